From an optimization exercise on the open Yosys and OpenROAD flow, aimed at a short achievable clock period and few clock cycles; shortcuts taken in it are not production practice.
At most, simulation tests tie the RTL to the original design; equivalence was not proved.
The runs stand in the order in which they began. Some may have run side by side, so a run need not build on the results above it, and the first need not be the original design.
Some runs may be left out. An edit can pass the tests and still lose a function that they never use.
No functional check of the RTL was part of runs 3 and 4.
Power is estimated from default activity; no workload was simulated.

**design/flow/config.mk**
```make
export PLATFORM = sky130hd
export DESIGN_NAME = zcs8_core
export DESIGN_NICKNAME = zcs8_core
export VERILOG_FILES = /design/flow/design.v
export SDC_FILE = /design/flow/constraint.sdc
export NUM_CORES = 4
export LEC_CHECK = 0
export CAP_MARGIN = 20
export CORE_MARGIN = 2
export CORE_UTILIZATION = 40
export SLEW_MARGIN = 20
```
**design/flow/constraint.sdc**
```tcl
create_clock -name core_clock -period 10.0 [get_ports {clk}]
set_input_delay 2.0000 -clock core_clock [delete_from_list [all_inputs] [get_ports {clk}]]
set_output_delay 2.0000 -clock core_clock [all_outputs]
set_load 0.01 [all_outputs]
```
**design/flow/design.v**
```verilog
module zcs8_core (
    input  wire        clk,
    input  wire        rst,
    output wire        imem_req,
    output wire [15:0] imem_addr,
    input  wire        imem_ack,
    input  wire [7:0]  imem_rdata,
    input  wire        imem_err,
    output wire        dmem_req,
    output wire        dmem_we,
    output wire [15:0] dmem_addr,
    output wire [7:0]  dmem_wdata,
    input  wire        dmem_ack,
    input  wire [7:0]  dmem_rdata,
    input  wire        dmem_err,
    output wire        halted,
    output wire        faulted,
    output wire [1:0]  fault_code,
    output wire        fault_ram,
    output wire        fault_write,
    output wire [15:0] fault_info,
    output wire [7:0]  reg_a,
    output wire [7:0]  reg_b,
    output wire [7:0]  reg_c,
    output wire [7:0]  reg_d,
    output wire [7:0]  reg_e,
    output wire [7:0]  reg_h,
    output wire [7:0]  reg_l,
    output wire [7:0]  reg_t,
    output wire [15:0] reg_sp,
    output wire [15:0] reg_pc,
    output wire        flag_z,
    output wire        flag_s,
    output wire        flag_p,
    output wire        flag_cy
);
    localparam [2:0] S_FETCH  = 3'd0,    
                     S_DECODE = 3'd1,    
                     S_IMM    = 3'd2,    
                     S_DMEM   = 3'd3,    
                     S_HALT   = 3'd4,
                     S_FAULT  = 3'd5;
    localparam [2:0] R_A = 3'd0, R_H = 3'd5, R_L = 3'd6;
    localparam [2:0] OP_ADD = 3'd0, OP_ADC = 3'd1, OP_SUB = 3'd2, OP_SBB = 3'd3,
                     OP_AND = 3'd4, OP_OR  = 3'd5, OP_XOR = 3'd6, OP_NOT = 3'd7;
    reg  [2:0]  state;
    reg  [7:0]  rf [0:6];           
    reg  [7:0]  t;
    reg  [15:0] sp;
    reg  [15:0] pc;
    reg         fz, fs, fp, fcy;
    reg  [7:0]  ir;
    reg  [15:0] daddr;
    reg         dwe;
    reg  [7:0]  dwdata;
    reg  [2:0]  ddest;              
    reg         dpush;              
    reg  [1:0]  fcode;
    reg         fram;
    reg         fwrite;
    reg  [15:0] finfo;
    wire [15:0] hl = {rf[R_H], rf[R_L]};
    wire [1:0] hi2 = ir[7:6];
    wire [2:0] src = ir[5:3];
    wire [2:0] ctl = ir[2:0];
    wire [1:0] fsel = ir[5:4];
    wire       sense = ir[3];
    wire is_ldi  = (hi2 == 2'b00) && (src == 3'd0) && (ctl != 3'd7);
    wire is_push = (hi2 == 2'b00) && (ctl == 3'd7) && (src != 3'd7);
    wire is_pop  = (hi2 == 2'b00) && (src == 3'd7) && (ctl != 3'd7);
    wire is_lsp  = (ir == 8'h3F);
    wire is_lpc  = (ir == 8'h24);
    wire is_mov  = (hi2 == 2'b01) && (src != 3'd7) && (ctl != 3'd7);
    wire is_stm  = (hi2 == 2'b01) && (ctl == 3'd7) && (src != 3'd7);
    wire is_ldm  = (hi2 == 2'b01) && (src == 3'd7) && (ctl != 3'd7);
    wire is_jmp  = (hi2 == 2'b11) && (ctl == 3'd4);
    wire is_hlt  = (ir == 8'hFF);
    wire is_alu  = ((hi2 == 2'b10) || ((hi2 == 2'b11) && (ctl != 3'd4) && !is_hlt))
                   && (src != 3'd7);
    wire alu_to_acc = (hi2 == 2'b10);
    wire [7:0] alu_a = rf[R_A];
    wire [7:0] alu_t = rf[src];
    reg  [9:0] inter;
    always @(*) begin
        case (ctl)
            OP_ADD: inter = {2'b00, alu_a} + {2'b00, alu_t};
            OP_ADC: inter = {2'b00, alu_a} + {2'b00, alu_t} + {9'd0, fcy};
            OP_SUB: inter = {2'b00, alu_a} - {2'b00, alu_t};
            OP_SBB: inter = {2'b00, alu_a} - {2'b00, alu_t} - {9'd0, fcy};
            OP_AND: inter = {2'b00, alu_a & alu_t};
            OP_OR:  inter = {2'b00, alu_a | alu_t};
            OP_XOR: inter = {2'b00, alu_a ^ alu_t};
            OP_NOT: inter = {2'b00, ~alu_a};
        endcase
    end
    wire alu_z  = (inter == 10'd0);
    wire alu_cy = inter[9] | inter[8];
    wire alu_s  = inter[7];
    wire alu_p  = ~inter[0];
    reg jflag;
    always @(*) begin
        case (fsel)
            2'd0: jflag = fz;
            2'd1: jflag = fs;
            2'd2: jflag = fp;
            default: jflag = fcy;
        endcase
    end
    integer i;
    always @(posedge clk) begin
        if (rst) begin
            state  <= S_FETCH;
            for (i = 0; i < 7; i = i + 1)
                rf[i] <= 8'h00;
            t      <= 8'h00;
            sp     <= 16'h0000;
            pc     <= 16'h0000;
            fz     <= 1'b0;
            fs     <= 1'b0;
            fp     <= 1'b0;
            fcy    <= 1'b0;
            ir     <= 8'h00;
            daddr  <= 16'h0000;
            dwe    <= 1'b0;
            dwdata <= 8'h00;
            ddest  <= 3'd0;
            dpush  <= 1'b0;
            fcode  <= 2'd0;
            fram   <= 1'b0;
            fwrite <= 1'b0;
            finfo  <= 16'h0000;
        end else begin
            case (state)
                S_FETCH: begin
                    if (imem_ack) begin
                        if (imem_err) begin
                            state <= S_FAULT;
                            fcode <= 2'd1;
                            finfo <= pc;
                        end else begin
                            ir    <= imem_rdata;
                            pc    <= pc + 16'd1;
                            state <= S_DECODE;
                        end
                    end
                end
                S_DECODE: begin
                    state <= S_FETCH;
                    if (is_ldi) begin
                        state <= S_IMM;
                    end else if (is_push) begin
                        daddr  <= sp;
                        dwe    <= 1'b1;
                        dwdata <= rf[src];
                        dpush  <= 1'b1;
                        state  <= S_DMEM;
                    end else if (is_pop) begin
                        sp     <= sp + 16'd1;
                        daddr  <= sp + 16'd1;
                        dwe    <= 1'b0;
                        ddest  <= ctl;
                        dpush  <= 1'b0;
                        state  <= S_DMEM;
                    end else if (is_lsp) begin
                        sp <= hl;
                    end else if (is_lpc) begin
                        pc <= hl;
                    end else if (is_mov) begin
                        t       <= rf[src];
                        rf[ctl] <= rf[src];
                    end else if (is_stm) begin
                        daddr  <= hl;
                        dwe    <= 1'b1;
                        dwdata <= rf[src];
                        dpush  <= 1'b0;
                        state  <= S_DMEM;
                    end else if (is_ldm) begin
                        daddr  <= hl;
                        dwe    <= 1'b0;
                        ddest  <= ctl;
                        dpush  <= 1'b0;
                        state  <= S_DMEM;
                    end else if (is_jmp) begin
                        if (jflag == sense)
                            pc <= hl;
                    end else if (is_hlt) begin
                        state <= S_HALT;
                    end else if (is_alu) begin
                        t   <= alu_t;
                        fz  <= alu_z;
                        fs  <= alu_s;
                        fp  <= alu_p;
                        fcy <= alu_cy;
                        if (alu_to_acc)
                            rf[R_A] <= inter[7:0];
                    end else begin
                        state <= S_FAULT;
                        fcode <= 2'd2;
                        finfo <= {8'h00, ir};
                    end
                end
                S_IMM: begin
                    if (imem_ack) begin
                        if (imem_err) begin
                            state <= S_FAULT;
                            fcode <= 2'd1;
                            finfo <= pc;
                        end else begin
                            rf[ctl] <= imem_rdata;
                            pc      <= pc + 16'd1;
                            state   <= S_FETCH;
                        end
                    end
                end
                S_DMEM: begin
                    if (dmem_ack) begin
                        if (dmem_err) begin
                            state  <= S_FAULT;
                            fcode  <= 2'd1;
                            fram   <= 1'b1;
                            fwrite <= dwe;
                            finfo  <= daddr;
                        end else begin
                            if (!dwe)
                                rf[ddest] <= dmem_rdata;
                            if (dpush)
                                sp <= sp - 16'd1;
                            state <= S_FETCH;
                        end
                    end
                end
                default: ;    
            endcase
        end
    end
    assign imem_req   = (state == S_FETCH) || (state == S_IMM);
    assign imem_addr  = pc;
    assign dmem_req   = (state == S_DMEM);
    assign dmem_we    = dwe;
    assign dmem_addr  = daddr;
    assign dmem_wdata = dwdata;
    assign halted      = (state == S_HALT);
    assign faulted     = (state == S_FAULT);
    assign fault_code  = fcode;
    assign fault_ram   = fram;
    assign fault_write = fwrite;
    assign fault_info  = finfo;
    assign reg_a  = rf[0];
    assign reg_b  = rf[1];
    assign reg_c  = rf[2];
    assign reg_d  = rf[3];
    assign reg_e  = rf[4];
    assign reg_h  = rf[5];
    assign reg_l  = rf[6];
    assign reg_t  = t;
    assign reg_sp = sp;
    assign reg_pc = pc;
    assign flag_z  = fz;
    assign flag_s  = fs;
    assign flag_p  = fp;
    assign flag_cy = fcy;
endmodule
```
**design/flow/run.sh**
```bash
#!/bin/bash
# synth_recipe.tcl (not shown) runs the flow's synth.tcl, then flattens the netlist and writes it again
# the make line also repeats each setting of config.mk as NAME=value (left out here)
make -C /OpenROAD-flow-scripts/flow DESIGN_CONFIG=/design/flow/config.mk WORK_HOME=/design/flow/orfs CLKGATE_MAP_FILE= SYNTH_SCRIPT=/design/flow/synth_recipe.tcl finish
```
==> out/qor.yml, run 1 <==
run_status:
  outcome: "timing/DRC/antenna clean"
floorplan:
  dieWidth_um: 168
  core_mm2: 0.0262
  start_util_pct: 40.9
  die_area_mm2: 0.0281
  die_y_um: 168
  rows: 59
  ios: 187
pwr:
  peakVddDrop_uv: 102
  power_density_mw_per_mm2: 155
  p_leak_uw: 0.00467
  power_uw: 2060
detailed_routing:
  first_pass_iters: 5
  via_count: 10200
  drtIter0Drc: 1035
  drc_errors: 0
  wirelength_um: 37400
  drt-vias-per-instance: 5.92
  postRouteAntennaNets: 0
  avgRoutedWirePerCell_um: 21.7
clock_tree:
  tritoncts: "done"
  clk_latency_ps: 440
  numCtsBuffers: 17
  cts_resized: 0
  cts_max_level: 4
  cts_sinks: 171
  ctsHoldBuffers: 0
  clock_path_buffers: 2
  path_clk_slew_ps: 70
  root_buffer: "clkbuf_16"
  postCtsSetupBuffers: 0
layout:
  seqCellArea_mm2: 0.00398
  drive_gt1_share_pct: 7.15
  n_fill_cell: 2465
  nets: 1430
  multiInputGateArea_mm2: 0.00609
  n_antenna_cell: 0
  post-route-util_pct: 50.7
  area_growth_pct: 23.9
grt:
  antenna_found_initial: 0
  grt_max_degree: 91
  grt_overflow: 0
  grt_pass1_vias: 9371
  grt_pass1_wl_um: 56600
  track_usage_pct: 26.2
yosys:
  synthTopCellsByArea: "dfxtp_1, edfxtp_1, nor2_1"
  ys_warn_count: 1
  synth_seq_cells: 171
  yosys.cell_count.top_type: "nor2_1"
  ys.flop_type: "dfxtp_1"
  avgSynthCellArea_um2: 8.56
  synth_nets: 1312
  syn_area_mm2: 0.0107
  ys_seq_area_share_pct: 37.1
  synth_cells: 1253
  synth_cell_types: 87
  yosysTopAreaCell: "dfxtp_1"
  synthTopCellsByCount: "nor2_1, dfxtp_1, nand2_1"
  async_flop_share_pct: 0
  yosysTopAreaCellShare_pct: 21.5
  synth_enable_flop_cells: 56
hold_path:
  hold_class: "reg2reg"
setup_path:
  reg2reg_depth: 13
  crit_family: "compound AO/OA/AOI/OAI gates"
  crit_end: "rf[4][6]$_SDFFCE_PN0P_"
  cp.depth: 13
  critPathSlowestCell: "dfxtp_1"
  r2r-end: "rf[4][6]$_SDFFCE_PN0P_"
  cp.arrival_ps: 5930
  crit_chain: "mux4_2 -> mux2i_1 -> inv_1 -> fa_1 -> nor2_1 -> o211ai_1 -> a211oi_1 -> nand2_1 -> mux2i_1 -> and3b_1 -> o31ai_1 -> o21ai_1 -> nor2_1"
  start_kind: "register"
  crit_buf_inv: 1
  r2r_setup_slack_ps: 4350
  path_max_fanout: 16
  worstPathRequired_ps: 10280
  path_class: "reg2reg"
  end_kind: "register"
  cpPeakStageDelay_ps: 1000
flow_run:
  maxCapViolations: 0
timing:
  finalCritPeriodShare_pct: 56.5
  fin_crit_ps: 5650
  finalMaxSlewViolations: 0
  relSlewSlack_pct: 31.0
  fmax_ghz: 0.177
  finalClockSkew_ps: 15.8
  tightest_slew_ps: 1030
  hold_viol_final: 0
  finalSetupViolCount: 0
  final.setup.worst_slack_ps: 4350
  fin_setup_tns_ps: 0
  hold_slack_ps: 450
  rsz0062_at_grt: "false"
place:
  gp_congestion: 0.890
  hpwl_um: 27400
  port-buffer-count: 186
  dp_slack_ps: 4460
==> power by group <==
part	switching, uW	internal [uW]	total, uW	leakage [uW]
Sequential	59.3	752	812	0.00150
Combinational	330	230	560	0.00286
Clock	330	362	693	0.000302
Total	720	1340	2060	0.00467
==> cell type report <==
type	instances	area share, %
well taps	335	3.15
multi-input cells	925	45.8
inverters	53	1.50
clock inverters	15	1.39
flip-flops and latches	171	30.0
clock buffers	17	3.20
repair buffers	203	15.0
==> flip-flops by register name, summed over array words and instances, names as in the netlist, named ones only <==
signal,flops
daddr,16
ddest,3
dpush,1
dwdata,8
dwe,1
fcode,2
fcy,1
finfo,16
fp,1
fram,1
fs,1
fwrite,1
fz,1
ir,8
pc,16
rf,64
sp,16
state,3
t,8
==> routing by layer <==
layer	vias up	GRT usage [%]	part of all wire (%)
li1	4777	-	-
met1	4879	38.3	45
met2	482	39.6	45
met3	42	4.96	8.5
met4	0	6.96	2.0
met5	-	0	0
==> through the flow <==
step,area (um2),instances
floorplan,10700,1253
global placement,12700,1686
detailed placement,12700,1686
CTS,13300,1718
global route,13300,1719
finish,13300,1719
==> cells in the final DEF (no fill, tap or decap), types with 6 or more instances in the layout <==
master | Yosys | final
nand3b_1 | 6 | 6
nor4_1 | 6 | 6
a211oi_1 | 46 | 46
nand4_1 | 7 | 7
inv_1 | 50 | 50
xnor2_1 | 16 | 16
nand3_1 | 27 | 27
mux2i_1 | 37 | 37
a21oi_1 | 57 | 56
inv_8 | 0 | 7
o211ai_1 | 18 | 18
clkdlybuf4s50_1 | 0 | 185
nor3_1 | 20 | 17
o22ai_1 | 18 | 18
or2_2 | 7 | 7
dfxtp_1 | 115 | 115
edfxtp_1 | 56 | 56
a22o_1 | 7 | 7
buf_4 | 16 | 17
o31ai_1 | 12 | 11
ha_1 | 35 | 35
nor2b_1 | 12 | 12
nand2b_1 | 19 | 19
o21ai_0 | 73 | 73
xor2_1 | 10 | 10
and3_1 | 16 | 16
mux4_2 | 19 | 19
nand2_1 | 107 | 107
a21o_1 | 7 | 7
clkbuf_16 | 0 | 17
a311oi_1 | 12 | 12
nor2_1 | 192 | 192
a22oi_1 | 27 | 27
or3_1 | 10 | 10
==> cells by family (layout without fill, tap and decap cells) <==
| logic type | Yosys count | in the layout | synth area share [%] |
|---|---|---|---|
| AND/OR/NAND/NOR | 466 | 466 | 20.6 |
| AO/OA/AOI/OAI | 339 | 339 | 21.7 |
| flip-flops | 171 | 171 | 37.1 |
| buffers and inverters | 157 | 288 | 6.44 |
| multiplexers | 57 | 57 | 7.55 |
| adder cells (fa/ha/maj) | 37 | 37 | 4.46 |
| XOR/XNOR | 26 | 26 | 2.12 |
==> how the worst min path moves through the flow <==
stage               depth (start not counted)                  to  slack (ps)          startpoint
floorplan                                   2  dpush$_SDFFE_PP0P_         460  dpush$_SDFFE_PP0P_
global placement                            2   fram$_SDFFE_PP0P_         430   fram$_SDFFE_PP0P_
detailed placement                          2   fram$_SDFFE_PP0P_         440   fram$_SDFFE_PP0P_
CTS                                         2   fram$_SDFFE_PP0P_         450   fram$_SDFFE_PP0P_
global route                                2   fram$_SDFFE_PP0P_         500   fram$_SDFFE_PP0P_
finish                                      2   fram$_SDFFE_PP0P_         450   fram$_SDFFE_PP0P_
==> worst min-delay path: cells and delay by family, from the launching register on <==
family,cells,cell delay (ps)
AO/OA/AOI/OAI,1,50
buffers and inverters,1,50
flip-flops,1,310
Testbench counts, summed over its fixed seeds: cycles 470,128.
==> run 2: changes to the inputs <==
==> design/flow/design.v (replaced) <==
module zcs8_core (
    input  wire        clk,
    input  wire        rst,
    output wire        imem_req,
    output wire [15:0] imem_addr,
    input  wire        imem_ack,
    input  wire [7:0]  imem_rdata,
    input  wire        imem_err,
    output wire        dmem_req,
    output wire        dmem_we,
    output wire [15:0] dmem_addr,
    output wire [7:0]  dmem_wdata,
    input  wire        dmem_ack,
    input  wire [7:0]  dmem_rdata,
    input  wire        dmem_err,
    output wire        halted,
    output wire        faulted,
    output wire [1:0]  fault_code,
    output wire        fault_ram,
    output wire        fault_write,
    output wire [15:0] fault_info,
    output wire [7:0]  reg_a,
    output wire [7:0]  reg_b,
    output wire [7:0]  reg_c,
    output wire [7:0]  reg_d,
    output wire [7:0]  reg_e,
    output wire [7:0]  reg_h,
    output wire [7:0]  reg_l,
    output wire [7:0]  reg_t,
    output wire [15:0] reg_sp,
    output wire [15:0] reg_pc,
    output wire        flag_z,
    output wire        flag_s,
    output wire        flag_p,
    output wire        flag_cy
);
    localparam AW = 8;
    localparam LW = 3;
    localparam N  = 1 << AW;
    localparam NL = 1 << (AW - LW);
    localparam TW = 16 - AW;
    localparam [15:0] PF_LIMIT = 16'd128;
    localparam [2:0] R_A = 3'd0, R_H = 3'd5, R_L = 3'd6;
    reg  [7:0]  rf [0:6];
    reg  [7:0]  t;
    reg  [15:0] sp;
    reg  [15:0] pc;
    reg         fz, fs, fp, fcy;
    reg         running, halt_r, fault_r;
    reg  [1:0]  fcode;
    reg         fram, fwrite;
    reg  [15:0] finfo;
    wire [15:0] hl = {rf[R_H], rf[R_L]};
    reg  [8:0]    cdata [0:N-1];      
    reg  [N-1:0]  cvalid;
    reg  [TW-1:0] ctag [0:NL-1];
    reg         ibusy;
    reg  [15:0] iaddr_q;
    reg  [15:0] ppc;
    reg  [15:0] fpc;
    wire [15:0] fpc1 = fpc + 16'd1;
    wire [AW-1:0]    i0 = fpc[AW-1:0];
    wire [AW-1:0]    i1 = fpc1[AW-1:0];
    wire [8:0]       b0 = cdata[i0];
    wire [8:0]       b1 = cdata[i1];
    wire             v0 = cvalid[i0] && (ctag[i0[AW-1:LW]] == fpc[15:AW]);
    wire             v1 = cvalid[i1] && (ctag[i1[AW-1:LW]] == fpc1[15:AW]);
    wire             f_ldi = (b0[7:3] == 5'd0) && (b0[2:0] != 3'd7);
    wire             f_ok  = v0 && (b0[8] || !f_ldi || v1);
    wire [15:0]      f_miss = v0 ? fpc1 : fpc;
    reg         e_valid;
    reg  [7:0]  e_op;
    reg  [7:0]  e_imm;
    reg         e_immerr;
    reg         e_operr;
    reg  [15:0] e_pc;
    reg  [15:0] e_npc;
    reg         dpend;
    reg         dload;
    reg         dpush;
    reg  [2:0]  ddest;
    reg  [15:0] daddr_q;
    reg         dwe_q;
    wire [1:0] hi2 = e_op[7:6];
    wire [2:0] src = e_op[5:3];
    wire [2:0] ctl = e_op[2:0];
    wire is_ldi  = (hi2 == 2'b00) && (src == 3'd0) && (ctl != 3'd7);
    wire is_push = (hi2 == 2'b00) && (ctl == 3'd7) && (src != 3'd7);
    wire is_pop  = (hi2 == 2'b00) && (src == 3'd7) && (ctl != 3'd7);
    wire is_lsp  = (e_op == 8'h3F);
    wire is_lpc  = (e_op == 8'h24);
    wire is_mov  = (hi2 == 2'b01) && (src != 3'd7) && (ctl != 3'd7);
    wire is_stm  = (hi2 == 2'b01) && (ctl == 3'd7) && (src != 3'd7);
    wire is_ldm  = (hi2 == 2'b01) && (src == 3'd7) && (ctl != 3'd7);
    wire is_jmp  = (hi2 == 2'b11) && (ctl == 3'd4);
    wire is_hlt  = (e_op == 8'hFF);
    wire is_alu  = ((hi2 == 2'b10) || ((hi2 == 2'b11) && (ctl != 3'd4) && !is_hlt))
                   && (src != 3'd7);
    wire is_mem  = is_push || is_pop || is_stm || is_ldm;
    wire is_ill  = !(is_ldi || is_push || is_pop || is_lsp || is_lpc || is_mov ||
                     is_stm || is_ldm || is_jmp || is_hlt || is_alu);
    wire e_ferr  = e_operr || (is_ldi && e_immerr);
    wire rd_src = is_mov || is_alu;
    wire rd_a   = is_alu;
    wire rd_hl  = is_lsp || is_lpc || is_jmp;
    wire dep = dload && ((rd_src && (src == ddest)) || (rd_a && (ddest == R_A)) ||
                         (rd_hl && (ddest == R_H || ddest == R_L)));
    wire [7:0] alu_a = rf[R_A];
    wire [7:0] alu_t = rf[src];
    reg  [9:0] inter;
    always @(*) begin
        case (ctl)
            3'd0: inter = {2'b00, alu_a} + {2'b00, alu_t};
            3'd1: inter = {2'b00, alu_a} + {2'b00, alu_t} + {9'd0, fcy};
            3'd2: inter = {2'b00, alu_a} - {2'b00, alu_t};
            3'd3: inter = {2'b00, alu_a} - {2'b00, alu_t} - {9'd0, fcy};
            3'd4: inter = {2'b00, alu_a & alu_t};
            3'd5: inter = {2'b00, alu_a | alu_t};
            3'd6: inter = {2'b00, alu_a ^ alu_t};
            default: inter = {2'b00, ~alu_a};
        endcase
    end
    reg jflag;
    always @(*) begin
        case (e_op[5:4])
            2'd0: jflag = fz;
            2'd1: jflag = fs;
            2'd2: jflag = fp;
            default: jflag = fcy;
        endcase
    end
    wire d_ack  = dpend && dmem_ack;
    wire d_kill = d_ack && dmem_err;
    wire e_stall = dpend && (!dmem_ack || (is_mem && !e_ferr) || dep);
    wire e_fire  = running && e_valid && !e_stall && !d_kill;
    wire e_redir = e_fire && !e_ferr && (is_lpc || (is_jmp && (jflag == e_op[3])));
    wire e_take  = !e_valid || e_fire;
    wire [15:0] pf_dist = ppc - fpc;
    assign imem_req  = !ibusy && (pf_dist < PF_LIMIT);
    assign imem_addr = ppc;
    wire i_fill = ibusy && imem_ack;
    wire f_redir = e_take && !f_ok && !e_redir && (f_miss != ppc) &&
                   !(ibusy && (iaddr_q == f_miss));
    integer i;
    always @(posedge clk) begin
        if (rst) begin
            cvalid <= {N{1'b0}};
            ibusy  <= 1'b0;
            iaddr_q <= 16'h0000;
            ppc    <= 16'h0000;
        end else begin
            if (i_fill) begin
                ibusy <= 1'b0;
                cdata[iaddr_q[AW-1:0]] <= {imem_err, imem_rdata};
                if (ctag[iaddr_q[AW-1:LW]] != iaddr_q[15:AW]) begin
                    ctag[iaddr_q[AW-1:LW]] <= iaddr_q[15:AW];
                    for (i = 0; i < N; i = i + 1)
                        if (i[AW-1:LW] == iaddr_q[AW-1:LW])
                            cvalid[i] <= (i[LW-1:0] == iaddr_q[LW-1:0]);
                end else begin
                    cvalid[iaddr_q[AW-1:0]] <= 1'b1;
                end
            end
            if (imem_req) begin
                ibusy   <= 1'b1;
                iaddr_q <= ppc;
                ppc     <= ppc + 16'd1;
            end
            if (f_redir)
                ppc <= f_miss;
        end
    end
    always @(posedge clk) begin
        if (rst) begin
            for (i = 0; i < 7; i = i + 1)
                rf[i] <= 8'h00;
            t       <= 8'h00;
            sp      <= 16'h0000;
            pc      <= 16'h0000;
            fz      <= 1'b0;
            fs      <= 1'b0;
            fp      <= 1'b0;
            fcy     <= 1'b0;
            running <= 1'b1;
            halt_r  <= 1'b0;
            fault_r <= 1'b0;
            fcode   <= 2'd0;
            fram    <= 1'b0;
            fwrite  <= 1'b0;
            finfo   <= 16'h0000;
            fpc     <= 16'h0000;
            e_valid <= 1'b0;
            e_op    <= 8'h00;
            e_imm   <= 8'h00;
            e_immerr <= 1'b0;
            e_operr <= 1'b0;
            e_pc    <= 16'h0000;
            e_npc   <= 16'h0000;
            dpend   <= 1'b0;
            dload   <= 1'b0;
            dpush   <= 1'b0;
            ddest   <= 3'd0;
            daddr_q <= 16'h0000;
            dwe_q   <= 1'b0;
        end else begin
            if (e_take) begin
                e_valid  <= f_ok && !e_redir;
                e_op     <= b0[7:0];
                e_imm    <= b1[7:0];
                e_immerr <= b1[8];
                e_operr  <= b0[8];
                e_pc     <= fpc;
                e_npc    <= (f_ldi && !b0[8]) ? fpc + 16'd2 : fpc1;
                if (f_ok && !b0[8])
                    fpc <= (f_ldi) ? fpc + 16'd2 : fpc1;
            end
            if (e_redir)
                fpc <= hl;
            if (d_ack) begin
                dpend <= 1'b0;
                if (dmem_err) begin
                    running <= 1'b0;
                    fault_r <= 1'b1;
                    fcode   <= 2'd1;
                    fram    <= 1'b1;
                    fwrite  <= dwe_q;
                    finfo   <= daddr_q;
                end else begin
                    if (dload)
                        rf[ddest] <= dmem_rdata;
                    if (dpush)
                        sp <= sp - 16'd1;
                end
            end
            if (e_fire) begin
                pc <= e_npc;
                if (e_ferr) begin
                    running <= 1'b0;
                    fault_r <= 1'b1;
                    fcode   <= 2'd1;
                    finfo   <= e_operr ? e_pc : e_pc + 16'd1;
                    pc      <= e_operr ? e_pc : e_pc + 16'd1;
                end else if (is_ldi) begin
                    rf[ctl] <= e_imm;
                end else if (is_push || is_stm) begin
                    dpend   <= 1'b1;
                    dload   <= 1'b0;
                    dpush   <= is_push;
                    daddr_q <= is_push ? sp : hl;
                    dwe_q   <= 1'b1;
                end else if (is_pop || is_ldm) begin
                    dpend   <= 1'b1;
                    dload   <= 1'b1;
                    dpush   <= 1'b0;
                    ddest   <= ctl;
                    daddr_q <= is_pop ? sp + 16'd1 : hl;
                    dwe_q   <= 1'b0;
                    if (is_pop)
                        sp <= sp + 16'd1;
                end else if (is_lsp) begin
                    sp <= hl;
                end else if (is_lpc) begin
                    pc <= hl;
                end else if (is_mov) begin
                    t       <= rf[src];
                    rf[ctl] <= rf[src];
                end else if (is_jmp) begin
                    if (jflag == e_op[3])
                        pc <= hl;
                end else if (is_hlt) begin
                    running <= 1'b0;
                    halt_r  <= 1'b1;
                end else if (is_alu) begin
                    t   <= alu_t;
                    fz  <= (inter == 10'd0);
                    fs  <= inter[7];
                    fp  <= ~inter[0];
                    fcy <= inter[9] | inter[8];
                    if (hi2 == 2'b10)
                        rf[R_A] <= inter[7:0];
                end else begin
                    running <= 1'b0;
                    fault_r <= 1'b1;
                    fcode   <= 2'd2;
                    finfo   <= {8'h00, e_op};
                end
            end
        end
    end
    wire mem_issue = running && e_valid && !dpend && is_mem && !e_ferr;
    assign dmem_req   = mem_issue;
    assign dmem_we    = is_push || is_stm;
    assign dmem_addr  = is_pop ? sp + 16'd1 : (is_push ? sp : hl);
    assign dmem_wdata = rf[src];
    assign halted      = halt_r;
    assign faulted     = fault_r;
    assign fault_code  = fcode;
    assign fault_ram   = fram;
    assign fault_write = fwrite;
    assign fault_info  = finfo;
    assign reg_a  = rf[0];
    assign reg_b  = rf[1];
    assign reg_c  = rf[2];
    assign reg_d  = rf[3];
    assign reg_e  = rf[4];
    assign reg_h  = rf[5];
    assign reg_l  = rf[6];
    assign reg_t  = t;
    assign reg_sp = sp;
    assign reg_pc = pc;
    assign flag_z  = fz;
    assign flag_s  = fs;
    assign flag_p  = fp;
    assign flag_cy = fcy;
endmodule
==> run 2 against run 1 <==
  * Still clean
  * Combinational power rose to 3.0 times the previous value
  * Count of clock-buffer cells in the layout grew 390
  * Via count rose to 10 times the previous value
  * Synthesized area rose to 14 times the previous value
  * Sequential power increased to 17 times the previous value
  * Core utilization is 5.7 points lower
  * Largest cell class is now flip-flops and latches
==> out/qor.yml, run 2 <==
clock_tree:
  ctsHoldBuffers: 0  # unchanged
  postCtsSetupBuffers: 0  # unchanged
  clock_path_buffers: 4  # +2
  numCtsBuffers: 329  # +312
  clk_latency_ps: 980  # +540 ps
  tritoncts: "done"
  cts_max_level: 5  # +1
  cts_sinks: 3086  # +1700%
  path_clk_slew_ps: 60  # about the same
  root_buffer: "clkbuf_16"
  cts_resized: 0  # unchanged
pwr:
  p_leak_uw: 0.0519  # +1000%
  power_switching_uw: 6640  # +820%
  power.share.clock_pct: 44.2  # +11 points
  comb_power_share_pct: 6.0  # -21 points
  peakVddDrop_uv: 143  # +41%
  power_density_mw_per_mm2: 163  # +5.2%
  swShare_pct: 23.4  # -11 points
  power_frac_seq_pct: 49.8  # +11 points
  intPower_uw: 21700  # +1500%
grt:
  grt_max_degree: 163  # +79%
  antenna_found_initial: 20  # +20
  grt_overflow: 0  # unchanged
  grt_pass1_wl_um: 769000  # +1300%
  grt_pass1_vias: 101000  # +980%
  track_usage_pct: 27.4  # +1.1 points
layout:
  drive_gt1_share_pct: 27.1  # +20 points
  postLayoutCellArea_mm2: 0.173  # +1200%
  nets: 9990  # +600%
  multiInputGateArea_mm2: 0.0630  # +930%
  area_growth_pct: 12.4
  largest_reg_flops: 2304  # +3500%
  n_fill_cell: 33000  # +1200%
  final_common_cell: "edfxtp_1"
  seqCellArea_mm2: 0.0881  # +2100%
  post-route-util_pct: 45.1  # -5.7 points
  final_cell_mix: "edfxtp_1, mux4_2, nor2_1, nand2_1, a21oi_1"
detailed_routing:
  wirelength_um: 545000  # +1400%
  postRouteAntennaNets: 0  # unchanged
  avgRoutedWirePerCell_um: 35.8  # +65%
  drc_errors: 0  # unchanged
  via_count: 103000  # +910%
  first_pass_iters: 12  # +7
  drtIter0Drc: 15600  # +1400%
  drt-vias-per-instance: 6.75  # +14%
setup_path:
  critPathLaunch: "fpc[1]$_SDFFE_PP0P_"
  cp.arrival_ps: 6150  # +220 ps
  path_max_fanout: 25  # +9
  end_kind: "output pin"
  worstPathRequired_ps: 8000  # -2280 ps
  start_kind: "register"
  path_class: "reg2out"
timing:
  tightest_slew_ps: 1300  # +261 ps
  fmax_ghz: 0.123  # -31%
  hold_slack_ps: 459  # +8.89 ps
  finalMaxSlewViolations: 0  # unchanged
  fin_crit_ps: 8150  # +2500 ps
  final.setup.worst_slack_ps: 1850  # -2500 ps
  hold_viol_final: 0  # unchanged
  fin_setup_tns_ps: 0  # unchanged
  relSlewSlack_pct: 13.3  # -18 points
  finalClockSkew_ps: 73.0  # +57.2 ps
  finalSetupViolCount: 0  # unchanged
  rsz0062_at_grt: "false"
  finalCritPeriodShare_pct: 81.5  # +25 points
place:
  dp_slack_ps: 2850  # -1610 ps
  placed_cell_area_mm2: 0.162  # +1200%
  gp_congestion: 0.930  # +4.5%
  hpwl_um: 346000  # +1200%
  port-buffer-count: 186  # unchanged
yosys:
  synth_cell_types: 102  # +17%
  syn_area_mm2: 0.154  # +1300%
  yosysTopAreaCellShare_pct: 51.1  # +30 points
  synthTopCellsByCount: "edfxtp_1, mux4_2, nor2_1"
  avgSynthCellArea_um2: 15.6  # +82%
  synth_enable_flop_cells: 2624  # +4600%
  synth_cells: 9915  # +690%
  ys_warn_count: 1  # unchanged
  yosys.cell_count.top_type: "edfxtp_1"
  yosysTopAreaCell: "edfxtp_1"
  ys.flop_type: "edfxtp_1"
  ys_seq_area_share_pct: 57.0  # +20 points
  synth_seq_cells: 3086  # +1700%
  synth_nets: 9995  # +660%
  async_flop_share_pct: 0  # unchanged
  synthTopCellsByArea: "edfxtp_1, mux4_2, dfxtp_1"
floorplan:
  ios: 187  # unchanged
  core_mm2: 0.385  # +1400%
  die_y_um: 625  # +270%
  dieWidth_um: 625  # +270%
  die_area_mm2: 0.391  # +1300%
  rows: 228  # +290%
  start_util_pct: 40.1  # -0.83 points
flow_run:
  maxCapViolations: 0  # unchanged
run_status:
  outcome: "timing/DRC/antenna clean"
hold_path:
  hold_class: "reg2reg"
  hp-start: "e_imm[7]$_SDFFE_PP0N_"
[run 2: cells by family after synthesis]
logic type / Yosys count / synth area share, %
AND/OR/NAND/NOR: 2118 / 6.10
AO/OA/AOI/OAI: 1600 / 6.64
XOR/XNOR: 188 / 1.08
multiplexers: 1921 / 26.1
adder cells (fa/ha/maj): 58 / 0.480
buffers and inverters: 944 / 2.58
flip-flops: 3086 / 57.0
[run 2: layout make-up]
class / count / share of cell area (%)
diodes: 10 / 0.0144
inverters: 73 / 0.158
repair buffers: 535 / 2.85
clock buffers: 407 / 5.10
well taps: 5060 / 3.65
flip-flops and latches: 3086 / 50.8
multi-input cells: 5885 / 36.3
clock inverters: 184 / 1.12
[run 2: power by group through the flow]
stage / Sequential [uW] / Clock [uW] / Combinational [uW]
after floorplan: 14300 / 0 / 1020
after global placement: 14400 / 0 / 1610
after detailed placement: 14400 / 0 / 1640
after CTS: 14100 / 12600 / 1640
after global routing: 14100 / 13100 / 1790
final: 14100 / 12500 / 1700
[run 2: path summary, 6_finish.rpt]
kind | endpoint | slack (ps) | cells after the start
setup / recovery | imem_req | 1850 | 14
hold / removal | e_imm[7]$_SDFFE_PP0N_ | 460 | 2
setup reg to reg | ppc[12]$_SDFFE_PP0P_ | 2640 | 14
hold reg to reg | e_imm[7]$_SDFFE_PP0N_ | 460 | 2
[run 2: per-layer routing]
metal | share of wire, % | vias to the layer above | global-route usage, %
li1 | - | 40600 | -
met1 | 37 | 53400 | 36.6
met2 | 45 | 7530 | 41.6
met3 | 13 | 1403 | 7.45
met4 | 5.4 | 20 | 12.7
met5 | 0.024 | - | 0
[run 2: critical path: stages (launching register included)]
cell and delay (ps):
dfxtp_2 310, buf_4 430, clkinv_1 460, ha_1 400
a21o_1 170, a21o_1 180, a21o_1 180, a21o_1 220
a21o_1 220, nand3_1 70, o221ai_1 170, o2111ai_1 450
a21o_1 710, inv_1 600, clkdlybuf4s50_1 620
[run 2: per-stage QoR]
step | cells | power, uW
floorplan | 9915 | 15300
global placement | 14600 | 16000
detailed placement | 14600 | 16000
CTS | 15200 | 28400
global route | 15200 | 29000
finish | 15200 | 28300
Testbench counts for the RTL of run 2, summed over its fixed seeds: cycles 143,596.
==> run 3: changes to the inputs <==
--- a/design/flow/design.v
+++ b/design/flow/design.v
@@ -35,10 +35,10 @@
     output wire        flag_cy
 );
-    localparam AW = 8;
+    localparam AW = 7;
     localparam LW = 3;
     localparam N  = 1 << AW;
     localparam NL = 1 << (AW - LW);
     localparam TW = 16 - AW;
-    localparam [15:0] PF_LIMIT = 16'd128;
+    localparam [15:0] PF_LIMIT = 16'd64;
     localparam [2:0] R_A = 3'd0, R_H = 3'd5, R_L = 3'd6;
     reg  [7:0]  rf [0:6];
--- a/design/flow/config.mk
+++ b/design/flow/config.mk
@@ -6,6 +6,8 @@
 export NUM_CORES = 4
 export LEC_CHECK = 0
+export ABC_CLOCK_PERIOD_IN_PS = 4000
 export CAP_MARGIN = 20
 export CORE_MARGIN = 2
 export CORE_UTILIZATION = 40
+export SETUP_SLACK_MARGIN = 5
 export SLEW_MARGIN = 20
==> run 3 against run 2 <==
  * Synthesized cell count decreased by 35%
  * Largest power group unchanged
  * Cell area down 42%
  * Still clean on timing, DRC and antenna
  * Register-to-register slack better by 2400 ps
==> out/qor.yml, run 3 <==
run_status:
  outcome: "timing/DRC/antenna clean"
setup_path:
  crit_chain: "inv_1 -> ha_1 -> o21ai_0 -> nor2_1 -> nand2_1 -> o31a_1 -> a211oi_2 -> buf_2"
  r2r_setup_slack_ps: 5000  # +2360 ps
  reg2reg_depth: 14  # unchanged
  cpPeakStageDelay_ps: 590  # -120 ps
  path_max_fanout: 10  # -60%
  cp.arrival_ps: 3330  # -2820 ps
  start_kind: "register"
  path_class: "reg2out"
  critPathSlowestCell: "dfxtp_1"
  worstPathRequired_ps: 8000  # about the same
  end_kind: "output pin"
detailed_routing:
  drt-vias-per-instance: 6.60  # -2.3%
  drc_errors: 0  # unchanged
  top_layer: "met5"
  drtIter0Drc: 9016  # -42%
  dr_wl_met3_um: 36500  # -47%
  route.met2.wl_um: 138000  # -44%
  wirelength_um: 304000  # -44%
  wl_met1_um: 115000  # -43%
  postRouteAntennaNets: 0  # unchanged
  avgRoutedWirePerCell_um: 31.9  # -11%
  via_count: 62900  # -39%
  first_pass_iters: 7  # -5
clock_tree:
  cts_max_level: 4  # -1
  clock_path_buffers: 3  # -1
  tritoncts: "done"
  root_buffer: "clkbuf_16"
  numCtsBuffers: 184  # -44%
  clk_latency_ps: 860  # -120 ps
  path_clk_slew_ps: 60  # about the same
  cts_sinks: 1692  # -45%
yosys:
  avgSynthCellArea_um2: 13.5  # -13%
  async_flop_share_pct: 0  # unchanged
  ys.flop_type: "edfxtp_1"
  synth_enable_flop_cells: 1360  # -48%
  synth_seq_cells: 1692  # -45%
  yosysTopAreaCellShare_pct: 46.9  # -4.2 points
  syn_area_mm2: 0.0872  # -44%
  synth_cell_types: 88  # -14%
  synth_nets: 6521  # -35%
  synthTopCellsByCount: "edfxtp_1, mux4_2, nand2_1"
  ys_warn_count: 1  # unchanged
  yosys.cell_count.top_type: "edfxtp_1"
  yosysTopAreaCell: "edfxtp_1"
  synthTopCellsByArea: "edfxtp_1, mux4_2, dfxtp_1"
  ys_seq_area_share_pct: 54.5  # -2.6 points
  synth_cells: 6442  # -35%
pwr:
  power_density_mw_per_mm2: 158  # -3.5%
  power_uw: 15800  # -44%
  p_leak_uw: 0.0309  # -40%
  peakVddDrop_uv: 156  # +8.7%
timing:
  finalMaxSlewViolations: 0  # unchanged
  final.setup.worst_slack_ps: 4670  # +2820 ps
  finalSetupViolCount: 0  # unchanged
  finalCritPeriodShare_pct: 53.3  # -28 points
  fmax_ghz: 0.188  # +53%
  rsz0062_at_grt: "true"
  finalClockSkew_ps: 57.5  # -15.5 ps
  relSlewSlack_pct: 17.1  # +3.8 points
  tightest_slew_ps: 1240  # -56.7 ps
  fin_setup_tns_ps: 0  # unchanged
  fin_crit_ps: 5330  # -2820 ps
  hold_viol_final: 0  # unchanged
hold_path:
  hold_class: "reg2reg"
  hp-start: "e_npc[4]$_SDFFE_PP0N_"
  hold_depth: 2  # unchanged
  hold_end: "e_npc[4]$_SDFFE_PP0N_"
layout:
  final_common_cell: "edfxtp_1"
  final_cell_mix: "edfxtp_1, mux4_2, nand2_1, nor2_1, a21oi_1"
  nets: 6599  # -34%
  n_fill_cell: 18900  # -43%
  largest_reg_flops: 1152  # -50%
  area_growth_pct: 15.1
  drive_gt1_share_pct: 23.9  # -3.2 points
  postLayoutCellArea_mm2: 0.100  # -42%
floorplan:
  start_util_pct: 40.2  # +0.070 points
  ios: 187  # unchanged
  dieWidth_um: 471  # -25%
  core_mm2: 0.217  # -44%
  rows: 171  # -25%
  die_y_um: 471  # -25%
  die_area_mm2: 0.222  # -43%
place:
  port-buffer-count: 186  # unchanged
  placed_cell_area_mm2: 0.0918  # -43%
  hpwl_um: 190000  # -45%
  dp_slack_ps: 3440  # +585 ps
  gp_congestion: 0.936  # +0.66%
grt:
  grt_max_degree: 124  # -24%
  grt_pass1_wl_um: 437000  # -43%
  grt_pass1_vias: 61200  # -39%
  antenna_found_initial: 7  # -65%
  track_usage_pct: 26.7  # -0.67 points
  grt_overflow: 0  # unchanged
flow_run:
  maxCapViolations: 0  # unchanged
[run 3: cell types whose count changed in the layout (fill, tap and decap cells not counted), moves of 148 or more]
cell | before | now
clkbuf_16 | 340 | 192
dfxtp_1 | 450 | 296
edfxtp_1 | 2624 | 1360
nor2_1 | 718 | 363
nor3_1 | 243 | 75
mux4_2 | 1670 | 763
[run 3: final cells by class]
cell class              count  area [um2]  area share [%]
well taps                2854        3570            3.56
repair buffers            447        4640            4.62
flip-flops and latches   1692       47600            47.4
clock inverters           103        1180            1.17
clock buffers             237        4990            4.97
diodes                      3        7.51         0.00748
multi-input cells        4114       38100            37.9
inverters                  81         329           0.328
[run 3: layer usage]
layer | track usage [%] | vias to the layer above
met5 | 0 | -
met4 | 12.0 | 4
met3 | 7.11 | 716
met2 | 40.7 | 4337
met1 | 35.7 | 32000
li1 | - | 25800
[run 3: through the flow]
| stage | hold WS [ps] | util [%] | std cells |
|---|---|---|---|
| detailed placement | 443 | 42.3 | 9085 |
| finish | 453 | 46.3 | 9531 |
| global placement | 442 | 42.3 | 9079 |
| CTS | 455 | 45.9 | 9492 |
| floorplan | 429 | - | 6442 |
| global route | 494 | 46.3 | 9530 |
[run 3: cell families after synthesis]
group / count (synthesis) / share of synthesized area, %
compound gates: 1278 / 9.55
xor+xnor: 197 / 2.01
fa+ha+maj: 57 / 0.835
buf+inv: 640 / 3.03
flops: 1692 / 54.5
mux: 912 / 21.5
simple gates: 1666 / 8.63
[run 3: where the power goes]
part	internal, uW	switching (uW)	leakage [uW]
clock	4030	3000	0.00298
sequential	7640	93.0	0.0151
combinational	355	702	0.0129
total	12000	3790	0.0309
[run 3: what timing repair did]
action | in CTS | in global routing
hold buffers | 0 | 0
resized for setup | 240 | 76
pin swaps | 24 | 12
endpoints found under the setup margin | 356 | 174
cloned | 14 | 3
setup buffers | 53 | 33
[run 3: worst max-delay path by stage]
stage | slack, ps | startpoint | cells past startpoint | to
floorplan | 5030 | fpc[1]$_SDFFE_PP0P_ | 13 | imem_req
detailed placement | 3440 | register | 12 | ppc[7]$_SDFFE_PP0P_
finish | 4670 | fpc[9]$_SDFFE_PP0P_ | 8 | imem_req
global placement | 3390 | fpc[4]$_SDFFE_PP0P_ | 13 | register
global route | 4530 | fpc[3]$_SDFFE_PP0P_ | 11 | imem_req
CTS | 4700 | fpc[1]$_SDFFE_PP0P_ | 12 | imem_req
[run 3: worst max-delay path: cells and delay by family, from the launching register on]
kind	cells	cell delay (ps)
flops	1	590
compound gates	3	580
buf+inv	2	460
fa+ha+maj	1	430
simple gates	2	420
==> run 4: changes to the inputs <==
--- a/design/flow/design.v
+++ b/design/flow/design.v
@@ -59,5 +59,5 @@
     reg  [15:0] ppc;
     reg  [15:0] fpc;
-    wire [15:0] fpc1 = fpc + 16'd1;
+    reg  [15:0] fpc1;                
     wire [AW-1:0]    i0 = fpc[AW-1:0];
     wire [AW-1:0]    i1 = fpc1[AW-1:0];
@@ -137,5 +137,6 @@
     wire e_take  = !e_valid || e_fire;
     wire [15:0] pf_dist = ppc - fpc;
-    assign imem_req  = !ibusy && (pf_dist < PF_LIMIT);
+    reg         pf_ok;
+    assign imem_req  = !ibusy && pf_ok;
     assign imem_addr = ppc;
     wire i_fill = ibusy && imem_ack;
@@ -149,5 +150,7 @@
             iaddr_q <= 16'h0000;
             ppc    <= 16'h0000;
+            pf_ok  <= 1'b1;
         end else begin
+            pf_ok <= (pf_dist < PF_LIMIT);
             if (i_fill) begin
                 ibusy <= 1'b0;
@@ -190,4 +193,5 @@
             finfo   <= 16'h0000;
             fpc     <= 16'h0000;
+            fpc1    <= 16'h0001;
             e_valid <= 1'b0;
             e_op    <= 8'h00;
@@ -212,9 +216,13 @@
                 e_pc     <= fpc;
                 e_npc    <= (f_ldi && !b0[8]) ? fpc + 16'd2 : fpc1;
-                if (f_ok && !b0[8])
-                    fpc <= (f_ldi) ? fpc + 16'd2 : fpc1;
+                if (f_ok && !b0[8]) begin
+                    fpc  <= f_ldi ? fpc + 16'd2 : fpc1;
+                    fpc1 <= f_ldi ? fpc + 16'd3 : fpc + 16'd2;
+                end
+            end
+            if (e_redir) begin
+                fpc  <= hl;
+                fpc1 <= hl + 16'd1;
             end
-            if (e_redir)
-                fpc <= hl;
             if (d_ack) begin
                 dpend <= 1'b0;
==> run 4 against run 3 <==
  * Hold slack better by 4.0 ps
  * Clock power is 0.6% higher
  * Non-clock buffer count is 2 lower
  * Cell area hardly changed
  * Global-route usage is 0.99 points lower
  * Critical path depth is 3 higher
  * Clock skew is 12 ps lower
  * Via count is 7.4% lower
  * Largest power group unchanged
  * Sequential share of layout area is 0.37 points higher
==> out/qor.yml, run 4 <==
run_status:
  outcome: "timing/DRC/antenna clean"
setup_path:
  crit_buf_inv: 3  # +1
  end_kind: "register"
  critPathMostFrequentCell: "mux4_2"
  crit_family: "multiplexers"
  cp.arrival_ps: 5750  # +2420 ps
  critPathSlowestCell: "buf_12"
  start_kind: "register"
  crit_chain: "buf_12 -> mux4_2 -> mux4_2 -> mux4_2 -> mux2i_1 -> nor4_1 -> inv_1 -> a2111oi_4 -> clkbuf_8 -> mux2i_1 -> a211oi_2"
  path_max_fanout: 149  # +139
  worstPathRequired_ps: 10670  # +2670 ps
  path_class: "reg2reg"
  cpPeakStageDelay_ps: 650  # +60 ps
yosys:
  ys_warn_count: 1  # unchanged
  synthTopCellsByArea: "edfxtp_1, mux4_2, dfxtp_1"
  synth_nets: 5915  # -9.3%
  synth_enable_flop_cells: 1360  # unchanged
  synthTopCellsByCount: "edfxtp_1, mux4_2, nor2_1"
  avgSynthCellArea_um2: 15.0  # +11%
  yosysTopAreaCellShare_pct: 46.6  # -0.24 points
  synth_seq_cells: 1713  # +1.2%
  yosysTopAreaCell: "edfxtp_1"
  ys.flop_type: "edfxtp_1"
  synth_cells: 5834  # -9.4%
  synth_cell_types: 84  # -4.5%
  async_flop_share_pct: 0  # unchanged
  ys_seq_area_share_pct: 54.7  # +0.21 points
  yosys.cell_count.top_type: "edfxtp_1"
  syn_area_mm2: 0.0876  # +0.51%
timing:
  fmax_ghz: 0.197  # +4.9%
  hold_viol_final: 0  # unchanged
  finalMaxSlewViolations: 0  # unchanged
  fin_setup_tns_ps: 0  # unchanged
  tightest_slew_ps: 1300  # +59.9 ps
  fin_crit_ps: 5090  # -247 ps
  finalClockSkew_ps: 45.9  # -11.6 ps
  finalSetupViolCount: 0  # unchanged
  relSlewSlack_pct: 13.3  # -3.8 points
  finalCritPeriodShare_pct: 50.9  # -2.5 points
  rsz0062_at_grt: "true"
clock_tree:
  clk_latency_ps: 870  # about the same
  ctsHoldBuffers: 0  # unchanged
  clock_path_buffers: 3  # unchanged
  cts_max_level: 4  # unchanged
  path_clk_slew_ps: 70  # about the same
  tritoncts: "done"
  cts_sinks: 1713  # +1.2%
  root_buffer: "clkbuf_16"
  numCtsBuffers: 187  # +1.6%
layout:
  drive_gt1_share_pct: 27.9  # +3.9 points
  postLayoutCellArea_mm2: 0.100  # about the same
  nets: 6038  # -8.5%
  largest_reg_flops: 1152  # unchanged
  final_cell_mix: "edfxtp_1, mux4_2, nor2_1, dfxtp_1, a21oi_1"
  area_growth_pct: 14.6
  finalNonFillerCells: 8972  # -5.9%
  post-route-util_pct: 46.2  # -0.058 points
  final_common_cell: "edfxtp_1"
detailed_routing:
  via_count: 58200  # -7.4%
  postRouteAntennaNets: 0  # unchanged
  drt-vias-per-instance: 6.48  # -1.7%
  avgRoutedWirePerCell_um: 32.5  # +2.0%
  first_pass_iters: 6  # -1
  drtIter0Drc: 8189  # -9.2%
  drc_errors: 0  # unchanged
  wirelength_um: 292000  # -3.9%
pwr:
  power_density_mw_per_mm2: 165  # +4.4%
  p_leak_uw: 0.0309  # about the same
  peakVddDrop_uv: 167  # +7.2%
place:
  port-buffer-count: 186  # unchanged
  hpwl_um: 186000  # -2.2%
  placed_cell_area_mm2: 0.0923  # +0.48%
  gp_congestion: 0.908  # -3.0%
  place_inst: 8511  # -6.3%
flow_run:
  maxCapViolations: 0  # unchanged
grt:
  grt_pass1_wl_um: 415000  # -5.1%
  grt_max_degree: 150  # +21%
  antenna_found_initial: 9  # +2
  grt_pass1_vias: 55700  # -9.0%
  track_usage_pct: 25.7  # -0.99 points
  grt_overflow: 0  # unchanged
floorplan:
  rows: 171  # unchanged
  ios: 187  # unchanged
  dieWidth_um: 472  # +0.25%
  die_y_um: 472  # +0.25%
  core_mm2: 0.217  # +0.20%
  start_util_pct: 40.3  # +0.12 points
  die_area_mm2: 0.223  # +0.50%
hold_path:
  hold_class: "reg2reg"
[run 4: layout make-up]
| class | count | area, um2 |
|---|---|---|
| flip-flops and latches | 1713 | 48000 |
| clock buffers | 232 | 4970 |
| fillers | 18700 | 117000 |
| repair buffers | 445 | 4620 |
| multi-input cells | 3520 | 37700 |
| clock inverters | 116 | 1260 |
| well taps | 2854 | 3570 |
| inverters | 90 | 344 |
| diodes | 2 | 5.00 |
[run 4: logic make-up after synthesis]
group / share of synthesized area, %
multiplexers: 26.9
buffers and inverters: 2.83
AO/OA/AOI/OAI: 7.03
adder cells (fa/ha/maj): 0.860
AND/OR/NAND/NOR: 5.79
flip-flops: 54.7
XOR/XNOR: 1.90
[run 4: repair_timing]
item | 4_1_cts | 5_1_grt
pin swaps | 14 | 15
setup buffers | 46 | 35
setup endpoints to repair | 418 | 221
hold endpoints to repair | 0 | 0
gates resized for setup | 142 | 54
cloned | 14 | 1
[run 4: metrics by stage]
| step | hold WS, ps | setup WS (ps) | power [uW] |
|---|---|---|---|
| 2_1_floorplan | 432 | 5150 | 8890 |
| 3_3_place_gp | 438 | 3670 | 9450 |
| 3_5_place_dp | 447 | 3700 | 9480 |
| 4_1_cts | 455 | 4930 | 16600 |
| 5_1_grt | 475 | 4930 | 17000 |
| 6_report | 457 | 4910 | 16500 |
[run 4: worst reg2reg max path, delay by kind of cell, from the launching register on]
kind	cells	cell delay, ps
mux	5	1650
simple gates	1	510
buf+inv	3	1260
flops	1	600
compound gates	2	880
[run 4: worst paths after layout]
| check | start | to | slack (ps) | depth (start not counted) |
|---|---|---|---|---|
| setup reg to reg | fpc1[1]$_SDFFE_PP0P_ | register | 4910 | 11 |
| setup / recovery | fpc1[1]$_SDFFE_PP0P_ | register | 4910 | 11 |
| hold reg to reg | dwe_q$_SDFFE_PP0P_ | fwrite$_SDFFE_PP0P_ | 460 | 2 |
| hold / removal | dwe_q$_SDFFE_PP0P_ | fwrite$_SDFFE_PP0P_ | 460 | 2 |
[run 4: routing by layer]
layer  GRT usage (%)  routed length, um  vias up
li1                -                  -    23800
met1            35.7             115000    30200
met5               0                 36        -
met4            10.3              13300        4
met3            5.45              29800      577
met2            39.4             133000     3539
[run 4: where the power goes]
part	switching, uW	internal [uW]	total, uW	leakage (uW)
Clock	3020	4040	7070	0.00304
Combinational	954	591	1540	0.0127
Sequential	170	7750	7920	0.0152
Total	4150	12400	16500	0.0309
==> run 5: changes to the inputs <==
--- a/design/flow/design.v
+++ b/design/flow/design.v
@@ -45,4 +45,5 @@
     reg  [7:0]  t;
     reg  [15:0] sp;
+    reg  [15:0] sp_p1;              
     reg  [15:0] pc;
     reg         fz, fs, fp, fcy;
@@ -59,14 +60,56 @@
     reg  [15:0] ppc;
     reg  [15:0] fpc;
-    reg  [15:0] fpc1;                
-    wire [AW-1:0]    i0 = fpc[AW-1:0];
-    wire [AW-1:0]    i1 = fpc1[AW-1:0];
-    wire [8:0]       b0 = cdata[i0];
-    wire [8:0]       b1 = cdata[i1];
-    wire             v0 = cvalid[i0] && (ctag[i0[AW-1:LW]] == fpc[15:AW]);
-    wire             v1 = cvalid[i1] && (ctag[i1[AW-1:LW]] == fpc1[15:AW]);
-    wire             f_ldi = (b0[7:3] == 5'd0) && (b0[2:0] != 3'd7);
-    wire             f_ok  = v0 && (b0[8] || !f_ldi || v1);
-    wire [15:0]      f_miss = v0 ? fpc1 : fpc;
+    reg  [15:0] fa1, fa2, fa3;        
+    function is_ldi_f(input [7:0] o);
+        is_ldi_f = (o[7:3] == 5'd0) && (o[2:0] != 3'd7);
+    endfunction
+    function is_ctl_f(input [7:0] o);    
+        is_ctl_f = ((o[7:6] == 2'b11) && (o[2:0] == 3'd4)) || (o == 8'h24) || (o == 8'hFF);
+    endfunction
+    function is_jl_f(input [7:0] o);     
+        is_jl_f = ((o[7:6] == 2'b11) && (o[2:0] == 3'd4)) || (o == 8'h24);
+    endfunction
+    function is_mem_f(input [7:0] o);
+        is_mem_f = ((o[7:6] == 2'b00) && ((o[2:0] == 3'd7) || (o[5:3] == 3'd7)) && (o != 8'h3F)) ||
+                   ((o[7:6] == 2'b01) && ((o[2:0] == 3'd7) || (o[5:3] == 3'd7)) && (o != 8'h7F));
+    endfunction
+    function is_mov_f(input [7:0] o);
+        is_mov_f = (o[7:6] == 2'b01) && (o[5:3] != 3'd7) && (o[2:0] != 3'd7);
+    endfunction
+    function is_alu_f(input [7:0] o);
+        is_alu_f = (o[7] == 1'b1) && (o[5:3] != 3'd7) && !((o[6] == 1'b1) && (o[2:0] == 3'd4));
+    endfunction
+    wire [AW-1:0] i0 = fpc[AW-1:0];
+    wire [AW-1:0] i1 = fa1[AW-1:0];
+    wire [AW-1:0] i2 = fa2[AW-1:0];
+    wire [AW-1:0] i3 = fa3[AW-1:0];
+    wire [8:0] b0 = cdata[i0];
+    wire [8:0] b1 = cdata[i1];
+    wire [8:0] b2 = cdata[i2];
+    wire [8:0] b3 = cdata[i3];
+    wire v0 = cvalid[i0] && (ctag[i0[AW-1:LW]] == fpc[15:AW]);
+    wire v1 = cvalid[i1] && (ctag[i1[AW-1:LW]] == fa1[15:AW]);
+    wire v2 = cvalid[i2] && (ctag[i2[AW-1:LW]] == fa2[15:AW]);
+    wire v3 = cvalid[i3] && (ctag[i3[AW-1:LW]] == fa3[15:AW]);
+    wire u1 = v1 && !b1[8];
+    wire u2 = v2 && !b2[8];
+    wire u3 = v3 && !b3[8];
+    wire       f_ldi = is_ldi_f(b0[7:0]);
+    wire       f_ok  = v0 && (b0[8] || !f_ldi || v1);
+    wire [15:0] f_miss = v0 ? fa1 : fpc;
+    wire [7:0] op2  = f_ldi ? b2[7:0] : b1[7:0];
+    wire       u_o2 = f_ldi ? u2 : u1;
+    wire [7:0] im2  = f_ldi ? b3[7:0] : b2[7:0];
+    wire       u_i2 = f_ldi ? u3 : u2;
+    wire       ldi2 = is_ldi_f(op2);
+    wire       first_ok = !b0[8] && (f_ldi ? u1 : 1'b1);
+    wire       pairA = first_ok && u_o2 && ldi2 && u_i2 &&
+                       !is_ctl_f(b0[7:0]) && !is_mem_f(b0[7:0]) &&
+                       (f_ldi || is_mov_f(b0[7:0]) || is_alu_f(b0[7:0]) || (b0[7:0] == 8'h3F));
+    wire [2:0] d1   = b0[2:0];
+    wire       rd_d1 = (op2[5:3] == d1) || (is_alu_f(op2) && (d1 == R_A));
+    wire       pairB = f_ldi && first_ok && u_o2 && !ldi2 &&
+                       (is_jl_f(op2) || ((is_mov_f(op2) || is_alu_f(op2)) && !rd_d1));
+    wire       pair  = pairA || pairB;
     reg         e_valid;
     reg  [7:0]  e_op;
@@ -76,4 +119,11 @@
     reg  [15:0] e_pc;
     reg  [15:0] e_npc;
+    reg         e_sv;           
+    reg         e_sfirst;       
+    reg  [2:0]  e_sd;
+    reg  [7:0]  e_simm;
+    reg         e_mem;          
+    reg         e_we;           
+    reg  [1:0]  e_asel;         
     reg         dpend;
     reg         dload;
@@ -98,6 +148,4 @@
                    && (src != 3'd7);
     wire is_mem  = is_push || is_pop || is_stm || is_ldm;
-    wire is_ill  = !(is_ldi || is_push || is_pop || is_lsp || is_lpc || is_mov ||
-                     is_stm || is_ldm || is_jmp || is_hlt || is_alu);
     wire e_ferr  = e_operr || (is_ldi && e_immerr);
     wire rd_src = is_mov || is_alu;
@@ -106,4 +154,7 @@
     wire dep = dload && ((rd_src && (src == ddest)) || (rd_a && (ddest == R_A)) ||
                          (rd_hl && (ddest == R_H || ddest == R_L)));
+    wire s_h = e_sv && e_sfirst && (e_sd == R_H);
+    wire s_l = e_sv && e_sfirst && (e_sd == R_L);
+    wire [15:0] jt = {s_h ? e_simm : rf[R_H], s_l ? e_simm : rf[R_L]};
     wire [7:0] alu_a = rf[R_A];
     wire [7:0] alu_t = rf[src];
@@ -132,5 +183,5 @@
     wire d_ack  = dpend && dmem_ack;
     wire d_kill = d_ack && dmem_err;
-    wire e_stall = dpend && (!dmem_ack || (is_mem && !e_ferr) || dep);
+    wire e_stall = dpend && (!dmem_ack || e_mem || dep);
     wire e_fire  = running && e_valid && !e_stall && !d_kill;
     wire e_redir = e_fire && !e_ferr && (is_lpc || (is_jmp && (jflag == e_op[3])));
@@ -141,6 +192,8 @@
     assign imem_addr = ppc;
     wire i_fill = ibusy && imem_ack;
+    reg         rd_q;
+    reg  [15:0] rd_addr;
     wire f_redir = e_take && !f_ok && !e_redir && (f_miss != ppc) &&
-                   !(ibusy && (iaddr_q == f_miss));
+                   !(ibusy && (iaddr_q == f_miss)) && !(rd_q && (rd_addr == f_miss));
     integer i;
     always @(posedge clk) begin
@@ -151,5 +204,9 @@
             ppc    <= 16'h0000;
             pf_ok  <= 1'b1;
+            rd_q   <= 1'b0;
+            rd_addr <= 16'h0000;
         end else begin
+            rd_q    <= f_redir;
+            rd_addr <= f_miss;
             pf_ok <= (pf_dist < PF_LIMIT);
             if (i_fill) begin
@@ -170,8 +227,20 @@
                 ppc     <= ppc + 16'd1;
             end
-            if (f_redir)
-                ppc <= f_miss;
+            if (rd_q)
+                ppc <= rd_addr;
         end
     end
+    wire [1:0] f_adv = pairA ? (f_ldi ? 2'd3 : 2'd2) :
+                       pairB ? 2'd2 :
+                       (f_ldi ? 2'd1 : 2'd0);       
+    reg  [15:0] n0, n1, n2, n3;
+    always @(*) begin
+        case (f_adv)
+            2'd0: begin n0 = fa1;          n1 = fa2;          n2 = fa3;          n3 = fpc + 16'd4; end
+            2'd1: begin n0 = fa2;          n1 = fa3;          n2 = fpc + 16'd4;  n3 = fpc + 16'd5; end
+            2'd2: begin n0 = fa3;          n1 = fpc + 16'd4;  n2 = fpc + 16'd5;  n3 = fpc + 16'd6; end
+            default: begin n0 = fpc + 16'd4; n1 = fpc + 16'd5; n2 = fpc + 16'd6; n3 = fpc + 16'd7; end
+        endcase
+    end
     always @(posedge clk) begin
         if (rst) begin
@@ -180,4 +249,5 @@
             t       <= 8'h00;
             sp      <= 16'h0000;
+            sp_p1   <= 16'h0001;
             pc      <= 16'h0000;
             fz      <= 1'b0;
@@ -193,5 +263,7 @@
             finfo   <= 16'h0000;
             fpc     <= 16'h0000;
-            fpc1    <= 16'h0001;
+            fa1     <= 16'h0001;
+            fa2     <= 16'h0002;
+            fa3     <= 16'h0003;
             e_valid <= 1'b0;
             e_op    <= 8'h00;
@@ -201,4 +273,11 @@
             e_pc    <= 16'h0000;
             e_npc   <= 16'h0000;
+            e_sv    <= 1'b0;
+            e_sfirst <= 1'b0;
+            e_sd    <= 3'd0;
+            e_simm  <= 8'h00;
+            e_mem   <= 1'b0;
+            e_we    <= 1'b0;
+            e_asel  <= 2'd0;
             dpend   <= 1'b0;
             dload   <= 1'b0;
@@ -210,18 +289,29 @@
             if (e_take) begin
                 e_valid  <= f_ok && !e_redir;
-                e_op     <= b0[7:0];
+                e_op     <= pairB ? op2 : b0[7:0];
                 e_imm    <= b1[7:0];
                 e_immerr <= b1[8];
                 e_operr  <= b0[8];
                 e_pc     <= fpc;
-                e_npc    <= (f_ldi && !b0[8]) ? fpc + 16'd2 : fpc1;
+                e_npc    <= n0;
+                e_sv     <= pair;
+                e_sfirst <= pairB;
+                e_sd     <= pairB ? d1 : op2[2:0];
+                e_simm   <= pairB ? b1[7:0] : im2;
+                e_mem    <= is_mem_f(b0[7:0]) && !b0[8] && !pairB;
+                e_we     <= (b0[2:0] == 3'd7);
+                e_asel   <= (b0[7:6] == 2'b01) ? 2'd0 : ((b0[2:0] == 3'd7) ? 2'd1 : 2'd2);
                 if (f_ok && !b0[8]) begin
-                    fpc  <= f_ldi ? fpc + 16'd2 : fpc1;
-                    fpc1 <= f_ldi ? fpc + 16'd3 : fpc + 16'd2;
+                    fpc <= n0;
+                    fa1 <= n1;
+                    fa2 <= n2;
+                    fa3 <= n3;
                 end
             end
             if (e_redir) begin
-                fpc  <= hl;
-                fpc1 <= hl + 16'd1;
+                fpc <= jt;
+                fa1 <= jt + 16'd1;
+                fa2 <= jt + 16'd2;
+                fa3 <= jt + 16'd3;
             end
             if (d_ack) begin
@@ -237,10 +327,14 @@
                     if (dload)
                         rf[ddest] <= dmem_rdata;
-                    if (dpush)
-                        sp <= sp - 16'd1;
+                    if (dpush) begin
+                        sp    <= sp - 16'd1;
+                        sp_p1 <= sp;
+                    end
                 end
             end
             if (e_fire) begin
                 pc <= e_npc;
+                if (e_sv && e_sfirst && !e_ferr)
+                    rf[e_sd] <= e_simm;
                 if (e_ferr) begin
                     running <= 1'b0;
@@ -262,12 +356,15 @@
                     dpush   <= 1'b0;
                     ddest   <= ctl;
-                    daddr_q <= is_pop ? sp + 16'd1 : hl;
+                    daddr_q <= is_pop ? sp_p1 : hl;
                     dwe_q   <= 1'b0;
-                    if (is_pop)
-                        sp <= sp + 16'd1;
+                    if (is_pop) begin
+                        sp    <= sp_p1;
+                        sp_p1 <= sp_p1 + 16'd1;
+                    end
                 end else if (is_lsp) begin
-                    sp <= hl;
+                    sp    <= hl;
+                    sp_p1 <= hl + 16'd1;
                 end else if (is_lpc) begin
-                    pc <= hl;
+                    pc <= jt;
                 end else if (is_mov) begin
                     t       <= rf[src];
@@ -275,5 +372,5 @@
                 end else if (is_jmp) begin
                     if (jflag == e_op[3])
-                        pc <= hl;
+                        pc <= jt;
                 end else if (is_hlt) begin
                     running <= 1'b0;
@@ -293,11 +390,12 @@
                     finfo   <= {8'h00, e_op};
                 end
+                if (e_sv && !e_sfirst && !e_ferr)
+                    rf[e_sd] <= e_simm;
             end
         end
     end
-    wire mem_issue = running && e_valid && !dpend && is_mem && !e_ferr;
-    assign dmem_req   = mem_issue;
-    assign dmem_we    = is_push || is_stm;
-    assign dmem_addr  = is_pop ? sp + 16'd1 : (is_push ? sp : hl);
+    assign dmem_req   = running && e_valid && !dpend && e_mem;
+    assign dmem_we    = e_we;
+    assign dmem_addr  = e_asel[1] ? sp_p1 : (e_asel[0] ? sp : hl);
     assign dmem_wdata = rf[src];
     assign halted      = halt_r;
==> run 5 against run 4 <==
  * Synthesized area increased by 35%
  * Synthesized cell count increased by 50%
  * Clock power increased by 12%
  * Global-route usage increased by 9.6 points
  * First-iteration DRC count increased by 120%
  * Count of clock-buffer cells in the layout increased by 18
  * Setup slack got worse by 850 ps
  * Wire length increased by 87%
  * Non-clock buffer count increased by 392
  * Still clean
  * Via count increased by 67%
  * Largest cell class is now multi-input combinational cells
==> out/qor.yml, run 5 <==
yosys:
  async_flop_share_pct: 0  # unchanged
  ys_seq_area_share_pct: 42.1  # -13 points
  avgSynthCellArea_um2: 13.5  # -9.9%
  yosysTopAreaCell: "edfxtp_1"
  ys_warn_count: 1  # unchanged
  synth_cell_types: 87  # +3.6%
  syn_area_mm2: 0.119  # +35%
  yosysTopAreaCellShare_pct: 34.4  # -12 points
  ys.flop_type: "edfxtp_1"
  yosys.cell_count.top_type: "mux4_2"
  synthTopCellsByArea: "edfxtp_1, mux4_2, dfxtp_1"
  synth_seq_cells: 1812  # +5.8%
  synthTopCellsByCount: "mux4_2, edfxtp_1, nor2_1"
  synth_enable_flop_cells: 1360  # unchanged
  synth_nets: 8858  # +50%
  synth_cells: 8769  # +50%
detailed_routing:
  first_pass_iters: 12  # +6
  wirelength_um: 547000  # +87%
  drc_errors: 0  # unchanged
  postRouteAntennaNets: 0  # unchanged
  via_count: 97000  # +67%
  drtIter0Drc: 18200  # +120%
  drt-vias-per-instance: 7.41  # +14%
  avgRoutedWirePerCell_um: 41.8  # +28%
floorplan:
  core_mm2: 0.294  # +35%
  dieWidth_um: 548  # +16%
  die_y_um: 548  # +16%
  die_area_mm2: 0.301  # +35%
  start_util_pct: 40.3  # about the same
  rows: 199  # +16%
  ios: 187  # unchanged
timing:
  fmax_ghz: 0.168  # -14%
  finalCritPeriodShare_pct: 59.4  # +8.5 points
  hold_viol_final: 0  # unchanged
  finalSetupViolCount: 0  # unchanged
  finalClockSkew_ps: 84.2  # +38.4 ps
  tightest_slew_ps: 1400  # +96.8 ps
  fin_crit_ps: 5940  # +853 ps
  rsz0062_at_grt: "true"
  finalMaxSlewViolations: 0  # unchanged
  fin_setup_tns_ps: 0  # unchanged
  relSlewSlack_pct: 6.71  # -6.6 points
  final.setup.worst_slack_ps: 4060  # -853 ps
layout:
  postLayoutCellArea_mm2: 0.140  # +39%
  final_cell_mix: "mux4_2, edfxtp_1, nor2_1, nand2_1, a21oi_1"
  area_growth_pct: 17.7
  drive_gt1_share_pct: 36.5  # +8.6 points
  nets: 9077  # +50%
  largest_reg_flops: 1152  # unchanged
  final_common_cell: "mux4_2"
setup_path:
  cp.arrival_ps: 6700  # +950 ps
  path_class: "reg2reg"
  critPathMostFrequentCell: "buf_12"
  crit_chain: "buf_12 -> nor2_1 -> a22oi_1 -> a21oi_1 -> o31ai_1 -> a211oi_2 -> nor3b_1 -> a211o_1 -> a41oi_4 -> buf_12 -> buf_6 -> and2_4 -> buf_12 -> mux2_2 -> nor2_2 -> o22ai_1"
  path_max_fanout: 68  # -54%
  cpPeakStageDelay_ps: 1050  # +400 ps
  critPathSlowestCell: "nor2_1"
  end_kind: "register"
  worstPathRequired_ps: 10760  # +90 ps
  start_kind: "register"
clock_tree:
  numCtsBuffers: 209  # +12%
  ctsHoldBuffers: 0  # unchanged
  clk_latency_ps: 960  # +90 ps
  tritoncts: "done"
  cts_sinks: 1812  # +5.8%
  root_buffer: "clkbuf_16"
  clock_path_buffers: 4  # +1
  path_clk_slew_ps: 60  # about the same
  cts_max_level: 4  # unchanged
grt:
  grt_max_degree: 183  # +22%
  grt_pass1_wl_um: 745000  # +80%
  antenna_found_initial: 42  # +33
  track_usage_pct: 35.3  # +9.6 points
  grt_overflow: 0  # unchanged
  grt_pass1_vias: 90500  # +62%
pwr:
  p_leak_uw: 0.0434  # +40%
  peakVddDrop_uv: 147  # -12%
  power_density_mw_per_mm2: 121  # -26%
hold_path:
  hold_class: "reg2reg"
flow_run:
  maxCapViolations: 0  # unchanged
place:
  port-buffer-count: 186  # unchanged
  placed_cell_area_mm2: 0.125  # +36%
  dp_slack_ps: 1410  # -2290 ps
  hpwl_um: 358000  # +93%
  gp_congestion: 1.06  # +17%
run_status:
  outcome: "timing/DRC/antenna clean"
-- run 5: cell types whose count changed after synthesis, moves of 99 or more --
| cell | previous run | this run |
|---|---|---|
| o21ai_0 | 212 | 338 |
| clkbuf_1 | 345 | 526 |
| mux2i_1 | 161 | 268 |
| mux4_2 | 961 | 1725 |
| nor2_1 | 499 | 722 |
| a21oi_1 | 321 | 567 |
| dfxtp_1 | 353 | 452 |
| nand2_1 | 310 | 589 |
-- run 5: final cells by class --
cell class              count  area [um2]
diodes                     22        55.1
repair buffers            837        9580
multi-input cells        6024       67800
clock buffers             250        5530
repair inverters            1        5.00
well taps                3919        4900
clock inverters           126        1290
flip-flops and latches   1812       50000
inverters                 103         418
fillers                 25400      155000
-- run 5: where the power goes --
group / switching [uW] / internal (uW) / leakage (uW) / total (uW)
logic: 624 / 262 / 0.0240 / 887
registers: 68.2 / 8080 / 0.0160 / 8150
clock network: 3450 / 4470 / 0.00334 / 7920
-- run 5: what timing repair did --
action | in CTS | in global routing
setup buffers | 232 | 52
setup endpoints to repair | 450 | 826
resized for setup | 471 | 320
gates cloned | 33 | 11
pin swaps | 79 | 116
-- run 5: worst paths after layout --
| path | start | endpoint | slack, ps | cells past startpoint |
|---|---|---|---|---|
| setup / recovery | register | fpc[7]$_SDFFE_PP0P_ | 4060 | 16 |
| hold / removal | pc[10]$_SDFFE_PP0P_ | pc[10]$_SDFFE_PP0P_ | 460 | 2 |
| setup reg to reg | register | fpc[7]$_SDFFE_PP0P_ | 4060 | 16 |
| hold reg to reg | pc[10]$_SDFFE_PP0P_ | pc[10]$_SDFFE_PP0P_ | 460 | 2 |
-- run 5: cell families after synthesis --
kind of cell	count (synthesis)	synth area share [%]
buffers and inverters	936	3.26
xor gates and xnor gates	293	2.16
AOI/OAI and AO/OA	1672	8.79
and+or+nand+nor	1909	7.14
DFF	1812	42.1
adders and majority gates	67	0.720
muxes	2080	35.9
-- run 5: critical path, delay by kind of cell, from the launching register on --
kind	cells	cell delay, ps
compound gates	7	2730
buf+inv	4	710
mux	1	360
flops	1	440
simple gates	4	1490
-- run 5: per-stage QoR --
step,std cells,hold WS [ps],util (%),power [uW]
final,13100,456,47.4,17000
after global routing,13100,480,47.4,17200
after CTS,13000,458,46.7,16900
after detailed placement,12400,449,42.5,9110
after global placement,12400,450,42.5,9100
after floorplan,8769,429,-,8720
-- run 5: metal layers --
metal  up-vias  routed length, um  part of all wire (%)  GRT usage [%]
li1      36400                  -                     -              -
met1     48900             181000                    33           44.1
met2      9502             227000                    42           50.1
met3      2215              89600                    16           14.3
met4        30              48200                   8.8           23.6
met5         -                704                  0.13           1.11
Testbench counts for the RTL of run 5, summed over its fixed seeds: cycles 115,267.
==> run 6: changes to the inputs <==
==> design/flow/flow/run.sh (new file) <==
#!/bin/bash
set -o pipefail
bash standard.sh SETUP_SLACK_MARGIN=6.5 finish > flow_make.log 2>&1
==> design/flow/standard.sh (new file) <==
#!/bin/bash
# synth_recipe.tcl (not shown) runs the flow's synth.tcl, then flattens the netlist and writes it again
# the make line also repeats each setting of config.mk as NAME=value (left out here)
make -C /OpenROAD-flow-scripts/flow DESIGN_CONFIG=/design/flow/config.mk WORK_HOME=/design/flow/orfs CLKGATE_MAP_FILE= SYNTH_SCRIPT=/design/flow/synth_recipe.tcl "${@:-finish}"
--- a/design/flow/config.mk
+++ b/design/flow/config.mk
@@ -6,5 +6,5 @@
 export NUM_CORES = 4
 export LEC_CHECK = 0
-export ABC_CLOCK_PERIOD_IN_PS = 4000
+export ABC_CLOCK_PERIOD_IN_PS = 3500
 export CAP_MARGIN = 20
 export CORE_MARGIN = 2
@@ -12,2 +12,3 @@
 export SETUP_SLACK_MARGIN = 5
 export SLEW_MARGIN = 20
+export TNS_END_PERCENT = 10
removed: design/flow/run.sh
==> run 6 against run 5 <==
  * Non-clock buffer count down 29
  * Final cell count about the same
  * Hold slack better by 0.75 ps
  * Still clean
  * First-iteration DRC count is 0.63% higher
  * Sequential share of layout area hardly changed
  * Setup slack worse by 190 ps
==> out/qor.yml, run 6 <==
grt:
  track_usage_pct: 35.5  # +0.21 points
  antenna_found_initial: 49  # +17%
  grt_pass1_vias: 90400  # -0.072%
  grt_max_degree: 152  # -17%
  grt_overflow: 0  # unchanged
  grt_pass1_wl_um: 750000  # +0.58%
floorplan:
  start_util_pct: 40.3  # unchanged
  die_area_mm2: 0.301  # unchanged
  core_mm2: 0.294  # unchanged
  dieWidth_um: 548  # unchanged
  ios: 187  # unchanged
  rows: 199  # unchanged
  die_y_um: 548  # unchanged
setup_path:
  path_class: "reg2reg"
  cpPeakStageDelay_ps: 730  # -320 ps
  r2r-end: "fpc[4]$_SDFFE_PP0P_"
  cp.arrival_ps: 6880  # +180 ps
  end_kind: "register"
  reg2reg_depth: 17  # +1
  worstPathRequired_ps: 10760  # about the same
  r2r_setup_slack_ps: 3880  # -190 ps
  critPathSlowestCell: "dfxtp_4"
  crit_chain: "buf_8 -> buf_4 -> nor2b_2 -> a22oi_1 -> a211oi_4 -> a31o_2 -> o31ai_1 -> a211oi_1 -> nor3b_1 -> a211o_2 -> a41oi_4 -> buf_12 -> and2_4 -> buf_12 -> mux2_4 -> o21ai_2 -> o21ai_2"
  start_kind: "register"
  path_max_fanout: 20  # -71%
timing:
  finalClockSkew_ps: 89.3  # +5.10 ps
  fin_crit_ps: 6120  # +185 ps
  fmax_ghz: 0.163  # -3.0%
  fin_setup_tns_ps: 0  # unchanged
  hold_viol_final: 0  # unchanged
  tightest_slew_ps: 1310  # -82.2 ps
  relSlewSlack_pct: 11.7  # +5.0 points
  finalSetupViolCount: 0  # unchanged
  finalCritPeriodShare_pct: 61.2  # +1.9 points
  finalMaxSlewViolations: 0  # unchanged
  rsz0062_at_grt: "true"
layout:
  drive_gt1_share_pct: 37.0  # +0.55 points
  post-route-util_pct: 47.5  # +0.061 points
  n_fill_cell: 25200  # -0.76%
  nets: 9059  # -0.20%
  final_cell_mix: "mux4_2, edfxtp_1, nand2_1, nor2_1, a21oi_1"
  final_common_cell: "mux4_2"
  area_growth_pct: 17.9
  finalNonFillerCells: 13100  # -0.053%
  largest_reg_flops: 1152  # unchanged
  postLayoutCellArea_mm2: 0.140  # +0.13%
yosys:
  yosysTopAreaCellShare_pct: 34.4  # unchanged
  yosysTopAreaCell: "edfxtp_1"
  yosys.cell_count.top_type: "mux4_2"
  ys_seq_area_share_pct: 42.1  # unchanged
  synth_cells: 8769  # unchanged
  synth_nets: 8858  # unchanged
  ys.flop_type: "edfxtp_1"
  synthTopCellsByArea: "edfxtp_1, mux4_2, dfxtp_1"
  async_flop_share_pct: 0  # unchanged
  ys_warn_count: 1  # unchanged
  synthTopCellsByCount: "mux4_2, edfxtp_1, nor2_1"
  synth_enable_flop_cells: 1360  # unchanged
  synth_cell_types: 87  # unchanged
  syn_area_mm2: 0.119  # unchanged
  synth_seq_cells: 1812  # unchanged
  avgSynthCellArea_um2: 13.5  # unchanged
pwr:
  power_density_mw_per_mm2: 123  # +1.6%
  power_uw: 17200  # +1.7%
  p_leak_uw: 0.0433  # -0.14%
  peakVddDrop_uv: 151  # +2.7%
detailed_routing:
  drc_errors: 0  # unchanged
  drtIter0Drc: 18300  # +0.63%
  first_pass_iters: 10  # -2
  postRouteAntennaNets: 0  # unchanged
  via_count: 97700  # +0.68%
  avgRoutedWirePerCell_um: 42.0  # +0.57%
  drt-vias-per-instance: 7.46  # +0.73%
  wirelength_um: 550000  # +0.51%
clock_tree:
  cts_max_level: 4  # unchanged
  root_buffer: "clkbuf_16"
  path_clk_slew_ps: 60  # about the same
  clk_latency_ps: 970  # about the same
  numCtsBuffers: 210  # +0.48%
  clock_path_buffers: 4  # unchanged
  cts_sinks: 1812  # unchanged
  tritoncts: "done"
place:
  port-buffer-count: 186  # unchanged
  placed_cell_area_mm2: 0.126  # +0.27%
  hpwl_um: 357000  # -0.14%
  gp_congestion: 1.10  # +3.6%
  place_inst: 12300  # -0.17%
hold_path:
  hp-start: "pc[10]$_SDFFE_PP0P_"
  hold_depth: 2  # unchanged
  hold_class: "reg2reg"
  hold_end: "pc[10]$_SDFFE_PP0P_"
flow_run:
  maxCapViolations: 0  # unchanged
run_status:
  outcome: "timing/DRC/antenna clean"
run 6: cell counts after synthesis:
Identical to the previous run, type by type.
run 6: worst max-delay path by stage:
stage	to	from	slack, ps	depth (start not counted)
detailed placement	register	register	2190	17
global route	fpc[2]$_SDFFE_PP0P_	register	4050	19
global placement	register	register	2260	16
CTS	fpc[10]$_SDFFE_PP0P_	register	4150	22
finish	fpc[4]$_SDFFE_PP0P_	register	3880	17
floorplan	register	register	5160	19
run 6: cells by family after synthesis:
logic type	synth area share, %
xor gates and xnor gates	2.16
AOI/OAI and AO/OA	8.79
muxes	35.9
adders and majority gates	0.720
buffers and inverters	3.26
and+or+nand+nor	7.14
DFF	42.1
run 6: timing repair:
item,4_1_cts,5_1_grt
setup endpoints to repair,2039,1899
cloned,39,12
setup buffers,226,56
gates resized for setup,501,194
hold buffers,0,0
pin swaps,123,89
run 6: through the flow:
| step | worst slack [ps] | hold slack [ps] |
|---|---|---|
| after floorplan | 5160 | 429 |
| after global placement | 2260 | 445 |
| after detailed placement | 2190 | 452 |
| after CTS | 4150 | 460 |
| after global routing | 4050 | 490 |
| final | 3880 | 457 |
run 6: layout make-up:
class                      instances  area (um2)  share of cell area [%]
clock buffer                     264        5650                    4.04
clock inverter                   114        1380                   0.984
multi-input combinational       6035       68200                    48.8
timing repair buffer             808        9140                    6.54
sequential                      1812       50000                    35.8
inverter                         103         417                   0.298
antenna                           32        80.1                  0.0573
tap                             3919        4900                    3.51
run 6: worst max-delay path: cells and delay by family (launching register included):
kind,cells,cell delay [ps]
buf+inv,4,1090
mux,1,320
compound gates,9,2830
simple gates,3,960
flops,1,730
run 6: routing by layer:
layer	vias up	wire length [um]	GRT usage, %
li1	36400	-	-
met4	56	44900	21.8
met3	2191	89800	15.4
met5	-	944	1.46
met1	49300	184000	44.3
met2	9771	230000	50.5
run 6: where the power goes:
| group | total, uW | internal (uW) | switching, uW |
|---|---|---|---|
| Combinational | 965 | 297 | 667 |
| Sequential | 8150 | 8080 | 70.6 |
| Clock | 8120 | 4700 | 3420 |
| Total | 17200 | 13100 | 4160 |
==> run 7: changes to the inputs <==
--- a/design/flow/design.v
+++ b/design/flow/design.v
@@ -59,6 +59,10 @@
     reg  [15:0] iaddr_q;
     reg  [15:0] ppc;
-    reg  [15:0] fpc;
-    reg  [15:0] fa1, fa2, fa3;        
+    reg  [15:0] fq;                   
+    reg  [15:0] fq1, fq2, fq3;        
+    localparam QN = 12;
+    reg  [8:0]  q [0:QN-1];              
+    reg  [3:0]  qn;                   
+    reg  [15:0] qpc;
     function is_ldi_f(input [7:0] o);
         is_ldi_f = (o[7:3] == 5'd0) && (o[2:0] != 3'd7);
@@ -77,19 +81,48 @@
         is_mov_f = (o[7:6] == 2'b01) && (o[5:3] != 3'd7) && (o[2:0] != 3'd7);
     endfunction
+    function [10:0] dec_f(input [7:0] o);
+        reg [1:0] h;
+        reg [2:0] sr, ct;
+        begin
+            h = o[7:6]; sr = o[5:3]; ct = o[2:0];
+            dec_f[10] = (h == 2'b00) && (sr == 3'd0) && (ct != 3'd7);
+            dec_f[9]  = (h == 2'b00) && (ct == 3'd7) && (sr != 3'd7);
+            dec_f[8]  = (h == 2'b00) && (sr == 3'd7) && (ct != 3'd7);
+            dec_f[7]  = (o == 8'h3F);
+            dec_f[6]  = (o == 8'h24);
+            dec_f[5]  = (h == 2'b01) && (sr != 3'd7) && (ct != 3'd7);
+            dec_f[4]  = (h == 2'b01) && (ct == 3'd7) && (sr != 3'd7);
+            dec_f[3]  = (h == 2'b01) && (sr == 3'd7) && (ct != 3'd7);
+            dec_f[2]  = (h == 2'b11) && (ct == 3'd4);
+            dec_f[1]  = (o == 8'hFF);
+            dec_f[0]  = ((h == 2'b10) || ((h == 2'b11) && (ct != 3'd4) && (o != 8'hFF))) && (sr != 3'd7);
+        end
+    endfunction
     function is_alu_f(input [7:0] o);
         is_alu_f = (o[7] == 1'b1) && (o[5:3] != 3'd7) && !((o[6] == 1'b1) && (o[2:0] == 3'd4));
     endfunction
-    wire [AW-1:0] i0 = fpc[AW-1:0];
-    wire [AW-1:0] i1 = fa1[AW-1:0];
-    wire [AW-1:0] i2 = fa2[AW-1:0];
-    wire [AW-1:0] i3 = fa3[AW-1:0];
-    wire [8:0] b0 = cdata[i0];
-    wire [8:0] b1 = cdata[i1];
-    wire [8:0] b2 = cdata[i2];
-    wire [8:0] b3 = cdata[i3];
-    wire v0 = cvalid[i0] && (ctag[i0[AW-1:LW]] == fpc[15:AW]);
-    wire v1 = cvalid[i1] && (ctag[i1[AW-1:LW]] == fa1[15:AW]);
-    wire v2 = cvalid[i2] && (ctag[i2[AW-1:LW]] == fa2[15:AW]);
-    wire v3 = cvalid[i3] && (ctag[i3[AW-1:LW]] == fa3[15:AW]);
+    wire [AW-1:0] i0 = fq[AW-1:0];
+    wire [AW-1:0] i1 = fq1[AW-1:0];
+    wire [AW-1:0] i2 = fq2[AW-1:0];
+    wire [AW-1:0] i3 = fq3[AW-1:0];
+    wire [8:0] nb0 = cdata[i0];
+    wire [8:0] nb1 = cdata[i1];
+    wire [8:0] nb2 = cdata[i2];
+    wire [8:0] nb3 = cdata[i3];
+    wire h0 = cvalid[i0] && (ctag[i0[AW-1:LW]] == fq[15:AW]);
+    wire h1 = cvalid[i1] && (ctag[i1[AW-1:LW]] == fq1[15:AW]);
+    wire h2 = cvalid[i2] && (ctag[i2[AW-1:LW]] == fq2[15:AW]);
+    wire h3 = cvalid[i3] && (ctag[i3[AW-1:LW]] == fq3[15:AW]);
+    wire       f_en = (qn <= QN - 4);
+    wire [2:0] f_cnt = !f_en ? 3'd0 : (h0 && h1 && h2 && h3) ? 3'd4 : h0 ? 3'd1 : 3'd0;
+    wire [15:0] f_miss = fq;
+    wire [8:0] b0 = q[0];
+    wire [8:0] b1 = q[1];
+    wire [8:0] b2 = q[2];
+    wire [8:0] b3 = q[3];
+    wire v0 = (qn != 4'd0);
+    wire v1 = (qn >  4'd1);
+    wire v2 = (qn >  4'd2);
+    wire v3 = (qn >  4'd3);
     wire u1 = v1 && !b1[8];
     wire u2 = v2 && !b2[8];
@@ -97,5 +130,4 @@
     wire       f_ldi = is_ldi_f(b0[7:0]);
     wire       f_ok  = v0 && (b0[8] || !f_ldi || v1);
-    wire [15:0] f_miss = v0 ? fa1 : fpc;
     wire [7:0] op2  = f_ldi ? b2[7:0] : b1[7:0];
     wire       u_o2 = f_ldi ? u2 : u1;
@@ -126,4 +158,8 @@
     reg         e_we;           
     reg  [1:0]  e_asel;         
+    reg         e_res;          
+    reg         e_wfl;          
+    reg         e_whl;          
+    reg         e_mh, e_ml;     
     reg         dpend;
     reg         dload;
@@ -135,18 +171,19 @@
     wire [2:0] src = e_op[5:3];
     wire [2:0] ctl = e_op[2:0];
-    wire is_ldi  = (hi2 == 2'b00) && (src == 3'd0) && (ctl != 3'd7);
-    wire is_push = (hi2 == 2'b00) && (ctl == 3'd7) && (src != 3'd7);
-    wire is_pop  = (hi2 == 2'b00) && (src == 3'd7) && (ctl != 3'd7);
-    wire is_lsp  = (e_op == 8'h3F);
-    wire is_lpc  = (e_op == 8'h24);
-    wire is_mov  = (hi2 == 2'b01) && (src != 3'd7) && (ctl != 3'd7);
-    wire is_stm  = (hi2 == 2'b01) && (ctl == 3'd7) && (src != 3'd7);
-    wire is_ldm  = (hi2 == 2'b01) && (src == 3'd7) && (ctl != 3'd7);
-    wire is_jmp  = (hi2 == 2'b11) && (ctl == 3'd4);
-    wire is_hlt  = (e_op == 8'hFF);
-    wire is_alu  = ((hi2 == 2'b10) || ((hi2 == 2'b11) && (ctl != 3'd4) && !is_hlt))
-                   && (src != 3'd7);
+    reg  [10:0] e_cls;
+    reg         e_ferr_r;
+    wire is_ldi  = e_cls[10];
+    wire is_push = e_cls[9];
+    wire is_pop  = e_cls[8];
+    wire is_lsp  = e_cls[7];
+    wire is_lpc  = e_cls[6];
+    wire is_mov  = e_cls[5];
+    wire is_stm  = e_cls[4];
+    wire is_ldm  = e_cls[3];
+    wire is_jmp  = e_cls[2];
+    wire is_hlt  = e_cls[1];
+    wire is_alu  = e_cls[0];
     wire is_mem  = is_push || is_pop || is_stm || is_ldm;
-    wire e_ferr  = e_operr || (is_ldi && e_immerr);
+    wire e_ferr  = e_ferr_r;
     wire rd_src = is_mov || is_alu;
     wire rd_a   = is_alu;
@@ -184,8 +221,11 @@
     wire d_kill = d_ack && dmem_err;
     wire e_stall = dpend && (!dmem_ack || e_mem || dep);
-    wire e_fire  = running && e_valid && !e_stall && !d_kill;
-    wire e_redir = e_fire && !e_ferr && (is_lpc || (is_jmp && (jflag == e_op[3])));
+    wire e_go_now = running && e_valid && !dpend;
+    wire e_go_ack = running && e_valid && dpend && !e_mem && !dep;
+    wire e_fire  = e_go_now || (e_go_ack && dmem_ack && !dmem_err);
+    wire e_jt    = running && e_valid && !e_ferr && !e_res && (is_lpc || (is_jmp && (jflag == e_op[3])));
+    wire e_redir = e_fire && e_jt;
     wire e_take  = !e_valid || e_fire;
-    wire [15:0] pf_dist = ppc - fpc;
+    wire [15:0] pf_dist = ppc - qpc;
     reg         pf_ok;
     assign imem_req  = !ibusy && pf_ok;
@@ -194,5 +234,5 @@
     reg         rd_q;
     reg  [15:0] rd_addr;
-    wire f_redir = e_take && !f_ok && !e_redir && (f_miss != ppc) &&
+    wire f_redir = f_en && !h0 && !e_jt && (f_miss != ppc) &&
                    !(ibusy && (iaddr_q == f_miss)) && !(rd_q && (rd_addr == f_miss));
     integer i;
@@ -206,5 +246,13 @@
             rd_q   <= 1'b0;
             rd_addr <= 16'h0000;
+            bv     <= {NB{1'b0}};
+            bptr   <= 2'd0;
         end else begin
+            if (bf_pend && fq == bf_addr && f_cnt == 3'd4) begin
+                bv[bptr]   <= 1'b1;
+                btag[bptr] <= bf_addr;
+                bdat[bptr] <= {nb3, nb2, nb1, nb0};
+                bptr       <= bptr + 2'd1;
+            end
             rd_q    <= f_redir;
             rd_addr <= f_miss;
@@ -231,15 +279,115 @@
         end
     end
+    wire ev = e_valid;
+    wire fw_sh = ev && e_sv && (e_sd == R_H);
+    wire fw_sl = ev && e_sv && (e_sd == R_L);
+    wire [7:0] hf = fw_sh ? e_simm : ((ev && e_mh) ? e_imm : rf[R_H]);
+    wire [7:0] lf = fw_sl ? e_simm : ((ev && e_ml) ? e_imm : rf[R_L]);
+    wire safe_hl = !(ev && e_whl) && !(dpend && dload && (ddest == R_H || ddest == R_L));
+    wire safe_fl = !(ev && e_wfl);
+    wire [7:0] op_j = pairB ? op2 : b0[7:0];
+    wire jg  = (pairB || (!pair && !b0[8])) && is_jl_f(op_j);
+    wire j_lpc = (op_j == 8'h24);
+    reg  jflag_f;
+    always @(*) begin
+        case (op_j[5:4])
+            2'd0: jflag_f = fz;
+            2'd1: jflag_f = fs;
+            2'd2: jflag_f = fp;
+            default: jflag_f = fcy;
+        endcase
+    end
+    wire f_res  = jg && safe_hl && (j_lpc || safe_fl);
+    wire f_take = f_res && (j_lpc || (jflag_f == op_j[3]));
+    wire [15:0] f_tgt = {(pairB && d1 == R_H) ? b1[7:0] : hf,
+                         (pairB && d1 == R_L) ? b1[7:0] : lf};
     wire [1:0] f_adv = pairA ? (f_ldi ? 2'd3 : 2'd2) :
                        pairB ? 2'd2 :
                        (f_ldi ? 2'd1 : 2'd0);       
-    reg  [15:0] n0, n1, n2, n3;
+    wire [15:0] n0 = qpc + {13'd0, f_adv} + 16'd1;
+    wire        d_ok  = f_ok && !b0[8];
+    wire [2:0]  len   = {1'b0, f_adv} + 3'd1;
+    wire        go1   = d_ok;
+    wire        go0   = d_ok && !e_valid;
+    wire        fl1   = e_jt || (go1 && f_take);
+    wire        fl0   = go0 && f_take;
+    wire [15:0] tg1   = e_jt ? jt : f_tgt;
+    wire [2:0]  cons1 = go1 ? len : 3'd0;
+    wire [2:0]  cons0 = go0 ? len : 3'd0;
+    wire [3:0]  qrem1 = qn - {1'b0, cons1};
+    wire [3:0]  qrem0 = qn - {1'b0, cons0};
+    reg  [8:0]  qa   [0:QN+7];
+    reg  [8:0]  qnx1 [0:QN-1];
+    reg  [8:0]  qnx0 [0:QN-1];
+    integer j;
     always @(*) begin
-        case (f_adv)
-            2'd0: begin n0 = fa1;          n1 = fa2;          n2 = fa3;          n3 = fpc + 16'd4; end
-            2'd1: begin n0 = fa2;          n1 = fa3;          n2 = fpc + 16'd4;  n3 = fpc + 16'd5; end
-            2'd2: begin n0 = fa3;          n1 = fpc + 16'd4;  n2 = fpc + 16'd5;  n3 = fpc + 16'd6; end
-            default: begin n0 = fpc + 16'd4; n1 = fpc + 16'd5; n2 = fpc + 16'd6; n3 = fpc + 16'd7; end
-        endcase
+        for (j = 0; j < QN + 8; j = j + 1) begin
+            if (j < QN && j < qn)
+                qa[j] = q[j % QN];
+            else
+                case ((j - qn) & 3)
+                    0: qa[j] = nb0;
+                    1: qa[j] = nb1;
+                    2: qa[j] = nb2;
+                    default: qa[j] = nb3;
+                endcase
+        end
+        for (j = 0; j < QN; j = j + 1) begin
+            qnx1[j] = qa[j + cons1];
+            qnx0[j] = qa[j + cons0];
+        end
+    end
+    localparam NB = 4;
+    reg  [NB-1:0] bv;
+    reg  [15:0]   btag [0:NB-1];
+    reg  [35:0]   bdat [0:NB-1];
+    reg  [1:0]    bptr;
+    reg           bf_pend;
+    reg  [15:0]   bf_addr;
+    reg           bhj, bhf;
+    reg  [35:0]   bdj, bdf;
+    integer m;
+    always @(*) begin
+        bhj = 1'b0; bhf = 1'b0; bdj = 36'd0; bdf = 36'd0;
+        for (m = 0; m < NB; m = m + 1) begin
+            if (bv[m] && btag[m] == jt) begin
+                bhj = 1'b1;
+                bdj = bdj | bdat[m];
+            end
+            if (bv[m] && btag[m] == f_tgt) begin
+                bhf = 1'b1;
+                bdf = bdf | bdat[m];
+            end
+        end
+    end
+    wire        bh1 = 1'b0;
+    wire [35:0] bw1 = e_jt ? bdj : bdf;
+    wire        bh0 = 1'b0;
+    wire [8:0]  bd1 [0:3];
+    wire [8:0]  bd0 [0:3];
+    assign bd1[0] = bw1[8:0];   assign bd1[1] = bw1[17:9];
+    assign bd1[2] = bw1[26:18]; assign bd1[3] = bw1[35:27];
+    assign bd0[0] = bdf[8:0];   assign bd0[1] = bdf[17:9];
+    assign bd0[2] = bdf[26:18]; assign bd0[3] = bdf[35:27];
+    wire [15:0] fqs [0:7];
+    assign fqs[0] = fq;
+    assign fqs[1] = fq1;
+    assign fqs[2] = fq2;
+    assign fqs[3] = fq3;
+    assign fqs[4] = fq + 16'd4;
+    assign fqs[5] = fq + 16'd5;
+    assign fqs[6] = fq + 16'd6;
+    assign fqs[7] = fq + 16'd7;
+    reg  [15:0] fqn [0:3];
+    integer k;
+    always @(*) begin
+        for (k = 0; k < 4; k = k + 1)
+            case (f_cnt)
+                3'd0: fqn[k] = fqs[k];
+                3'd1: fqn[k] = fqs[k + 1];
+                3'd2: fqn[k] = fqs[k + 2];
+                3'd3: fqn[k] = fqs[k + 3];
+                default: fqn[k] = fqs[k + 4];
+            endcase
     end
     always @(posedge clk) begin
@@ -262,10 +410,16 @@
             fwrite  <= 1'b0;
             finfo   <= 16'h0000;
-            fpc     <= 16'h0000;
-            fa1     <= 16'h0001;
-            fa2     <= 16'h0002;
-            fa3     <= 16'h0003;
+            fq      <= 16'h0000;
+            fq1     <= 16'h0001;
+            fq2     <= 16'h0002;
+            fq3     <= 16'h0003;
+            qn      <= 4'd0;
+            qpc     <= 16'h0000;
+            bf_pend <= 1'b0;
+            bf_addr <= 16'h0000;
             e_valid <= 1'b0;
             e_op    <= 8'h00;
+            e_cls   <= 11'd0;
+            e_ferr_r <= 1'b0;
             e_imm   <= 8'h00;
             e_immerr <= 1'b0;
@@ -280,4 +434,9 @@
             e_we    <= 1'b0;
             e_asel  <= 2'd0;
+            e_res   <= 1'b0;
+            e_wfl   <= 1'b0;
+            e_whl   <= 1'b0;
+            e_mh    <= 1'b0;
+            e_ml    <= 1'b0;
             dpend   <= 1'b0;
             dload   <= 1'b0;
@@ -290,9 +449,18 @@
                 e_valid  <= f_ok && !e_redir;
                 e_op     <= pairB ? op2 : b0[7:0];
+                e_cls    <= dec_f(pairB ? op2 : b0[7:0]);
+                e_ferr_r <= !pair && (b0[8] || (f_ldi && b1[8]));
                 e_imm    <= b1[7:0];
                 e_immerr <= b1[8];
                 e_operr  <= b0[8];
-                e_pc     <= fpc;
-                e_npc    <= n0;
+                e_pc     <= qpc;
+                e_npc    <= f_take ? f_tgt : n0;
+                e_res    <= f_res;
+                e_wfl    <= is_alu_f(pairB ? op2 : b0[7:0]);
+                e_whl    <= pairB ? (is_mov_f(op2) && (op2[2:0] == R_H || op2[2:0] == R_L)) :
+                            ((is_mov_f(b0[7:0]) || is_mem_f(b0[7:0])) &&
+                             (b0[2:0] == R_H || b0[2:0] == R_L));
+                e_mh     <= f_ldi && !pairB && (b0[2:0] == R_H);
+                e_ml     <= f_ldi && !pairB && (b0[2:0] == R_L);
                 e_sv     <= pair;
                 e_sfirst <= pairB;
@@ -302,16 +470,27 @@
                 e_we     <= (b0[2:0] == 3'd7);
                 e_asel   <= (b0[7:6] == 2'b01) ? 2'd0 : ((b0[2:0] == 3'd7) ? 2'd1 : 2'd2);
-                if (f_ok && !b0[8]) begin
-                    fpc <= n0;
-                    fa1 <= n1;
-                    fa2 <= n2;
-                    fa3 <= n3;
-                end
             end
-            if (e_redir) begin
-                fpc <= jt;
-                fa1 <= jt + 16'd1;
-                fa2 <= jt + 16'd2;
-                fa3 <= jt + 16'd3;
+            if (e_fire) begin
+                qn  <= fl1 ? (bh1 ? 4'd4 : 4'd0) : qrem1 + {1'b0, f_cnt};
+                qpc <= fl1 ? tg1 : go1 ? n0 : qpc;
+                fq  <= fl1 ? (bh1 ? tg1 + 16'd4 : tg1) : fqn[0];
+                fq1 <= fl1 ? (bh1 ? tg1 + 16'd5 : tg1 + 16'd1) : fqn[1];
+                fq2 <= fl1 ? (bh1 ? tg1 + 16'd6 : tg1 + 16'd2) : fqn[2];
+                fq3 <= fl1 ? (bh1 ? tg1 + 16'd7 : tg1 + 16'd3) : fqn[3];
+                for (i = 0; i < QN; i = i + 1)
+                    q[i] <= (fl1 && i < 4) ? bd1[i] : qnx1[i];
+                bf_pend <= fl1 && !bh1;
+                bf_addr <= tg1;
+            end else begin
+                qn  <= fl0 ? (bh0 ? 4'd4 : 4'd0) : qrem0 + {1'b0, f_cnt};
+                qpc <= fl0 ? f_tgt : go0 ? n0 : qpc;
+                fq  <= fl0 ? (bh0 ? f_tgt + 16'd4 : f_tgt) : fqn[0];
+                fq1 <= fl0 ? (bh0 ? f_tgt + 16'd5 : f_tgt + 16'd1) : fqn[1];
+                fq2 <= fl0 ? (bh0 ? f_tgt + 16'd6 : f_tgt + 16'd2) : fqn[2];
+                fq3 <= fl0 ? (bh0 ? f_tgt + 16'd7 : f_tgt + 16'd3) : fqn[3];
+                for (i = 0; i < QN; i = i + 1)
+                    q[i] <= (fl0 && i < 4) ? bd0[i] : qnx0[i];
+                bf_pend <= fl0 && !bh0;
+                bf_addr <= f_tgt;
             end
             if (d_ack) begin
@@ -366,10 +545,11 @@
                     sp_p1 <= hl + 16'd1;
                 end else if (is_lpc) begin
-                    pc <= jt;
+                    if (!e_res)
+                        pc <= jt;
                 end else if (is_mov) begin
                     t       <= rf[src];
                     rf[ctl] <= rf[src];
                 end else if (is_jmp) begin
-                    if (jflag == e_op[3])
+                    if (!e_res && jflag == e_op[3])
                         pc <= jt;
                 end else if (is_hlt) begin
==> design/flow/run.sh (new file) <==
#!/bin/bash
# synth_recipe.tcl (not shown) runs the flow's synth.tcl, then flattens the netlist and writes it again
# the make line also repeats each setting of config.mk as NAME=value (left out here)
make -C /OpenROAD-flow-scripts/flow DESIGN_CONFIG=/design/flow/config.mk WORK_HOME=/design/flow/orfs CLKGATE_MAP_FILE= SYNTH_SCRIPT=/design/flow/synth_recipe.tcl finish
--- a/design/flow/config.mk
+++ b/design/flow/config.mk
@@ -6,5 +6,5 @@
 export NUM_CORES = 4
 export LEC_CHECK = 0
-export ABC_CLOCK_PERIOD_IN_PS = 3500
+export ABC_CLOCK_PERIOD_IN_PS = 4000
 export CAP_MARGIN = 20
 export CORE_MARGIN = 2
@@ -12,3 +12,2 @@
 export SETUP_SLACK_MARGIN = 5
 export SLEW_MARGIN = 20
-export TNS_END_PERCENT = 10
removed: design/flow/flow/run.sh
removed: design/flow/standard.sh
==> run 7 against run 6 <==
  * The run now fails in 5_1_grt
  * Synthesized area up 36%
  * Synthesized cell count is 74% higher
==> out/qor.yml, run 7 <==
run_status:
  outcome: "did not finish"
  stop_stage: "5_1_grt"
  error: "[ERROR GRT-0232] Routing congestion too high. Check the congestion heatmap in the GUI."
floorplan:
  start_util_pct: 40.1  # -0.16 points
  dieWidth_um: 640  # +17%
  rows: 233  # +17%
  die_y_um: 640  # +17%
  ios: 187  # unchanged
yosys:
  synthTopCellsByArea: "edfxtp_1, mux4_2, dfxtp_1"
  ys.flop_type: "edfxtp_1"
  async_flop_share_pct: 0  # unchanged
  synth_nets: 15400  # +74%
  syn_area_mm2: 0.162  # +36%
  synth_cells: 15200  # +74%
  ys_seq_area_share_pct: 37.1  # -4.9 points
  synthTopCellsByCount: "edfxtp_1, nand2_1, mux4_2"
  yosysTopAreaCellShare_pct: 31.1  # -3.3 points
  yosys.cell_count.top_type: "edfxtp_1"
  yosysTopAreaCell: "edfxtp_1"
  synth_cell_types: 116  # +33%
  synth_seq_cells: 2159  # +19%
  synth_enable_flop_cells: 1676  # +23%
  ys_warn_count: 6  # +5
  avgSynthCellArea_um2: 10.6  # -22%
clock_tree:
  cts_max_level: 5  # +1
  ctsHoldBuffers: 0  # unchanged
  cts_sinks: 2159  # +19%
  clock_path_buffers: 4  # unchanged
  numCtsBuffers: 263  # +25%
  root_buffer: "clkbuf_16"
grt:
  grt_max_degree: 184
  grt_overflow: 1
  track_usage_pct: 57.1
place:
  hpwl_um: 711000  # +99%
  dp_slack_ps: 1570  # -622 ps
  port-buffer-count: 186  # unchanged
  gp_congestion: 1.19  # +8.3%
-- run 7: changes by cell type after synthesis, moves of 316 or more --
cell / before / now
nand2_1: 589 / 1363
nor2_1: 722 / 1197
mux2i_1: 268 / 710
clkbuf_1: 526 / 964
a21oi_1: 567 / 974
a22oi_1: 92 / 477
mux4_2: 1725 / 1345
o21ai_0: 338 / 682
o22ai_1: 72 / 404
a221oi_1: 28 / 355
edfxtp_1: 1360 / 1676
-- run 7: kinds of logic after synthesis --
logic type	share of synthesized area, %
flops	37.1
fa+ha+maj	0.977
compound gates	19.5
simple gates	11.5
mux	24.2
buf+inv	4.44
xor+xnor	2.21
-- run 7: power groups by stage --
stage | Clock, uW | Combinational (uW) | Sequential [uW]
floorplan | 0 | 14700 | 10900
CTS | 10100 | 38000 | 11400
global placement | 0 | 31200 | 11700
detailed placement | 0 | 30900 | 11700
-- run 7: per-stage QoR --
step	instances	hold slack (ps)	area, um2	power [uW]	util (%)
floorplan	15200	429	164000	25500	-
global placement	20200	435	173000	42900	43.0
detailed placement	20200	444	173000	42600	43.0
CTS	21700	450	202000	59500	50.3
-- run 7: what timing repair did --
action / CTS
endpoints found under the hold margin: 0
setup buffers: 921
endpoints found under the setup margin: 635
pin swaps: 402
resized for setup: 1999
gates cloned: 96
-- run 7: how the worst max path moves through the flow --
| stage | from | endpoint | slack (ps) |
|---|---|---|---|
| 3_5_place_dp | q[0][6]$_DFFE_PN_ | q[1][6]$_DFFE_PN_ | 1570 |
| 3_3_place_gp | qn[1]$_SDFF_PP0_ | q[3][7]$_DFFE_PN_ | 1560 |
| 4_1_cts | q[0][4]$_DFFE_PN_ | q[1][5]$_DFFE_PN_ | 4230 |
| 2_1_floorplan | q[0][6]$_DFFE_PN_ | q[1][1]$_DFFE_PN_ | 4260 |
-- run 7: layer usage --
layer  global-route usage, %  GRT overflow
met2                    70.2             0
met5                    25.5             0
met4                    47.4             0
met1                    61.7             0
met3                    42.7             1
Testbench counts for the RTL of run 7, summed over its fixed seeds: cycles 116,629.

## separate check: timing with driven ports
The flow's constraints put no driver on any port. The routed layouts listed below were extracted and timed again, unchanged, in two steps.
Step 1: set_driving_cell puts a clkbuf_16 on clk and a buf_2 on each other input, an assumption about the parent block.
Step 2, shift: input delay + t, output delay - t, t = (earliest + latest rising clock arrival at the registers) / 2. This alone moves slack from input paths to output paths.
a / b / c = ideal / step 1 / step 2; a / b = the first two.
run | shift t [ns] | setup slack, ns | cell pins on the clock port's net
run 1 | 0.486 | 4.352 / 4.352 / 4.352 | 1
run 2 | 1.044 | 1.850 / 1.745 / 2.639 | 1
run 3 | 0.926 | 4.668 / 4.576 / 4.173 | 1
run 4 | 0.936 | 4.915 / 4.915 / 4.227 | 1
run 5 | 1.034 | 4.062 / 4.062 / 3.772 | 1
run 6 | 1.020 | 3.876 / 3.876 / 3.876 | 1
After both steps every run listed still meets setup and hold. The setup slack of run 4, which loses most, moves by 0.000 ns with the drivers and by -0.688 ns with both steps.
